What follows belongs to an exercise in optimizing a design on an open flow for small area; a production flow would make more cautious choices.
The RTL was checked by simulation tests, not by an equivalence proof against the original design.
Runs are listed by start time; runs that overlapped did not see each other's results, and the first one shown may already differ from the original design.
Not every run is shown, and edits may drop behaviour that the tests do not exercise.
The clock port is modelled as an ideal driver; clocking choices that lean on that would not hold on a real chip.
Power is estimated from default activity; no workload was simulated.

$ cat flow/config.mk
export PLATFORM = sky130hd
export DESIGN_NAME = urcontrol_engine
export DESIGN_NICKNAME = urcontrol_engine
export VERILOG_FILES = /design/flow/design.v
export SDC_FILE = /design/flow/constraint.sdc
export NUM_CORES = 4
export LEC_CHECK = 0
export CAP_MARGIN = 20
export CORE_MARGIN = 2
export CORE_UTILIZATION = 40
export SLEW_MARGIN = 20
$ cat flow/constraint.sdc
create_clock -name core_clock -period 10.0 [get_ports {clk}]
set_input_delay 2.0000 -clock core_clock [delete_from_list [all_inputs] [get_ports {clk}]]
set_output_delay 2.0000 -clock core_clock [all_outputs]
set_load 0.01 [all_outputs]
$ cat flow/design.v
module urcontrol_engine (
    input  wire        clk,
    input  wire        rst,
    input  wire        tick,
    input  wire        cmd_valid,
    output wire        cmd_ready,
    input  wire [1:0]  cmd_op,
    input  wire [13:0] cmd_addr,
    input  wire [6:0]  cmd_channel,
    input  wire [31:0] cmd_value,
    input  wire [31:0] cmd_timeout,
    output wire        rsp_valid,
    input  wire        rsp_ready,
    output wire [1:0]  rsp_op,
    output wire [2:0]  rsp_status,
    output wire [31:0] rsp_value,
    output wire        rsp_found,
    output wire        rsp_confirmed,
    output wire        tx_valid,
    input  wire        tx_ready,
    output wire [7:0]  tx_data,
    output wire        tx_last,
    input  wire        rx_valid,
    input  wire [7:0]  rx_data,
    input  wire        rx_last,
    output wire        dec_valid,
    output wire [2:0]  dec_kind,
    output wire [6:0]  dec_channel,
    output wire [13:0] dec_param,
    output wire [31:0] dec_value,
    output wire        busy
);
    localparam [1:0] S_IDLE = 2'd0, S_SEND = 2'd1, S_WAIT = 2'd2, S_RESP = 2'd3;
    localparam [1:0] OP_KEEPALIVE = 2'd0, OP_CHANGE = 2'd1, OP_QUERY = 2'd2, OP_SET_CONFIRM = 2'd3;
    localparam [1:0] F_KA = 2'd0, F_CHG = 2'd1, F_QRY = 2'd2;
    localparam [2:0] ST_SENT = 3'd0, ST_VALUE = 3'd1, ST_TIMEOUT = 3'd2,
                     ST_CONFIRMED = 3'd3, ST_MISMATCH = 3'd4;
    localparam [2:0] K_KEEPALIVE = 3'd0, K_CHANGE = 3'd1, K_QUERY = 3'd2,
                     K_REPLY = 3'd3, K_UNKNOWN = 3'd4;
    localparam integer RX_CAP     = 20;
    localparam integer RX_LEN_SAT = 21;
    reg [1:0]  fsm;
    reg [1:0]  op;
    reg [13:0] a;
    reg [6:0]  c;
    reg [31:0] v;
    reg [31:0] t;
    reg [1:0]  frame;
    reg [4:0]  idx;
    reg [31:0] timer;
    reg [2:0]  status;
    reg [31:0] rvalue;
    reg        wake;
    reg        ent_valid;
    reg [31:0] ent_value;
    reg [7:0]  rx_buf [0:RX_CAP-1];
    reg [4:0]  rx_len;
    reg        dec_valid_r;
    reg [2:0]  dec_kind_r;
    reg [6:0]  dec_channel_r;
    reg [13:0] dec_param_r;
    reg [31:0] dec_value_r;
    function [4:0] frame_len;
        input [1:0] f;
        begin
            case (f)
                F_KA:    frame_len = 5'd9;
                F_CHG:   frame_len = 5'd19;
                default: frame_len = 5'd15;
            endcase
        end
    endfunction
    function [7:0] frame_byte;
        input [1:0]  f;
        input [4:0]  i;
        input [13:0] aa;
        input [6:0]  cc;
        input [31:0] vv;
        reg   [34:0] s;
        begin
            s = {{3{vv[31]}}, vv};
            frame_byte = 8'h00;
            case (f)
                F_KA: case (i)
                    5'd0: frame_byte = 8'hF0;
                    5'd1: frame_byte = 8'h43;
                    5'd2: frame_byte = 8'h10;
                    5'd3: frame_byte = 8'h3E;
                    5'd4: frame_byte = 8'h14;
                    5'd5: frame_byte = 8'h00;
                    5'd6: frame_byte = 8'h04;
                    5'd7: frame_byte = 8'h02;
                    5'd8: frame_byte = 8'hF7;
                    default: frame_byte = 8'h00;
                endcase
                F_CHG: case (i)
                    5'd0:  frame_byte = 8'hF0;
                    5'd1:  frame_byte = 8'h43;
                    5'd2:  frame_byte = 8'h10;
                    5'd3:  frame_byte = 8'h3E;
                    5'd4:  frame_byte = 8'h14;
                    5'd5:  frame_byte = 8'h01;
                    5'd6:  frame_byte = 8'h01;
                    5'd7:  frame_byte = 8'h00;
                    5'd8:  frame_byte = {1'b0, aa[13:7]};
                    5'd9:  frame_byte = {1'b0, aa[6:0]};
                    5'd10: frame_byte = 8'h00;
                    5'd11: frame_byte = 8'h00;
                    5'd12: frame_byte = {1'b0, cc};
                    5'd13: frame_byte = {1'b0, s[34:28]};
                    5'd14: frame_byte = {1'b0, s[27:21]};
                    5'd15: frame_byte = {1'b0, s[20:14]};
                    5'd16: frame_byte = {1'b0, s[13:7]};
                    5'd17: frame_byte = {1'b0, s[6:0]};
                    5'd18: frame_byte = 8'hF7;
                    default: frame_byte = 8'h00;
                endcase
                default: case (i)
                    5'd0:  frame_byte = 8'hF0;
                    5'd1:  frame_byte = 8'h43;
                    5'd2:  frame_byte = 8'h30;
                    5'd3:  frame_byte = 8'h3E;
                    5'd4:  frame_byte = 8'h14;
                    5'd5:  frame_byte = 8'h01;
                    5'd6:  frame_byte = 8'h04;
                    5'd7:  frame_byte = 8'h02;
                    5'd8:  frame_byte = 8'h00;
                    5'd9:  frame_byte = {1'b0, aa[13:7]};
                    5'd10: frame_byte = {1'b0, aa[6:0]};
                    5'd11: frame_byte = 8'h00;
                    5'd12: frame_byte = 8'h00;
                    5'd13: frame_byte = {1'b0, cc};
                    5'd14: frame_byte = 8'hF7;
                    default: frame_byte = 8'h00;
                endcase
            endcase
        end
    endfunction
    function [31:0] unpack_value;
        input [7:0] g4, g3, g2, g1, g0;
        reg   [34:0] acc;
        begin
            acc = {g4[6:0], g3[6:0], g2[6:0], g1[6:0], g0[6:0]};
            unpack_value = acc[31:0];
        end
    endfunction
    wire [4:0] cur_len = frame_len(frame);
    assign cmd_ready     = !rst && (fsm == S_IDLE);
    assign busy          = (fsm != S_IDLE);
    assign tx_valid      = !rst && (fsm == S_SEND);
    assign tx_data       = (fsm == S_SEND) ? frame_byte(frame, idx, a, c, v) : 8'h00;
    assign tx_last       = tx_valid && (idx == cur_len - 5'd1);
    assign rsp_valid     = !rst && (fsm == S_RESP);
    assign rsp_op        = op;
    assign rsp_status    = status;
    assign rsp_value     = rvalue;
    assign rsp_found     = (status == ST_VALUE) || (status == ST_CONFIRMED) || (status == ST_MISMATCH);
    assign rsp_confirmed = (status == ST_CONFIRMED);
    assign dec_valid     = dec_valid_r;
    assign dec_kind      = dec_kind_r;
    assign dec_channel   = dec_channel_r;
    assign dec_param     = dec_param_r;
    assign dec_value     = dec_value_r;
    reg [7:0] buf_n [0:RX_CAP-1];
    reg [4:0] len_n;
    integer   bi;
    always @(*) begin
        for (bi = 0; bi < RX_CAP; bi = bi + 1)
            buf_n[bi] = rx_buf[bi];
        if (rx_len < RX_CAP)
            buf_n[rx_len] = rx_data;
        len_n = (rx_len < RX_LEN_SAT) ? rx_len + 5'd1 : RX_LEN_SAT[4:0];
    end
    wire frame_end = rx_valid && rx_last;
    wire is_ka  = (len_n == 5'd9) &&
                  buf_n[0] == 8'hF0 && buf_n[1] == 8'h43 && buf_n[2] == 8'h10 &&
                  buf_n[3] == 8'h3E && buf_n[4] == 8'h14 && buf_n[5] == 8'h00 &&
                  buf_n[6] == 8'h04 && buf_n[7] == 8'h02 && buf_n[8] == 8'hF7;
    wire is_chg = (len_n == 5'd19) &&
                  buf_n[0] == 8'hF0 && buf_n[1] == 8'h43 && buf_n[2] == 8'h10 &&
                  buf_n[3] == 8'h3E && buf_n[4] == 8'h14 && buf_n[5] == 8'h01 &&
                  buf_n[6] == 8'h01 && buf_n[7] == 8'h00;
    wire is_qry = (len_n == 5'd15) &&
                  buf_n[0] == 8'hF0 && buf_n[1] == 8'h43 && buf_n[2] == 8'h30 &&
                  buf_n[3] == 8'h3E && buf_n[4] == 8'h14 && buf_n[5] == 8'h01 &&
                  buf_n[6] == 8'h04 && buf_n[7] == 8'h02 && buf_n[8] == 8'h00;
    wire is_rep = (len_n == 5'd20) &&
                  buf_n[0] == 8'hF0 && buf_n[1] == 8'h43 && buf_n[2] == 8'h10 &&
                  buf_n[3] == 8'h3E && buf_n[4] == 8'h14 && buf_n[5] == 8'h01 &&
                  buf_n[6] == 8'h04 && buf_n[7] == 8'h02 && buf_n[8] == 8'h00;
    reg [2:0]  m_kind;
    reg [6:0]  m_channel;
    reg [13:0] m_param;
    reg [31:0] m_value;
    always @(*) begin
        m_kind    = K_UNKNOWN;
        m_channel = 7'd0;
        m_param   = 14'd0;
        m_value   = 32'd0;
        if (is_ka) begin
            m_kind = K_KEEPALIVE;
        end else if (is_chg) begin
            m_kind    = K_CHANGE;
            m_channel = buf_n[12][6:0];
            m_param   = {buf_n[8][6:0], buf_n[9][6:0]};
            m_value   = unpack_value(buf_n[13], buf_n[14], buf_n[15], buf_n[16], buf_n[17]);
        end else if (is_qry) begin
            m_kind    = K_QUERY;
            m_channel = buf_n[13][6:0];
            m_param   = {buf_n[9][6:0], buf_n[10][6:0]};
        end else if (is_rep) begin
            m_kind    = K_REPLY;
            m_channel = buf_n[13][6:0];
            m_param   = {buf_n[9][6:0], buf_n[10][6:0]};
            m_value   = unpack_value(buf_n[14], buf_n[15], buf_n[16], buf_n[17], buf_n[18]);
        end
    end
    wire ins_en = frame_end && is_rep;
    wire accept   = (fsm == S_IDLE) && cmd_valid;
    wire last_tx  = (fsm == S_SEND) && tx_ready && (idx == cur_len - 5'd1);
    wire qstart   = (accept && cmd_op == OP_QUERY) ||
                    (last_tx && frame == F_CHG && op == OP_SET_CONFIRM);
    wire found    = (fsm == S_WAIT) && wake && ent_valid;
    wire expired  = (fsm == S_WAIT) && !found && (timer == 32'd0);
    wire clr_en   = qstart || found;
    wire wclr     = qstart || found || ((fsm == S_WAIT) && wake && !expired);
    wire [6:0]  key_c = accept ? cmd_channel : c;
    wire [13:0] key_a = accept ? cmd_addr    : a;
    wire ins_hit = ins_en && (m_channel == key_c) && (m_param == key_a);
    integer ri;
    always @(posedge clk) begin
        if (rst) begin
            fsm       <= S_IDLE;
            op        <= OP_KEEPALIVE;
            a         <= 14'd0;
            c         <= 7'd0;
            v         <= 32'd0;
            t         <= 32'd0;
            frame     <= F_KA;
            idx       <= 5'd0;
            timer     <= 32'd0;
            status    <= ST_SENT;
            rvalue    <= 32'd0;
            wake      <= 1'b0;
            ent_valid <= 1'b0;
            ent_value <= 32'd0;
            for (ri = 0; ri < RX_CAP; ri = ri + 1)
                rx_buf[ri] <= 8'h00;
            rx_len        <= 5'd0;
            dec_valid_r   <= 1'b0;
            dec_kind_r    <= 3'd0;
            dec_channel_r <= 7'd0;
            dec_param_r   <= 14'd0;
            dec_value_r   <= 32'd0;
        end else begin
            case (fsm)
                S_IDLE: begin
                    if (cmd_valid) begin
                        op    <= cmd_op;
                        a     <= cmd_addr;
                        c     <= cmd_channel;
                        v     <= cmd_value;
                        t     <= cmd_timeout;
                        idx   <= 5'd0;
                        fsm   <= S_SEND;
                        case (cmd_op)
                            OP_KEEPALIVE: frame <= F_KA;
                            OP_QUERY:     frame <= F_QRY;
                            default:      frame <= F_CHG;
                        endcase
                    end
                end
                S_SEND: begin
                    if (tx_ready) begin
                        if (idx == cur_len - 5'd1) begin
                            case (frame)
                                F_KA: begin
                                    fsm    <= S_RESP;
                                    status <= ST_SENT;
                                    rvalue <= 32'd0;
                                end
                                F_CHG: begin
                                    if (op == OP_CHANGE) begin
                                        fsm    <= S_RESP;
                                        status <= ST_SENT;
                                        rvalue <= 32'd0;
                                    end else begin
                                        frame <= F_QRY;
                                        idx   <= 5'd0;
                                    end
                                end
                                default: begin
                                    fsm   <= S_WAIT;
                                    timer <= t;
                                end
                            endcase
                        end else begin
                            idx <= idx + 5'd1;
                        end
                    end
                end
                S_WAIT: begin
                    if (found) begin
                        fsm    <= S_RESP;
                        rvalue <= ent_value;
                        if (op == OP_QUERY)
                            status <= ST_VALUE;
                        else if (ent_value == v)
                            status <= ST_CONFIRMED;
                        else
                            status <= ST_MISMATCH;
                    end else if (expired) begin
                        fsm    <= S_RESP;
                        status <= ST_TIMEOUT;
                        rvalue <= 32'd0;
                    end else if (tick) begin
                        timer <= timer - 32'd1;
                    end
                end
                default: begin
                    if (rsp_ready)
                        fsm <= S_IDLE;
                end
            endcase
            dec_valid_r <= 1'b0;
            if (rx_valid) begin
                if (rx_last) begin
                    dec_valid_r   <= 1'b1;
                    dec_kind_r    <= m_kind;
                    dec_channel_r <= m_channel;
                    dec_param_r   <= m_param;
                    dec_value_r   <= m_value;
                    rx_len        <= 5'd0;
                end else begin
                    for (ri = 0; ri < RX_CAP; ri = ri + 1)
                        rx_buf[ri] <= buf_n[ri];
                    rx_len <= len_n;
                end
            end
            if (clr_en || accept) begin
                ent_valid <= ins_hit;
                if (ins_hit)
                    ent_value <= m_value;
            end else if (ins_hit) begin
                ent_valid <= 1'b1;
                ent_value <= m_value;
            end
            wake <= (wake && !wclr) || ins_en;
        end
    end
endmodule
$ cat flow/run.sh
#!/bin/bash
# synth_recipe.tcl (not shown) runs the flow's synth.tcl, then flattens the netlist and writes it again
# the make line also repeats each setting of config.mk as NAME=value (left out here)
make -C /OpenROAD-flow-scripts/flow DESIGN_CONFIG=/design/flow/config.mk WORK_HOME=/design/flow/orfs CLKGATE_MAP_FILE= SYNTH_SCRIPT=/design/flow/synth_recipe.tcl finish
==> reports/results.txt, run 1 <==
status - timing/DRC/antenna clean
Setup Viol. Count Final - 0
Clk Latency, worst-skew pair - 0.59 ns
Synth Warn # - 3
die span in y - 225.7 µm
hold buffer count at CTS - 0
port bufs - 211
clock tree buffer depth - 3
Crit. End Element - flop
ant diodes - 0
H-tree Lvls - 2
Int Pwr - 3.246 mW
row count - 81
maximum vdd ir drop - 0.1479 mV
Worst-Margin Slew - 1.045 ns
critical path startpoint category - input pin
Area growth, synth to finish - 20.17%
min-delay worst type - reg2reg
via count - 18,874
Power Density - 209.0 nW/µm²
FF-to-FF setup slack - 4.33 ns
Core Area - 48,750 µm²
largest net degree at the start of global routing - 123
CTS resizes - 0
chip width - 225.7 µm
Max FO, Critical Path - 33
Slowest-stage cell, CP - a21oi_1
syn_nets - 2,651
max-cap viol count - 0
share of synthesized registers carrying an async set or reset - 0%
Switch Pwr - 1.695 mW
Syn Inst Count - 2,529
Worst-path clk slew - 0.06 ns
Slew Limit Headroom - 30.33%
Critical R2R Launch - rx_len[0]$_SDFFE_PP0P_
Avg WL per Cell - 20.24 µm
WHS - 0.4495 ns
minimum clock period - 6.886 ns
WS Path Type - in2reg
starting density of the core - 40.35%
multi-input logic area - 10,590 µm²
fin util - 48.49%
total CTS buffers - 47
die area - 50,960 µm²
Root Buffer - clkbuf_16
finished layout cell area - 23,640 µm²
HPWL after DPL - 47,100 µm
RSZ-0062 raised after global routing - no
area taken by flip-flops and latches - 8048 µm²
number of global-route vias before repair - 17,610
total negative slack - 0 ns
Worst Clk Skew - 0.01570 ns
sequential cell area fraction in the yosys report - 40.92%
Avg Inst Size Synth - 7.777 µm²
dpl cell area - 22,110 µm²
# clock sinks - 402
post-CTS setup buffers - 0
final worst slack - 3.114 ns
1st-iter DRT viols - 1,751
flip-flop and latch count after synthesis - 402
CP Capture Point - ent_value[24]$_SDFFE_PP0P_
Worst R2R End - ent_value[24]$_SDFFE_PP0P_
period utilisation layout - 68.86%
Pleak - 8.241 nW
library cells used by synthesis - 78
share of post-route cells with drive strength above 1 - 5.949%
Crit path required time - 10.49 ns
first-pass GRT wire length - 103,100 µm
final hold violation count - 0
I/O Pins - 212
Remaining DRCs - 0
Cell Area, Synth - 19,670 µm²
EDFF count, synth - 0
worst slack, placed - 2.530 ns
fin nets - 2,743
Routed Antenna Nets - 0
CTS tree - built
Total Wirelength - 67,190 µm
RD Place Congestion - 0.9352
switching share of power - 34.30%
commonest non-fill, non-tap cells in the layout - nand2_1, dfxtp_1, a21oi_1
Critical Path, Cell by Cell - clkdlybuf4s50_1 -> nor4_1 -> nand3_1 -> a32oi_2 -> nand4_1 -> a21oi_1 -> a211oi_1 -> nor4_1 -> nand4_1 -> buf_4 -> or2_2 -> a211oi_1
clock share of power - 34.6%
Reg2Reg Depth - 12
most common cell after layout, fill and taps aside - nand2_1
Tot GR Track Use - 25.75%
initial antenna violation count - 0
CP arrival - 7.38 ns
Comb power frac - 27.1%
pins over their slew limit - 0
gr ovfl total - 0
ys flop type - dfxtp_1
Reg power frac - 38.3%
Layout fillers - 4,782
Fmax - 145.2 MHz
largest stage delay on the critical path - 0.99 ns
drt via density - 5.685
worst setup path startpoint - rx_data[7]
TritonRoute pass-1 iters - 6
==> power groups by stage <==
| stage | logic (mW) | registers (mW) | clock network (mW) |
|---|---|---|---|
| floorplan | 0.958 | 1.87 | 0 |
| global placement | 1.30 | 1.92 | 0 |
| detailed placement | 1.32 | 1.92 | 0 |
| CTS | 1.33 | 1.89 | 1.74 |
| global route | 1.48 | 1.91 | 1.81 |
| finish | 1.34 | 1.89 | 1.71 |
==> synth_stat cells (6+ instances only) <==
library cell	count	area (µm²)
nand2_1	415	1558
dfxtp_1	402	8048
a21oi_1	286	1431
nor2_1	237	889.6
clkbuf_1	159	596.8
nand3_1	113	565.5
a211oi_1	108	810.8
mux2i_1	95	950.9
nor3_1	90	450.4
o21ai_0	66	330.3
inv_1	64	240.2
o22ai_1	56	350.3
xor2_1	34	297.8
a22oi_1	26	195.2
nor4_1	24	150.1
mux2_2	21	236.5
nand4_1	21	131.4
nor2b_1	21	131.4
buf_1	19	71.32
ha_1	19	237.7
buf_2	18	90.09
or3_1	15	93.84
and3_1	14	87.58
nand2b_1	14	87.58
nor3b_1	14	105.1
nand4b_1	13	113.9
o211ai_1	13	97.59
a221oi_1	10	87.58
a31oi_1	8	50.05
and2_1	6	37.54
buf_4	6	45.04
o31ai_1	6	45.04
or2_2	6	37.54
xnor2_1	6	52.55
==> how the worst min path moves through the flow <==
stage	start	end	slack (ns)	cells after the start
after CTS	rx_buf[0][4]$_SDFFE_PP0P_	rx_buf[0][4]$_SDFFE_PP0P_	0.45	2
after floorplan	rx_buf[3][6]$_SDFFE_PP0P_	rx_buf[3][6]$_SDFFE_PP0P_	0.43	2
after global routing	rx_buf[0][4]$_SDFFE_PP0P_	rx_buf[0][4]$_SDFFE_PP0P_	0.47	2
after detailed placement	rx_buf[0][4]$_SDFFE_PP0P_	rx_buf[0][4]$_SDFFE_PP0P_	0.44	2
after global placement	rx_buf[3][0]$_SDFFE_PP0P_	rx_buf[3][0]$_SDFFE_PP0P_	0.44	2
final	rx_buf[1][2]$_SDFFE_PP0P_	rx_buf[1][2]$_SDFFE_PP0P_	0.45	2
==> worst max-delay path: cells and delay by family <==
| kind | cells | cell delay (ns) |
|---|---|---|
| buf+inv | 2 | 1.02 |
| simple gates | 6 | 2.55 |
| compound gates | 4 | 1.78 |
==> metal layers <==
metal,global-route usage (%),routed length (µm),vias up
li1,-,-,9147
met1,36.27,30680,9008
met2,41.24,30700,622
met3,3.786,4380,97
met4,6.430,1426,0
met5,0,0,-
==> registers in the layout, indices dropped and copies added, names as in the netlist, 7 cells and up, named ones only <==
| register | cells |
|---|---|
| rx_buf | 135 |
| dec_value_r | 32 |
| ent_value | 32 |
| rvalue | 32 |
| t | 32 |
| timer | 32 |
| v | 32 |
| a | 14 |
| dec_param_r | 14 |
| c | 7 |
| dec_channel_r | 7 |
==> area by class of cell <==
| class | count | share of cell area [%] |
|---|---|---|
| multi-input cells | 1857 | 44.82 |
| well taps | 664 | 3.515 |
| repair buffers | 248 | 10.13 |
| flip-flops and latches | 402 | 34.05 |
| clock inverters | 18 | 0.9158 |
| inverters | 65 | 1.032 |
| clock buffers | 66 | 5.537 |
==> stage by stage <==
step / power (mW) / std cells
after floorplan: 2.823 / 2529
after detailed placement: 3.245 / 3236
final: 4.941 / 3320
after CTS: 4.964 / 3320
after global placement: 3.224 / 3236
after global routing: 5.201 / 3320
==> cell families after synthesis <==
group	count (synthesis)	share of synthesized area [%]
buffers and inverters	270	5.496
AND/OR/NAND/NOR	1047	24.82
adder cells (fa/ha/maj)	19	1.209
AO/OA/AOI/OAI	635	19.74
flip-flops	402	40.92
XOR/XNOR	40	1.781
multiplexers	116	6.037
==> inputs of run 2 (changes only) <==
==> flow/design.v (replaced) <==
module urcontrol_engine (
    input  wire        clk,
    input  wire        rst,
    input  wire        tick,
    input  wire        cmd_valid,
    output wire        cmd_ready,
    input  wire [1:0]  cmd_op,
    input  wire [13:0] cmd_addr,
    input  wire [6:0]  cmd_channel,
    input  wire [31:0] cmd_value,
    input  wire [31:0] cmd_timeout,
    output wire        rsp_valid,
    input  wire        rsp_ready,
    output wire [1:0]  rsp_op,
    output wire [2:0]  rsp_status,
    output wire [31:0] rsp_value,
    output wire        rsp_found,
    output wire        rsp_confirmed,
    output wire        tx_valid,
    input  wire        tx_ready,
    output wire [7:0]  tx_data,
    output wire        tx_last,
    input  wire        rx_valid,
    input  wire [7:0]  rx_data,
    input  wire        rx_last,
    output wire        dec_valid,
    output wire [2:0]  dec_kind,
    output wire [6:0]  dec_channel,
    output wire [13:0] dec_param,
    output wire [31:0] dec_value,
    output wire        busy
);
    localparam [1:0] S_IDLE = 2'd0, S_SEND = 2'd1, S_WAIT = 2'd2, S_RESP = 2'd3;
    localparam [1:0] K_KA = 2'd0, K_CHG = 2'd1, K_QRY = 2'd2, K_REP = 2'd3;
    reg [1:0]  fsm;
    reg [1:0]  op;
    reg [13:0] a;
    reg [6:0]  c;
    reg [31:0] v;
    reg [31:0] timer;
    reg        qph;         
    reg [4:0]  idx;
    reg        ent_valid;
    reg [31:0] ent_value;
    reg [4:0]  rx_len;
    reg        rx_ok;       
    reg [1:0]  rx_cand;
    reg        dec_valid_r;
    reg [13:0] f_param;
    reg [6:0]  f_chan;
    reg [31:0] f_value;
    wire idle = (fsm == S_IDLE);
    wire send = (fsm == S_SEND);
    wire wait_ = (fsm == S_WAIT);
    wire resp = (fsm == S_RESP);
    wire f_ka  = !qph && (op == 2'd0);
    wire f_chg = !qph && (op != 2'd0);
    wire [34:0] s = {{3{v[31]}}, v};
    reg [7:0] txb;
    always @(*) begin
        txb = 8'h00;
        case (idx)
            5'd0:  txb = 8'hF0;
            5'd1:  txb = 8'h43;
            5'd2:  txb = qph ? 8'h30 : 8'h10;
            5'd3:  txb = 8'h3E;
            5'd4:  txb = 8'h14;
            5'd5:  txb = f_ka ? 8'h00 : 8'h01;
            5'd6:  txb = f_chg ? 8'h01 : 8'h04;
            5'd7:  txb = f_chg ? 8'h00 : 8'h02;
            5'd8:  txb = f_ka ? 8'hF7 : f_chg ? {1'b0, a[13:7]} : 8'h00;
            5'd9:  txb = f_chg ? {1'b0, a[6:0]} : {1'b0, a[13:7]};
            5'd10: txb = f_chg ? 8'h00 : {1'b0, a[6:0]};
            5'd11: txb = 8'h00;
            5'd12: txb = f_chg ? {1'b0, c} : 8'h00;
            5'd13: txb = f_chg ? {1'b0, s[34:28]} : {1'b0, c};
            5'd14: txb = f_chg ? {1'b0, s[27:21]} : 8'hF7;
            5'd15: txb = {1'b0, s[20:14]};
            5'd16: txb = {1'b0, s[13:7]};
            5'd17: txb = {1'b0, s[6:0]};
            5'd18: txb = 8'hF7;
            default: txb = 8'h00;
        endcase
    end
    wire last_idx = f_ka ? (idx == 5'd8) : f_chg ? (idx == 5'd18) : (idx == 5'd14);
    wire match = (ent_value == v);
    assign cmd_ready     = !rst && idle;
    assign busy          = !idle;
    assign tx_valid      = !rst && send;
    assign tx_data       = txb;
    assign tx_last       = last_idx;
    assign rsp_valid     = !rst && resp;
    assign rsp_op        = op;
    assign rsp_found     = ent_valid;
    assign rsp_confirmed = ent_valid && op[0] && match;
    assign rsp_status    = !op[1]     ? 3'd0 :
                           !ent_valid ? 3'd2 :
                           !op[0]     ? 3'd1 :
                           match      ? 3'd3 : 3'd4;
    assign rsp_value     = ent_value;
    wire [7:0] b = rx_data;
    reg        ok_n;
    reg [1:0]  cand_n;
    always @(*) begin
        ok_n   = rx_ok;
        cand_n = rx_cand;
        case (rx_len)
            5'd0: ok_n = (b == 8'hF0);
            5'd1: ok_n = rx_ok && (b == 8'h43);
            5'd2: begin
                ok_n   = rx_ok && (b == 8'h10 || b == 8'h30);
                cand_n = b[5] ? K_QRY : K_REP;
            end
            5'd3: ok_n = rx_ok && (b == 8'h3E);
            5'd4: ok_n = rx_ok && (b == 8'h14);
            5'd5: begin
                ok_n = rx_ok && ((b == 8'h00 && rx_cand == K_REP) || b == 8'h01);
                if (b == 8'h00) cand_n = K_KA;
            end
            5'd6: begin
                ok_n = rx_ok && (b == 8'h04 || (b == 8'h01 && rx_cand == K_REP));
                if (b == 8'h01) cand_n = K_CHG;
            end
            5'd7: ok_n = rx_ok && (b == ((rx_cand == K_CHG) ? 8'h00 : 8'h02));
            5'd8: ok_n = rx_ok && ((rx_cand == K_CHG) ||
                                   (b == ((rx_cand == K_KA) ? 8'hF7 : 8'h00)));
            default: ;
        endcase
    end
    wire [4:0] len_n = (rx_len == 5'd21) ? 5'd21 : rx_len + 5'd1;
    reg len_ok;
    always @(*) begin
        case (cand_n)
            K_KA:    len_ok = (len_n == 5'd9);
            K_CHG:   len_ok = (len_n == 5'd19);
            K_QRY:   len_ok = (len_n == 5'd15);
            default: len_ok = (len_n == 5'd20);
        endcase
    end
    wire kind_ok   = ok_n && len_ok;
    wire has_flds  = kind_ok && (cand_n != K_KA);
    wire has_value = kind_ok && cand_n[0];
    wire is_chg   = (rx_cand == K_CHG);
    wire mid      = rx_valid && !rx_last;
    wire fin      = rx_valid && rx_last;
    wire par_sh   = mid && (rx_len == 5'd8 || rx_len == 5'd9 || (rx_len == 5'd10 && !is_chg));
    wire chan_ld  = mid && (rx_len == (is_chg ? 5'd12 : 5'd13));
    assign dec_valid   = dec_valid_r;
    assign dec_kind    = rx_ok ? {1'b0, rx_cand} : 3'd4;
    assign dec_channel = f_chan;
    assign dec_param   = f_param;
    assign dec_value   = f_value;
    wire hit = dec_valid_r && rx_ok && (rx_cand == K_REP) && (f_chan == c) && (f_param == a);
    wire found = ent_valid || hit;
    wire expired = !found && (timer == 32'd0);
    wire ent_wr = hit && ((send && qph) || wait_);
    always @(posedge clk) begin
        if (rst) begin
            fsm <= S_IDLE;
        end else begin
            case (fsm)
                S_IDLE: if (cmd_valid) fsm <= S_SEND;
                S_SEND: if (tx_ready && last_idx && !(f_chg && op[1])) fsm <= qph ? S_WAIT : S_RESP;
                S_WAIT: if (found || expired) fsm <= S_RESP;
                default: if (rsp_ready) fsm <= S_IDLE;
            endcase
        end
        if (idle) begin
            op    <= cmd_op;
            a     <= cmd_addr;
            c     <= cmd_channel;
            v     <= cmd_value;
            timer <= cmd_timeout;
            qph   <= (cmd_op == 2'd2);
        end else if (send) begin
            if (tx_ready && last_idx) qph <= 1'b1;
        end else if (wait_) begin
            if (!found && !expired && tick) timer <= timer - 32'd1;
        end
        if (send && tx_ready)
            idx <= last_idx ? 5'd0 : idx + 5'd1;
        else if (!send)
            idx <= 5'd0;
        if (idle) begin
            ent_valid <= 1'b0;
            ent_value <= 32'd0;
        end else if (ent_wr) begin
            ent_valid <= 1'b1;
            ent_value <= f_value;
        end
        if (rst) begin
            rx_len      <= 5'd0;
            dec_valid_r <= 1'b0;
        end else begin
            dec_valid_r <= fin;
            if (rx_valid)
                rx_len <= rx_last ? 5'd0 : len_n;
        end
        if (rx_valid) begin
            rx_ok   <= rx_last ? kind_ok : ok_n;
            rx_cand <= cand_n;
        end
        if (mid)
            f_value <= {f_value[24:0], b[6:0]};
        else if (fin && !has_value)
            f_value <= 32'd0;
        if (par_sh)
            f_param <= {f_param[6:0], b[6:0]};
        else if (fin && !has_flds)
            f_param <= 14'd0;
        if (chan_ld)
            f_chan <= b[6:0];
        else if (fin && !has_flds)
            f_chan <= 7'd0;
    end
endmodule
==> reports/results.txt, run 2 <==
status - timing/DRC/antenna clean
total CTS buffers - 17 (-64%)
RSZ-0062 raised after global routing - no
finished layout cell area - 12,820 µm² (-46%)
FF-to-FF setup slack - 6.15 ns (+1.82 ns)
HPWL after DPL - 22,240 µm (-53%)
final worst slack - 4.543 ns (+1.429 ns)
Avg Inst Size Synth - 10.79 µm² (+39%)
Remaining DRCs - 0 (unchanged)
switching share of power - 36.82% (+2.5 points)
Int Pwr - 1.802 mW (-44%)
most common cell in the synthesized netlist - edfxtp_1
largest net degree at the start of global routing - 82 (-33%)
WHS Endpoint - ent_value[28]$_SDFFE_PP0P_
worst slack, placed - 4.184 ns (+1.655 ns)
minimum clock period - 5.457 ns (-1.429 ns)
Comb power frac - 28.3% (+1.2 points)
initial antenna violation count - 1 (+1)
CTS tree - built
Worst-path clk slew - 0.07 ns (about the same)
Setup Viol. Count Final - 0 (unchanged)
Total Wirelength - 29,460 µm (-56%)
sequential cell area fraction in the yosys report - 54.72% (+14 points)
min-delay worst type - reg2reg
EDFF count, synth - 149 (+149)
gr ovfl total - 0 (unchanged)
Syn Inst Count - 897 (-65%)
Yosys top cell by area - edfxtp_1
Finished Layout Cells - 1,432 (-57%)
pins over their slew limit - 0 (unchanged)
Synth Warn # - 1 (-2)
first-pass GRT wire length - 45,150 µm (-56%)
share of post-route cells with drive strength above 1 - 5.755% (-0.19 points)
worst hold path depth - 2 (unchanged)
1st-iter DRT viols - 573 (-67%)
# placed instances - 1,399 (-57%)
hold buffer count at CTS - 0 (unchanged)
total negative slack - 0 ns (unchanged)
Slew Limit Headroom - 29.15% (-1.2 points)
I/O Pins - 212 (unchanged)
Worst-Margin Slew - 1.053 ns (+0.007946 ns)
WS Path Type - in2out
Pleak - 4.531 nW (-45%)
Avg WL per Cell - 20.57 µm (+1.6%)
CTS resizes - 0 (unchanged)
TritonRoute pass-1 iters - 5 (-1)
port bufs - 211 (unchanged)
Cell Area, Synth - 9677 µm² (-51%)
via count - 7,674 (-59%)
post-CTS setup buffers - 0 (unchanged)
ys flop type - edfxtp_1
Synth top area share - 46.24% (+5.3 points)
chip width - 159.5 µm (-29%)
clock share of power - 25.9% (-8.7 points)
most common cell after layout, fill and taps aside - clkdlybuf4s50_1
Switch Pwr - 1.050 mW (-38%)
flip-flop and latch count after synthesis - 190 (-53%)
die area - 25,450 µm² (-50%)
syn_nets - 1,017 (-62%)
largest stage delay on the critical path - 0.69 ns (-0.30 ns)
starting density of the core - 40.98% (+0.63 points)
max-cap viol count - 0 (unchanged)
Clk Latency, worst-skew pair - 0.45 ns (-0.14 ns)
die span in y - 159.5 µm (-29%)
Hold Crit Start - f_value[28]$_SDFFCE_PN0P_
commonest non-fill, non-tap cells in the layout - clkdlybuf4s50_1, edfxtp_1, nor2_1
drt via density - 5.359 (-5.7%)
dominant cells by area after synthesis - edfxtp_1, dfxtp_1, xor2_1
Critical R2R Launch - rx_len[0]$_SDFFE_PP0P_
library cells used by synthesis - 70 (-10%)
Core Area - 23,610 µm² (-52%)
Crit path required time - 8.00 ns (-2.49 ns)
WHS - 0.5226 ns (+0.07314 ns)
Tot GR Track Use - 23.17% (-2.6 points)
Crit. End Element - primary output
share of synthesized registers carrying an async set or reset - 0% (unchanged)
Reg2Reg Depth - 10 (-2)
Routed Antenna Nets - 0 (unchanged)
Worst R2R End - f_value[28]$_SDFFCE_PN0P_
Area growth, synth to finish - 32.47%
Power Density - 222.5 nW/µm² (+6.5%)
CP arrival - 3.46 ns (-3.92 ns)
clock tree buffer depth - 2 (-1)
H-tree Lvls - 4 (+2)
Slowest-stage cell, CP - clkdlybuf4s50_1
Root Buffer - clkbuf_16
most frequent CP cell - clkdlybuf4s50_1
period utilisation layout - 54.57% (-14 points)
number of global-route vias before repair - 7,435 (-58%)
Fmax - 183.3 MHz (+26%)
fin nets - 1,219 (-56%)
worst setup path startpoint - rst
row count - 56 (-31%)
Max FO, Critical Path - 11 (-67%)
maximum vdd ir drop - 0.2037 mV (+38%)
final hold violation count - 0 (unchanged)
RD Place Congestion - 0.9327 (-0.27%)
Worst Clk Skew - 0.02032 ns (+0.004613 ns)
top post-synthesis cells by count - edfxtp_1, nor2_1, nand2_1, o21ai_0, and2_1
critical path startpoint category - input pin
# clock sinks - 190 (-53%)
Critical Path, Cell by Cell - clkdlybuf4s50_1 -> nor2b_1 -> clkdlybuf4s50_1
Reg power frac - 45.9% (+7.6 points)
dpl cell area - 12,160 µm² (-45%)
run 2: cell types whose count changed after synthesis, moves of 70 or more:
cell | before | now
clkbuf_1 | 159 | 36
a211oi_1 | 108 | 4
a21oi_1 | 286 | 27
nand2_1 | 415 | 79
edfxtp_1 | 0 | 149
nor3_1 | 90 | 20
nor2_1 | 237 | 86
nand3_1 | 113 | 14
dfxtp_1 | 402 | 41
run 2: logic make-up (layout without fill, tap and decap cells):
logic type                 count (synthesis)  in the layout  share of synthesized area [%]
adders and majority gates                 17             17                          2.198
xor gates and xnor gates                  90             90                          8.146
buffers and inverters                     65            280                          2.560
other                                      0              1                              0
muxes                                     36             36                          3.750
and+or+nand+nor                          342            342                          18.26
AOI/OAI and AO/OA                        157            157                          10.37
DFF                                      190            190                          54.72
run 2: layer usage:
metal	vias up	part of all wire, %	global-route usage [%]
met4	0	1.7	6.446
li1	3665	-	-
met3	30	5.0	3.881
met2	248	48	37.64
met5	-	0	0
met1	3731	45	32.05
run 2: through the flow:
step,power (mW),utilization [%]
floorplan,1.759,-
global placement,2.122,51.50
detailed placement,2.128,51.50
CTS,2.872,54.28
global route,3.008,54.29
finish,2.853,54.29
run 2: how the worst max path moves through the flow:
stage                                      to  slack [ns]  cells after the start
floorplan            f_value[0]$_SDFFCE_PN0P_        3.94                      9
global placement    f_value[28]$_SDFFCE_PN0P_        4.20                     11
detailed placement  f_value[28]$_SDFFCE_PN0P_        4.18                     11
CTS                                  tx_valid        4.53                      3
global route        f_value[28]$_SDFFCE_PN0P_        4.42                     11
finish                               tx_valid        4.54                      3
run 2: layout make-up:
| cell class | instances | area [µm²] |
|---|---|---|
| Tap cell | 319 | 399.1 |
| Fill cell | 2131 | 10790 |
| Inverter | 27 | 103.9 |
| Clock inverter | 15 | 230.2 |
| Timing Repair Buffer | 221 | 2187 |
| Sequential cell | 190 | 5295 |
| Antenna cell | 1 | 2.502 |
| Clock buffer | 17 | 425.4 |
| Multi-Input combinational cell | 642 | 4175 |
run 2: worst max-delay path, delay by kind of cell:
family | cells | cell delay, ns
and+or+nand+nor | 1 | 0.21
buffers and inverters | 2 | 1.24
run 2: power groups by stage:
stage	clock (mW)	sequential (mW)	combinational [mW]
4_1_cts	0.755	1.31	0.810
3_3_place_gp	0	1.32	0.801
2_1_floorplan	0	1.25	0.508
6_report	0.738	1.31	0.806
3_5_place_dp	0	1.32	0.807
5_1_grt	0.785	1.33	0.889
==> inputs of run 3 (changes only) <==
--- a/flow/design.v
+++ b/flow/design.v
@@ -40,8 +40,7 @@
     reg [31:0] timer;
     reg        qph;         
     reg [4:0]  idx;
-    reg        ent_valid;
-    reg [31:0] ent_value;
+    reg        ent_valid;   
     reg [4:0]  rx_len;
     reg        rx_ok;       
     reg [1:0]  rx_cand;
@@ -83,7 +82,7 @@
         endcase
     end
     wire last_idx = f_ka ? (idx == 5'd8) : f_chg ? (idx == 5'd18) : (idx == 5'd14);
-    wire match = (ent_value == v);
+    wire match = (timer == v);
     assign cmd_ready     = !rst && idle;
     assign busy          = !idle;
     assign tx_valid      = !rst && send;
@@ -97,7 +96,7 @@
                            !ent_valid ? 3'd2 :
                            !op[0]     ? 3'd1 :
                            match      ? 3'd3 : 3'd4;
-    assign rsp_value     = ent_value;
+    assign rsp_value     = timer;
     wire [7:0] b = rx_data;
     reg        ok_n;
     reg [1:0]  cand_n;
@@ -131,10 +130,10 @@
     reg len_ok;
     always @(*) begin
         case (cand_n)
-            K_KA:    len_ok = (len_n == 5'd9);
-            K_CHG:   len_ok = (len_n == 5'd19);
-            K_QRY:   len_ok = (len_n == 5'd15);
-            default: len_ok = (len_n == 5'd20);
+            K_KA:    len_ok = (rx_len == 5'd8);
+            K_CHG:   len_ok = (rx_len == 5'd18);
+            K_QRY:   len_ok = (rx_len == 5'd14);
+            default: len_ok = (rx_len == 5'd19);
         endcase
     end
     wire kind_ok   = ok_n && len_ok;
@@ -170,24 +169,23 @@
             a     <= cmd_addr;
             c     <= cmd_channel;
             v     <= cmd_value;
-            timer <= cmd_timeout;
+            timer <= cmd_op[1] ? cmd_timeout : 32'd0;
             qph   <= (cmd_op == 2'd2);
         end else if (send) begin
             if (tx_ready && last_idx) qph <= 1'b1;
-        end else if (wait_) begin
-            if (!found && !expired && tick) timer <= timer - 32'd1;
-        end
+        end
+        if (ent_wr)
+            timer <= f_value;
+        else if (wait_ && !found && !expired && tick)
+            timer <= timer - 32'd1;
         if (send && tx_ready)
             idx <= last_idx ? 5'd0 : idx + 5'd1;
         else if (!send)
             idx <= 5'd0;
-        if (idle) begin
+        if (idle)
             ent_valid <= 1'b0;
-            ent_value <= 32'd0;
-        end else if (ent_wr) begin
+        else if (ent_wr)
             ent_valid <= 1'b1;
-            ent_value <= f_value;
-        end
         if (rst) begin
             rx_len      <= 5'd0;
             dec_valid_r <= 1'b0;
==> flow/flow/run.sh (new file) <==
#!/bin/bash
# Standard ORFS layout (bash standard.sh) with two changes:
# - port buffers are buf_1 (one buffer on every input and output port);
# - CTS inserts no dummy loads and uses clkbuf_8 clock buffers.
export BUFFER_PORTS_ARGS="-buffer_cell sky130_fd_sc_hd__buf_1"
export CTS_ARGS="-sink_clustering_enable -repair_clock_nets -dont_use_dummy_load -buf_list {sky130_fd_sc_hd__clkbuf_8}"
bash standard.sh > standard_run.log 2>&1
==> flow/standard.sh (new file) <==
#!/bin/bash
# synth_recipe.tcl (not shown) runs the flow's synth.tcl, then flattens the netlist and writes it again
# the make line also repeats each setting of config.mk as NAME=value (left out here)
make -C /OpenROAD-flow-scripts/flow DESIGN_CONFIG=/design/flow/config.mk WORK_HOME=/design/flow/orfs CLKGATE_MAP_FILE= SYNTH_SCRIPT=/design/flow/synth_recipe.tcl "${@:-finish}"
removed: flow/run.sh
==> reports/results.txt, run 3 <==
Root Buffer - clkbuf_8
multi-input logic area - 3890 µm² (-6.8%)
first-pass GRT wire length - 41,990 µm (-7.0%)
Fmax - 189.8 MHz (+3.6%)
Power Density - 247.6 nW/µm² (+11%)
flip-flop and latch count after synthesis - 158 (-17%)
EDFF count, synth - 149 (unchanged)
CTS resizes - 0 (unchanged)
share of synthesized registers carrying an async set or reset - 0% (unchanged)
most common cell in the synthesized netlist - edfxtp_1
die span in y - 152.3 µm (-4.5%)
max-cap viol count - 0 (unchanged)
top post-synthesis cells by count - edfxtp_1, nor2_1, and2_1, xor2_1, nand2_1
TritonRoute pass-1 iters - 5 (unchanged)
Max FO, Critical Path - 25 (+14)
Cell Area, Synth - 8801 µm² (-9.1%)
status - timing/DRC/antenna clean
Worst-path clk slew - 0.08 ns (about the same)
Avg WL per Cell - 22.02 µm (+7.1%)
Yosys top cell by area - edfxtp_1
pins over their slew limit - 0 (unchanged)
starting density of the core - 40.58% (-0.40 points)
die area - 23,200 µm² (-8.8%)
clock tree buffer depth - 2 (unchanged)
1st-iter DRT viols - 552 (-3.7%)
Clk Latency, worst-skew pair - 0.45 ns (about the same)
min-delay worst type - reg2reg
Remaining DRCs - 0 (unchanged)
number of global-route vias before repair - 7,044 (-5.3%)
Synth top area share - 50.84% (+4.6 points)
sequential cell area fraction in the yosys report - 52.89% (-1.8 points)
Synth Warn # - 1 (unchanged)
Worst Clk Skew - 0.03037 ns (+0.01006 ns)
chip width - 152.3 µm (-4.5%)
HPWL after DPL - 21,250 µm (-4.4%)
final hold violation count - 0 (unchanged)
ys flop type - edfxtp_1
H-tree Lvls - 4 (unchanged)
dpl cell area - 9863 µm² (-19%)
commonest non-fill, non-tap cells in the layout - buf_1, edfxtp_1, nor2_1
finished layout cell area - 10,110 µm² (-21%)
hold buffer count at CTS - 0 (unchanged)
library cells used by synthesis - 71 (+1.4%)
Setup Viol. Count Final - 0 (unchanged)
post-CTS setup buffers - 0 (unchanged)
period utilisation layout - 52.67% (-1.9 points)
CP arrival - 3.27 ns (-0.19 ns)
CTS tree - built
Slew Limit Headroom - 39.52% (+10 points)
critical path startpoint category - flop
via count - 7,292 (-5.0%)
total CTS buffers - 17 (unchanged)
# clock sinks - 158 (-17%)
Syn Inst Count - 792 (-12%)
Total Wirelength - 27,950 µm (-5.1%)
largest net degree at the start of global routing - 62 (-24%)
Routed Antenna Nets - 0 (unchanged)
Core Area - 21,690 µm² (-8.1%)
maximum vdd ir drop - 0.1155 mV (-43%)
gr ovfl total - 0 (unchanged)
Area growth, synth to finish - 14.83%
RSZ-0062 raised after global routing - no
fin nets - 1,110 (-8.9%)
Avg Inst Size Synth - 11.11 µm² (+3.0%)
most common cell after layout, fill and taps aside - buf_1
syn_nets - 913 (-10%)
Crit path required time - 8.00 ns (about the same)
Crit. End Element - primary output
Tot GR Track Use - 23.79% (+0.63 points)
WS Path Type - reg2out
Worst-Margin Slew - 0.8978 ns (-0.1553 ns)
port bufs - 211 (unchanged)
area taken by flip-flops and latches - 4654 µm² (-12%)
dominant cells by area after synthesis - edfxtp_1, xor2_1, and2_1
share of post-route cells with drive strength above 1 - 4.559% (-1.2 points)
Layout fillers - 2,088 (-2.0%)
initial antenna violation count - 2 (+1)
minimum clock period - 5.267 ns (-0.1895 ns)
drt via density - 5.746 (+7.2%)
RD Place Congestion - 0.9611 (+3.0%)
I/O Pins - 212 (unchanged)
top flop regs - f_value x32, timer x32, v x32
Pleak - 3.492 nW (-23%)
row count - 54 (-3.6%)
total negative slack - 0 ns (unchanged)
fin util - 46.60% (-7.7 points)
## run 3: path summary, 6_finish.rpt
check / start / to / slack (ns) / cells past startpoint
worst max-delay path: idx[2]$_SDFFCE_PP0P_ / tx_data[0] / 4.73 / 7
worst min-delay path: fsm[1]$_SDFFE_PP0P_ / fsm[1]$_SDFFE_PP0P_ / 0.52 / 2
worst max register to register: rx_len[0]$_SDFFE_PP0P_ / f_value[22]$_SDFFCE_PN0P_ / 6.14 / 16
worst min register to register: fsm[1]$_SDFFE_PP0P_ / fsm[1]$_SDFFE_PP0P_ / 0.52 / 2
## run 3: area by class of cell
class | instances | area share [%]
Inverter | 24 | 0.8914
Sequential cell | 158 | 46.06
Tap cell | 280 | 3.467
Antenna cell | 2 | 0.04952
Timing Repair Buffer | 223 | 8.729
Multi-Input combinational cell | 565 | 38.49
Clock buffer | 17 | 2.315
## run 3: through the flow
stage	worst slack, ns	std cells	hold slack [ns]	power, mW
global route	4.478	1268	0.5494	2.648
floorplan	4.235	792	0.4831	1.765
CTS	4.754	1267	0.5246	2.511
finish	4.733	1269	0.5203	2.502
detailed placement	4.384	1250	0.5167	2.147
global placement	4.490	1250	0.5095	2.147
## run 3: cell families (layout without fill, tap and decap cells)
family / Yosys count / in the layout / synth area share [%]
fa+ha+maj: 18 / 18 / 2.559
buf+inv: 69 / 264 / 3.284
flops: 158 / 158 / 52.89
xor+xnor: 81 / 81 / 8.061
mux: 7 / 7 / 0.8246
other cells: 0 / 2 / 0
simple gates: 300 / 300 / 18.98
compound gates: 159 / 159 / 13.41
## run 3: critical path: stages, from the launching register on
cell	delay (ns)
edfxtp_1	0.90
nor2_1	0.20
and3_1	0.34
a221oi_1	0.34
o21ai_0	0.14
a2111oi_0	0.59
nand3_1	0.14
buf_1	0.17
## run 3: report_power, final
part           switching [mW]  total, mW  internal, mW
Sequential              0.301       1.29         0.986
Combinational           0.527      0.856         0.329
Clock                   0.208      0.358         0.150
Total                    1.04       2.50          1.47
## run 3: per-layer routing
layer | global-route usage [%] | wire length, µm
met5 | 0 | 0
met4 | 8.678 | 865
met3 | 4.835 | 1896
met2 | 38.07 | 13260
met1 | 32.20 | 11920
==> inputs of run 4 (changes only) <==
==> flow/flow/run.sh (replaced) <==
#!/bin/bash
# Standard ORFS layout (bash standard.sh) with two changes:
# - port buffers are buf_1 (one buffer on every input and output port);
# - CTS inserts no dummy loads and uses clkbuf_8 clock buffers.
export BUFFER_PORTS_ARGS="-buffer_cell sky130_fd_sc_hd__buf_1"
export CTS_ARGS="-sink_clustering_enable -repair_clock_nets -dont_use_dummy_load -buf_list {sky130_fd_sc_hd__clkbuf_8} -sink_clustering_size 30"
bash standard.sh > standard_run.log 2>&1
==> reports/results.txt, run 4 <==
status - timing/DRC/antenna clean
ys flop type - edfxtp_1
RSZ-0062 raised after global routing - no
most common cell in the synthesized netlist - edfxtp_1
Layout fillers - 2,088 (unchanged)
initial antenna violation count - 2 (unchanged)
fin nets - 1,110 (unchanged)
Synth Warn # - 1 (unchanged)
I/O Pins - 212 (unchanged)
Remaining DRCs - 0 (unchanged)
Avg WL per Cell - 22.02 µm (unchanged)
Compound-Gate Fraction of Synth Area - 13.41% (unchanged)
Crit path required time - 8.00 ns (about the same)
TritonRoute pass-1 iters - 5 (unchanged)
RD Place Congestion - 0.9611 (unchanged)
mux contribution to synthesized area - 0.8246% (unchanged)
row count - 54 (unchanged)
library cells used by synthesis - 71 (unchanged)
first-pass GRT wire length - 41,990 µm (unchanged)
Root Buffer - clkbuf_8
maximum vdd ir drop - 0.1155 mV (unchanged)
Worst Clk Skew - 0.03037 ns (unchanged)
max-cap viol count - 0 (unchanged)
minimum clock period - 5.267 ns (unchanged)
syn_nets - 913 (unchanged)
starting density of the core - 40.58% (unchanged)
Slew Limit Headroom - 39.52% (unchanged)
die area - 23,200 µm² (unchanged)
Worst-path clk slew - 0.08 ns (about the same)
Synth top area share - 50.84% (unchanged)
dominant cells by area after synthesis - edfxtp_1, xor2_1, and2_1
Yosys top cell by area - edfxtp_1
Critical R2R Launch - rx_len[0]$_SDFFE_PP0P_
post-synthesis simple-gate area fraction - 18.98% (unchanged)
most common cell after layout, fill and taps aside - buf_1
number of global-route vias before repair - 7,044 (unchanged)
Max FO, Critical Path - 25 (unchanged)
Crit. End Element - primary output
worst setup path startpoint - idx[2]$_SDFFCE_PP0P_
share of synthesized registers carrying an async set or reset - 0% (unchanged)
post-synthesis adder-cell area fraction - 2.559% (unchanged)
dpl cell area - 9863 µm² (unchanged)
Area growth, synth to finish - 14.83% (unchanged)
commonest non-fill, non-tap cells in the layout - buf_1, edfxtp_1, nor2_1
WHS - 0.5203 ns (unchanged)
EDFF count, synth - 149 (unchanged)
via count - 7,292 (unchanged)
Clk Latency, worst-skew pair - 0.45 ns (about the same)
drt via density - 5.746 (unchanged)
sequential cell area fraction in the yosys report - 52.89% (unchanged)
multi-input logic area - 3890 µm² (unchanged)
total CTS buffers - 17 (unchanged)
HPWL after DPL - 21,250 µm (unchanged)
CTS resizes - 0 (unchanged)
top flop regs - f_value x32, timer x32, v x32
top post-synthesis cells by count - edfxtp_1, nor2_1, and2_1, xor2_1, nand2_1
period utilisation layout - 52.67% (unchanged)
Routed Antenna Nets - 0 (unchanged)
CP arrival - 3.27 ns (about the same)
1st-iter DRT viols - 552 (unchanged)
Fmax - 189.8 MHz (unchanged)
area taken by flip-flops and latches - 4654 µm² (unchanged)
Total Wirelength - 27,950 µm (unchanged)
H-tree Lvls - 4 (unchanged)
CTS tree - built
WS Path Type - reg2out
min-delay worst type - reg2reg
Core Area - 21,690 µm² (unchanged)
largest family of logic cells by synthesized area - simple AND/OR/NAND/NOR gates
Worst-Margin Slew - 0.8978 ns (unchanged)
finished layout cell area - 10,110 µm² (unchanged)
pins over their slew limit - 0 (unchanged)
Syn Inst Count - 792 (unchanged)
post-synthesis xor/xnor area fraction - 8.061% (unchanged)
largest net degree at the start of global routing - 62 (unchanged)
# clock sinks - 158 (unchanged)
Setup Viol. Count Final - 0 (unchanged)
gr ovfl total - 0 (unchanged)
port bufs - 211 (unchanged)
share of post-route cells with drive strength above 1 - 4.559% (unchanged)
clock tree buffer depth - 2 (unchanged)
chip width - 152.3 µm (unchanged)
flip-flop and latch count after synthesis - 158 (unchanged)
die span in y - 152.3 µm (unchanged)
critical path startpoint category - flop
Power Density - 247.6 nW/µm² (unchanged)
final hold violation count - 0 (unchanged)
total negative slack - 0 ns (unchanged)
post-CTS setup buffers - 0 (unchanged)
Pleak - 3.492 nW (unchanged)
Avg Inst Size Synth - 11.11 µm² (unchanged)
Hold Crit Start - fsm[1]$_SDFFE_PP0P_
hold buffer count at CTS - 0 (unchanged)
Tot GR Track Use - 23.79% (unchanged)
Cell Area, Synth - 8801 µm² (unchanged)
-- run 4: final cells by class --
type / instances / area share [%]
inverters: 24 / 0.8914
repair buffers: 223 / 8.729
multi-input cells: 565 / 38.49
flip-flops and latches: 158 / 46.06
clock buffers: 17 / 2.315
well taps: 280 / 3.467
diodes: 2 / 0.04952
-- run 4: worst paths after layout --
kind / endpoint / slack (ns) / depth (start not counted)
setup / recovery: tx_data[0] / 4.73 / 7
hold / removal: fsm[1]$_SDFFE_PP0P_ / 0.52 / 2
setup reg to reg: f_value[22]$_SDFFCE_PN0P_ / 6.14 / 16
hold reg to reg: fsm[1]$_SDFFE_PP0P_ / 0.52 / 2
-- run 4: where the power goes --
group | internal, mW | switching (mW)
sequential | 0.986 | 0.301
clock | 0.150 | 0.208
combinational | 0.329 | 0.527
-- run 4: cells by family after synthesis --
logic type      Yosys count
mux                       7
compound gates          159
simple gates            300
xor+xnor                 81
flops                   158
fa+ha+maj                18
buf+inv                  69
-- run 4: critical path: stages, from the launching register on --
cell	delay, ns
edfxtp_1	0.90
nor2_1	0.20
and3_1	0.34
a221oi_1	0.34
o21ai_0	0.14
a2111oi_0	0.59
nand3_1	0.14
buf_1	0.17
-- run 4: layer usage --
metal	wire length (µm)	part of all wire, %	GRT usage, %	vias to the layer above
li1	-	-	-	3372
met5	0	0	0	-
met4	865	3.1	8.678	0
met3	1896	6.8	4.835	58
met1	11920	43	32.20	3562
met2	13260	47	38.07	300
-- run 4: metrics by stage --
stage	setup slack [ns]	util [%]	total power [mW]	instances
after CTS	4.754	46.56	2.511	1267
after detailed placement	4.384	45.48	2.147	1250
after global placement	4.490	45.48	2.147	1250
after floorplan	4.235	-	1.765	792
after global routing	4.478	46.58	2.648	1268
final	4.733	46.60	2.502	1269
==> inputs of run 5 (changes only) <==
==> flow/flow/run.sh (replaced) <==
#!/bin/bash
# Standard ORFS layout (bash standard.sh) with two changes:
# - port buffers are buf_1 (one buffer on every input and output port);
# - CTS inserts no dummy loads and uses clkbuf_8 clock buffers.
export BUFFER_PORTS_ARGS="-buffer_cell sky130_fd_sc_hd__buf_1"
export CTS_ARGS="-sink_clustering_enable -repair_clock_nets -dont_use_dummy_load -buf_list {sky130_fd_sc_hd__clkbuf_8} -sink_clustering_size 22"
bash standard.sh > standard_run.log 2>&1
--- a/flow/config.mk
+++ b/flow/config.mk
@@ -7,5 +7,5 @@
 export LEC_CHECK = 0
 export CAP_MARGIN = 20
 export CORE_MARGIN = 2
-export CORE_UTILIZATION = 40
+export CORE_UTILIZATION = 65
 export SLEW_MARGIN = 20
==> reports/results.txt, run 5 <==
total CTS buffers - 17 (unchanged)
max-cap viol count - 0 (unchanged)
largest net degree at the start of global routing - 61 (-1.6%)
H-tree Lvls - 4 (unchanged)
share of synthesized registers carrying an async set or reset - 0% (unchanged)
CTS resizes - 0 (unchanged)
Switch Pwr - 1.048 mW (+1.1%)
I/O Pins - 212 (unchanged)
Synth top area share - 50.84% (unchanged)
commonest non-fill, non-tap cells in the layout - buf_1, edfxtp_1, nor2_1
Clk Latency, worst-skew pair - 0.47 ns (+0.02 ns)
status - timing/DRC/antenna clean
fin nets - 1,108 (-0.18%)
clock tree buffer depth - 2 (unchanged)
CTS tree - built
Comb power frac - 34.5% (+0.3 points)
Power Density - 252.1 nW/µm² (+1.8%)
Slew Limit Headroom - 33.86% (-5.7 points)
worst slack, placed - 4.572 ns (+0.1887 ns)
Tot GR Track Use - 37.53% (+14 points)
Setup Viol. Count Final - 0 (unchanged)
# clock sinks - 158 (unchanged)
ys flop type - edfxtp_1
Yosys top cell by area - edfxtp_1
critical path startpoint category - input pin
library cells used by synthesis - 71 (unchanged)
fin util - 75.23% (+29 points)
Remaining DRCs - 0 (unchanged)
final worst slack - 4.863 ns (+0.1299 ns)
Compound-Gate Fraction of Synth Area - 13.41% (unchanged)
Worst Clk Skew - 0.04492 ns (+0.01455 ns)
post-synthesis adder-cell area fraction - 2.559% (unchanged)
delay-heaviest family, CP - compound AO/OA/AOI/OAI gates
Syn Inst Count - 792 (unchanged)
Avg WL per Cell - 23.22 µm (+5.4%)
share of post-route cells with drive strength above 1 - 4.467% (-0.092 points)
flip-flop and latch count after synthesis - 158 (unchanged)
sequential cell area fraction in the yosys report - 52.89% (unchanged)
syn_nets - 913 (unchanged)
top post-synthesis cells by count - edfxtp_1, nor2_1, and2_1, xor2_1, nand2_1
most common cell after layout, fill and taps aside - buf_1
largest stage delay on the critical path - 0.61 ns (-0.29 ns)
largest family of logic cells by synthesized area - simple AND/OR/NAND/NOR gates
post-synthesis xor/xnor area fraction - 8.061% (unchanged)
Routed Antenna Nets - 0 (unchanged)
Synth Warn # - 1 (unchanged)
Worst-Margin Slew - 0.9901 ns (+0.09234 ns)
1st-iter DRT viols - 1,176 (+110%)
Critical Path, Cell by Cell - buf_1 -> nor4_1 -> a41o_1 -> nand2_1 -> o21ai_0 -> and2_1 -> inv_1 -> ha_1 -> nor4b_1 -> a31oi_1 -> o41ai_1 -> nand2_1 -> o21ai_0 -> o31ai_4 -> buf_4
drt via density - 6.737 (+17%)
number of global-route vias before repair - 7,517 (+6.7%)
Crit path required time - 10.16 ns (+2.16 ns)
initial antenna violation count - 0 (-2)
final hold violation count - 0 (unchanged)
switching share of power - 41.72% (+0.30 points)
Reg power frac - 51.4% (about the same)
Total Wirelength - 26,960 µm (-3.5%)
row count - 42 (-22%)
Area growth, synth to finish - 13.19%
Max FO, Critical Path - 32 (+28%)
WS Path Type - in2reg
via count - 7,822 (+7.3%)
Fmax - 194.6 MHz (+2.5%)
period utilisation layout - 51.37% (-1.3 points)
Cell Area, Synth - 8801 µm² (unchanged)
minimum clock period - 5.137 ns (-0.1299 ns)
gr ovfl total - 0 (unchanged)
HPWL after DPL - 19,840 µm (-6.6%)
port bufs - 211 (unchanged)
post-synthesis simple-gate area fraction - 18.98% (unchanged)
Crit. End Element - flop
Pleak - 3.482 nW (-0.29%)
die span in y - 120.4 µm (-21%)
post-CTS setup buffers - 0 (unchanged)
Worst-path clk slew - 0.06 ns (-0.02 ns)
total negative slack - 0 ns (unchanged)
Core Area - 13,240 µm² (-39%)
Avg Inst Size Synth - 11.11 µm² (unchanged)
ant diodes - 0 (-2)
RSZ-0062 raised after global routing - no
top flop regs - f_value x32, timer x32, v x32
mux contribution to synthesized area - 0.8246% (unchanged)
Slowest-stage cell, CP - nor4_1
first-pass GRT wire length - 40,990 µm (-2.4%)
min-delay worst type - reg2reg
Int Pwr - 1.464 mW (-0.14%)
TritonRoute pass-1 iters - 8 (+3)
clock share of power - 14.2% (about the same)
starting density of the core - 66.46% (+26 points)
maximum vdd ir drop - 0.1675 mV (+45%)
most common cell in the synthesized netlist - edfxtp_1
CP arrival - 5.29 ns (+2.02 ns)
pins over their slew limit - 0 (unchanged)
dominant cells by area after synthesis - edfxtp_1, xor2_1, and2_1
die area - 14,490 µm² (-38%)
EDFF count, synth - 149 (unchanged)
hold buffer count at CTS - 0 (unchanged)
chip width - 120.4 µm (-21%)
CP Buf/Inv Count - 3 (+2)
Root Buffer - clkbuf_8
RD Place Congestion - 0.9679 (+0.71%)
[run 5: final cells by class]
cell class | count | area (µm²)
clock buffer | 17 | 234.0
timing repair buffer | 221 | 867.1
sequential | 158 | 4654
fill | 908 | 3281
inverter | 24 | 90.09
multi-input combinational | 565 | 3896
tap | 176 | 220.2
[run 5: logic make-up (layout without fill, tap and decap cells)]
group | after synthesis | after routing
adders and majority gates | 18 | 18
and+or+nand+nor | 300 | 300
DFF | 158 | 158
buffers and inverters | 69 | 262
AOI/OAI and AO/OA | 159 | 159
muxes | 7 | 7
xor gates and xnor gates | 81 | 81
[run 5: path summary, 6_finish.rpt]
kind                          startpoint                  endpoint  slack (ns)  depth (start not counted)
setup / recovery              rx_data[5]  f_value[2]$_SDFFCE_PN0P_        4.86                         15
hold / removal       fsm[0]$_SDFFE_PP0P_       fsm[0]$_SDFFE_PP0P_        0.54                          2
setup reg to reg  rx_len[0]$_SDFFE_PP0P_  f_value[2]$_SDFFCE_PN0P_        6.19                         16
hold reg to reg      fsm[0]$_SDFFE_PP0P_       fsm[0]$_SDFFE_PP0P_        0.54                          2
[run 5: stage by stage]
stage | instances | hold WS, ns | total power, mW | cell area (µm²)
2_1_floorplan | 792 | 0.4831 | 1.765 | 8801
3_3_place_gp | 1144 | 0.4974 | 2.092 | 9718
3_5_place_dp | 1144 | 0.5328 | 2.130 | 9718
4_1_cts | 1161 | 0.5416 | 2.480 | 9952
5_1_grt | 1161 | 0.5514 | 2.611 | 9962
6_report | 1161 | 0.5383 | 2.512 | 9962
[run 5: worst reg2reg max path, stage by stage (launching register included)]
cell and delay (ns):
dfxtp_1 0.38, inv_1 0.16, ha_1 0.37, a21boi_0 0.27
a41o_1 0.14, nand2_1 0.07, o21ai_0 0.18, and2_1 0.16
inv_1 0.06, ha_1 0.19, nor4b_1 0.26, a31oi_1 0.10
o41ai_1 0.37, nand2_1 0.09, o21ai_0 0.31, o31ai_4 0.12
buf_4 0.28
[run 5: layer usage]
| metal | vias to the layer above | part of all wire [%] | track usage, % |
|---|---|---|---|
| met1 | 3712 | 37 | 49.52 |
| met5 | - | 0 | 0 |
| li1 | 3373 | - | - |
| met2 | 645 | 47 | 58.02 |
| met4 | 0 | 3.7 | 16.79 |
| met3 | 92 | 12 | 10.85 |
[run 5: power groups by stage]
stage	combinational (mW)	sequential, mW	clock [mW]
3_5_place_dp	0.849	1.28	0
5_1_grt	0.934	1.30	0.377
3_3_place_gp	0.817	1.28	0
6_report	0.866	1.29	0.356
4_1_cts	0.855	1.27	0.354
2_1_floorplan	0.575	1.19	0
==> inputs of run 6 (changes only) <==
==> flow/flow/run.sh (replaced) <==
#!/bin/bash
# Standard ORFS layout (bash standard.sh) with three changes:
# - port buffers are buf_1 (one buffer on every input and output port);
# - CTS inserts no dummy loads and uses clkbuf_8 clock buffers;
# - after CTS, clock buffers that drive few flip-flops become clkbuf_4
#   (flow/post_cts.tcl).
export BUFFER_PORTS_ARGS="-buffer_cell sky130_fd_sc_hd__buf_1"
export CTS_ARGS="-sink_clustering_enable -repair_clock_nets -dont_use_dummy_load -buf_list {sky130_fd_sc_hd__clkbuf_8}"
export POST_CTS_TCL="$PWD/flow/post_cts.tcl"
bash standard.sh > standard_run.log 2>&1
==> flow/flow/post_cts.tcl (new file) <==
# Downsize lightly loaded leaf clock buffers (clkbuf_8 -> clkbuf_4).
set small [[ord::get_db] findMaster sky130_fd_sc_hd__clkbuf_4]
set n 0
foreach inst [[ord::get_db_block] getInsts] {
  if { [[$inst getMaster] getName] != "sky130_fd_sc_hd__clkbuf_8" } { continue }
  set onet [[$inst findITerm X] getNet]
  if { $onet == "NULL" } { continue }
  set sinks 0
  set leaf 1
  foreach it [$onet getITerms] {
    if { [$it isOutputSignal] } { continue }
    if { [[[$it getInst] getMaster] getName] == "sky130_fd_sc_hd__clkbuf_8" } { set leaf 0 }
    incr sinks
  }
  if { $leaf && $sinks <= 9 } {
    $inst swapMaster $small
    incr n
  }
}
puts "post_cts: downsized $n clock buffers"
estimate_parasitics -placement
--- a/flow/config.mk
+++ b/flow/config.mk
@@ -7,5 +7,5 @@
 export LEC_CHECK = 0
 export CAP_MARGIN = 20
 export CORE_MARGIN = 2
-export CORE_UTILIZATION = 65
+export CORE_UTILIZATION = 40
 export SLEW_MARGIN = 20
==> reports/results.txt, run 6 <==
status - timing/DRC/antenna clean
worst hold path depth - 2 (unchanged)
period utilisation layout - 53.30% (+1.9 points)
Slew Limit Headroom - 39.93% (+6.1 points)
maximum vdd ir drop - 0.1154 mV (-31%)
Avg WL per Cell - 22.01 µm (-5.2%)
I/O Pins - 212 (unchanged)
final worst slack - 4.670 ns (-0.1928 ns)
Synth top area share - 50.84% (unchanged)
Max FO, Critical Path - 32 (unchanged)
top post-synthesis cells by count - edfxtp_1, nor2_1, and2_1, xor2_1, nand2_1
commonest non-fill, non-tap cells in the layout - buf_1, edfxtp_1, nor2_1
share of synthesized registers carrying an async set or reset - 0% (unchanged)
Worst Clk Skew - 0.02809 ns (-0.01683 ns)
gr ovfl total - 0 (unchanged)
max-cap viol count - 0 (unchanged)
Fmax - 187.6 MHz (-3.6%)
Synth Warn # - 1 (unchanged)
CP arrival - 5.46 ns (+0.17 ns)
FF-to-FF setup slack - 6.15 ns (-0.04 ns)
Avg Inst Size Synth - 11.11 µm² (unchanged)
Routed Antenna Nets - 0 (unchanged)
CTS tree - built
M2 GR Usage - 38.10% (-20 points)
Core Area - 21,690 µm² (+64%)
Critical R2R Launch - rx_len[0]$_SDFFE_PP0P_
die area - 23,200 µm² (+60%)
TritonRoute pass-1 iters - 6 (-2)
largest net degree at the start of global routing - 62 (+1.6%)
syn_nets - 913 (unchanged)
total negative slack - 0 ns (unchanged)
Area growth, synth to finish - 14.19%
Yosys top cell by area - edfxtp_1
initial antenna violation count - 2 (+2)
Finished Layout Cells - 1,269 (+9.3%)
gr busiest metal - met2
Remaining DRCs - 0 (unchanged)
Reg power frac - 52.3% (+0.9 points)
port bufs - 211 (unchanged)
Design Power - 2.459 mW (-2.1%)
Switch Pwr - 1.032 mW (-1.5%)
Crit path required time - 10.13 ns (-0.03 ns)
Worst-Margin Slew - 0.8917 ns (-0.09842 ns)
top flop regs - f_value x32, timer x32, v x32
WHS Endpoint - fsm[1]$_SDFFE_PP0P_
Worst R2R End - f_value[27]$_SDFFCE_PN0P_
RSZ-0062 raised after global routing - no
first-pass GRT wire length - 41,980 µm (+2.4%)
fin util - 46.34% (-29 points)
1st-iter DRT viols - 514 (-56%)
Syn Inst Count - 792 (unchanged)
EDFF count, synth - 149 (unchanged)
worst slack, placed - 4.384 ns (-0.1887 ns)
Total Wirelength - 27,930 µm (+3.6%)
die span in y - 152.3 µm (+27%)
critical path startpoint category - input pin
clock share of power - 12.8% (-1.4 points)
flip-flop and latch count after synthesis - 158 (unchanged)
most common cell after layout, fill and taps aside - buf_1
WHS - 0.5252 ns (-0.01304 ns)
dpl cell area - 9863 µm² (+1.5%)
via count - 7,336 (-6.2%)
Pleak - 3.469 nW (-0.38%)
Hold Crit Start - fsm[1]$_SDFFE_PP0P_
met1 usage - 32.15% (-17 points)
row count - 54 (+29%)
# clock sinks - 158 (unchanged)
Clk Latency, worst-skew pair - 0.44 ns (-0.03 ns)
library cells used by synthesis - 71 (unchanged)
number of global-route vias before repair - 7,044 (-6.3%)
Reg2Reg Depth - 16 (unchanged)
Cell Area, Synth - 8801 µm² (unchanged)
switching share of power - 41.95% (+0.23 points)
Worst-path clk slew - 0.08 ns (+0.02 ns)
# placed instances - 1,250 (+9.3%)
grt met3 use - 4.835% (-6.0 points)
sequential cell area fraction in the yosys report - 52.89% (unchanged)
minimum clock period - 5.330 ns (+0.1928 ns)
final hold violation count - 0 (unchanged)
Power Density - 244.7 nW/µm² (-2.9%)
RD Place Congestion - 0.9611 (-0.70%)
share of post-route cells with drive strength above 1 - 4.559% (+0.092 points)
drt via density - 5.781 (-14%)
WS Path Type - in2reg
Layout fillers - 2,098 (+130%)
min-delay worst type - reg2reg
starting density of the core - 40.58% (-26 points)
pins over their slew limit - 0 (unchanged)
HPWL after DPL - 21,250 µm (+7.1%)
fin nets - 1,110 (+0.18%)
Setup Viol. Count Final - 0 (unchanged)
chip width - 152.3 µm (+27%)
dominant cells by area after synthesis - edfxtp_1, xor2_1, and2_1
Comb power frac - 34.8% (+0.3 points)
most common cell in the synthesized netlist - edfxtp_1
Tot GR Track Use - 23.78% (-14 points)
Int Pwr - 1.428 mW (-2.5%)
finished layout cell area - 10,050 µm² (+0.88%)
Crit. End Element - flop
ys flop type - edfxtp_1
==> run 6: cells by family (layout without fill, tap and decap cells) <==
logic type	count (synthesis)	in the layout	share of synthesized area [%]
simple gates	300	300	18.98
compound gates	159	159	13.41
flops	158	158	52.89
xor+xnor	81	81	8.061
buf+inv	69	264	3.284
fa+ha+maj	18	18	2.559
mux	7	7	0.8246
other cells	0	2	0
==> run 6: cell type report <==
class | count | area (µm²) | area share (%)
Tap cell | 280 | 350.3 | 3.486
Sequential cell | 158 | 4654 | 46.31
Multi-Input combinational cell | 565 | 3890 | 38.71
Antenna cell | 2 | 5.005 | 0.04980
Timing Repair Buffer | 223 | 882.1 | 8.777
Clock buffer | 17 | 177.7 | 1.768
Inverter | 24 | 90.09 | 0.8964
==> run 6: routing by layer <==
| layer | part of all wire, % | up-vias |
|---|---|---|
| met2 | 47 | 353 |
| li1 | - | 3379 |
| met3 | 6.8 | 59 |
| met5 | 0 | - |
| met4 | 3.3 | 0 |
| met1 | 43 | 3545 |
==> run 6: power by group through the flow <==
stage	sequential, mW	combinational [mW]	clock, mW
final	1.29	0.856	0.316
after detailed placement	1.30	0.852	0
after floorplan	1.19	0.575	0
after global routing	1.31	0.943	0.349
after global placement	1.30	0.849	0
==> run 6: how the worst max path moves through the flow <==
stage | slack [ns] | cells past startpoint | to | startpoint
global placement | 4.49 | 15 | f_value[31]$_SDFFCE_PN0P_ | rx_data[5]
detailed placement | 4.38 | 15 | f_value[27]$_SDFFCE_PN0P_ | rx_data[5]
floorplan | 4.24 | 7 | f_value[0]$_SDFFCE_PN0P_ | rx_data[2]
finish | 4.67 | 15 | f_value[27]$_SDFFCE_PN0P_ | rx_data[5]
global route | 4.46 | 15 | f_value[27]$_SDFFCE_PN0P_ | rx_data[5]
==> run 6: worst max-delay path, stage by stage <==
cell and delay [ns]:
buf_1 0.19, nor4_1 0.67, nand3_1 0.22, nor2b_1 0.18
o21ai_0 0.12, and2_1 0.16, inv_1 0.06, ha_1 0.19
nor4b_1 0.29, a31oi_1 0.10, o41ai_1 0.44, nand2_1 0.09
o21ai_0 0.32, o31ai_4 0.12, buf_4 0.29
==> inputs of run 7 (changes only) <==
--- a/flow/config.mk
+++ b/flow/config.mk
@@ -5,7 +5,7 @@
 export SDC_FILE = /design/flow/constraint.sdc
 export NUM_CORES = 4
 export LEC_CHECK = 0
-export CAP_MARGIN = 20
+export CAP_MARGIN = 0
 export CORE_MARGIN = 2
 export CORE_UTILIZATION = 40
-export SLEW_MARGIN = 20
+export SLEW_MARGIN = 0
==> reports/results.txt, run 7 <==
min-delay worst type - reg2reg
Avg WL per Cell - 22.01 µm (about the same)
area taken by flip-flops and latches - 4654 µm² (unchanged)
multi-input logic area - 3886 µm² (about the same)
Slowest-stage cell, CP - nor4_1
Synth Warn # - 1 (unchanged)
number of global-route vias before repair - 7,044 (unchanged)
WHS - 0.5250 ns (-0.0002470 ns)
die span in y - 152.3 µm (unchanged)
Pleak - 3.468 nW (about the same)
# clock sinks - 158 (unchanged)
minimum clock period - 5.269 ns (-0.06172 ns)
Routed Antenna Nets - 0 (unchanged)
syn_nets - 913 (unchanged)
Crit. End Element - flop
Syn Inst Count - 792 (unchanged)
row count - 54 (unchanged)
Max FO, Critical Path - 32 (unchanged)
ys flop type - edfxtp_1
Critical Path, Cell by Cell - buf_1 -> nor4_1 -> nand3_1 -> nor2b_1 -> o21ai_0 -> and2_1 -> inv_1 -> ha_1 -> nor4b_1 -> a31oi_1 -> o41ai_1 -> nand2_1 -> o21ai_0 -> o31ai_4 -> buf_4
top post-synthesis cells by count - edfxtp_1, nor2_1, and2_1, xor2_1, nand2_1
pins over their slew limit - 0 (unchanged)
dpl cell area - 9863 µm² (unchanged)
Crit path required time - 10.13 ns (about the same)
Fmax - 189.8 MHz (+1.2%)
Slew Limit Headroom - 26.81% (-13 points)
HPWL after DPL - 21,250 µm (unchanged)
critical path startpoint category - input pin
gr ovfl total - 0 (unchanged)
Finished Layout Cells - 1,269 (unchanged)
max-cap viol count - 0 (unchanged)
TritonRoute pass-1 iters - 7 (+1)
CP arrival - 5.40 ns (-0.06 ns)
Clk Latency, worst-skew pair - 0.45 ns (about the same)
largest net degree at the start of global routing - 62 (unchanged)
post-synthesis adder-cell area fraction - 2.559% (unchanged)
starting density of the core - 40.58% (unchanged)
share of post-route cells with drive strength above 1 - 4.458% (-0.10 points)
finished layout cell area - 10,050 µm² (about the same)
drt via density - 5.765 (-0.27%)
WS Path Type - in2reg
CTS tree - built
final hold violation count - 0 (unchanged)
I/O Pins - 212 (unchanged)
Cell Area, Synth - 8801 µm² (unchanged)
status - timing/DRC/antenna clean
Area growth, synth to finish - 14.15% (about the same)
Core Area - 21,690 µm² (unchanged)
Power Density - 244.8 nW/µm² (about the same)
Remaining DRCs - 0 (unchanged)
Worst-path clk slew - 0.08 ns (about the same)
Yosys top cell by area - edfxtp_1
Tot GR Track Use - 23.78% (unchanged)
sequential cell area fraction in the yosys report - 52.89% (unchanged)
initial antenna violation count - 2 (unchanged)
Total Wirelength - 27,940 µm (about the same)
Worst-Margin Slew - 1.091 ns (+0.1988 ns)
Compound-Gate Fraction of Synth Area - 13.41% (unchanged)
Avg Inst Size Synth - 11.11 µm² (unchanged)
RSZ-0062 raised after global routing - no
most common cell after layout, fill and taps aside - buf_1
most frequent CP cell - o21ai_0
post-synthesis xor/xnor area fraction - 8.061% (unchanged)
EDFF count, synth - 149 (unchanged)
Worst Clk Skew - 0.02939 ns (+0.001303 ns)
chip width - 152.3 µm (unchanged)
Synth top area share - 50.84% (unchanged)
Setup Viol. Count Final - 0 (unchanged)
share of synthesized registers carrying an async set or reset - 0% (unchanged)
RD Place Congestion - 0.9611 (unchanged)
mux contribution to synthesized area - 0.8246% (unchanged)
commonest non-fill, non-tap cells in the layout - buf_1, edfxtp_1, nor2_1
maximum vdd ir drop - 0.1155 mV (about the same)
first-pass GRT wire length - 41,980 µm (unchanged)
die area - 23,200 µm² (unchanged)
Layout fillers - 2,100 (+0.095%)
total negative slack - 0 ns (unchanged)
worst slack, placed - 4.384 ns (unchanged)
flip-flop and latch count after synthesis - 158 (unchanged)
largest family of logic cells by synthesized area - simple AND/OR/NAND/NOR gates
1st-iter DRT viols - 500 (-2.7%)
via count - 7,316 (-0.27%)
# placed instances - 1,250 (unchanged)
fin nets - 1,110 (unchanged)
top flop regs - f_value x32, timer x32, v x32
dominant cells by area after synthesis - edfxtp_1, xor2_1, and2_1
library cells used by synthesis - 71 (unchanged)
most common cell in the synthesized netlist - edfxtp_1
post-synthesis simple-gate area fraction - 18.98% (unchanged)
period utilisation layout - 52.69% (-0.62 points)
port bufs - 211 (unchanged)
final worst slack - 4.731 ns (+0.06172 ns)
largest stage delay on the critical path - 0.62 ns (-0.05 ns)
[run 7: cell counts after synthesis]
Identical to the previous run, type by type.
[run 7: worst paths after layout]
kind                          startpoint                        end  slack, ns  cells past startpoint
setup reg to reg  rx_len[1]$_SDFFE_PP0P_  f_value[27]$_SDFFCE_PN0P_       6.15                     16
setup / recovery              rx_data[5]  f_value[27]$_SDFFCE_PN0P_       4.73                     15
hold reg to reg      fsm[1]$_SDFFE_PP0P_        fsm[1]$_SDFFE_PP0P_       0.52                      2
hold / removal       fsm[1]$_SDFFE_PP0P_        fsm[1]$_SDFFE_PP0P_       0.52                      2
[run 7: worst max-delay path, delay by kind of cell]
kind | cells | cell delay [ns]
fa+ha+maj | 1 | 0.19
compound gates | 5 | 1.09
simple gates | 6 | 1.55
buf+inv | 3 | 0.53
[run 7: area by class of cell]
class                      instances  area share, %
sequential                       158          46.33
timing repair buffer             223          8.781
multi-input combinational        565          38.68
inverter                          24         0.8967
clock buffer                      17          1.769
antenna                            2        0.04982
tap                              280          3.487
[run 7: metrics by stage]
step	total power [mW]	util (%)
after floorplan	1.765	-
after global placement	2.147	45.48
after detailed placement	2.147	45.48
after global routing	2.603	46.31
final	2.459	46.32
[run 7: per-layer routing]
layer,GRT usage [%],wire [µm],vias to the layer above
met5,0,0,-
met4,8.678,882,0
met3,4.835,1788,56
met2,38.10,13210,341
met1,32.15,12050,3540
li1,-,-,3379
[run 7: logic make-up after synthesis]
logic type	count (synthesis)
AOI/OAI and AO/OA	159
xor gates and xnor gates	81
adders and majority gates	18
buffers and inverters	69
DFF	158
muxes	7
and+or+nand+nor	300
[run 7: power by group]
group	switching, mW	internal (mW)	leakage [nW]
registers	0.301	0.985	1.64
clock network	0.203	0.113	0.0989
logic	0.527	0.329	1.73
total	1.03	1.43	3.47

[afterwards: timing with drivers on the ports]
The results above use ideal ports. As a check the final layouts listed here were re-extracted and re-timed, cells and wires unchanged.
Step 1, drivers: a clkbuf_16 drives clk and a buf_2 each remaining input, both assumed.
Step 2 moves the port delays by t, midway between the first and last clock arrival at a register: inputs arrive t later, outputs are due t later. That takes back most of the time a late clock gives input paths.
Three values: ideal, step 1, step 2; two values: the first two.
| run | t, ns | setup WS [ns] | worst data-port slew with drivers (ns) |
|---|---|---|---|
| run 1 | 0.642 | 3.114 / 3.152 / 2.510 | 0.09 |
| run 2 | 0.489 | 4.543 / 4.515 / 4.230 | 0.08 |
| run 3 | 0.481 | 4.733 / 4.692 / 4.289 | 0.07 |
| run 4 | 0.481 | 4.733 / 4.692 / 4.289 | 0.07 |
| run 5 | 0.490 | 4.863 / 4.847 / 4.384 | 0.06 |
| run 6 | 0.470 | 4.670 / 4.692 / 4.222 | 0.08 |
| run 7 | 0.472 | 4.731 / 4.743 / 4.282 | 0.07 |
After both steps setup and hold are still met in every run listed. The setup slack of run 1, which loses most, moves by +0.038 ns with the drivers and by -0.604 ns with both steps.
